What follows belongs to an exercise in optimizing a design on an open flow for small area, a short achievable clock period and few clock cycles per item; a production flow would make more cautious choices. Function was checked by simulation only, so behaviour that the tests miss may differ from the original. The runs stand in the order in which they began. Some may have run side by side, so a run need not build on the results above it, and the first need not be the original design. The series may have gaps, and a smaller design here may also do less where the tests do not look. No activity file was given, so power comes from the tool's default toggle rates.

### flow/design.v
module fpc_pred #(
    parameter LSZ_MAX = 4
) (
    input  wire        clk,
    input  wire        clear,        
    input  wire [2:0]  clear_lsz,    
    input  wire        obs_valid,    
    input  wire [63:0] obs_data,
    output wire [63:0] pred_f,       
    output wire [63:0] pred_d        
);
    localparam DEPTH = 1 << LSZ_MAX;
    reg [63:0]        tf [0:DEPTH-1];
    reg [63:0]        td [0:DEPTH-1];
    reg [LSZ_MAX-1:0] ctx_f;
    reg [LSZ_MAX-1:0] ctx_d;
    reg [63:0]        last_d;
    reg [2:0]         lsz;
    wire [LSZ_MAX-1:0] mask = (1 << lsz) - 1;
    assign pred_f = tf[ctx_f];
    assign pred_d = last_d + td[ctx_d];
    wire [63:0] delta   = obs_data - last_d;
    wire [63:0] hash_f  = ({{(64-LSZ_MAX){1'b0}}, ctx_f} << 6) ^ (obs_data >> 48);
    wire [63:0] hash_d  = ({{(64-LSZ_MAX){1'b0}}, ctx_d} << 2) ^ (delta >> 40);
    integer i;
    always @(posedge clk) begin
        if (clear) begin
            for (i = 0; i < DEPTH; i = i + 1) begin
                tf[i] <= 64'd0;
                td[i] <= 64'd0;
            end
            ctx_f  <= {LSZ_MAX{1'b0}};
            ctx_d  <= {LSZ_MAX{1'b0}};
            last_d <= 64'd0;
            lsz    <= clear_lsz;
        end else if (obs_valid) begin
            tf[ctx_f] <= obs_data;
            td[ctx_d] <= delta;
            ctx_f     <= hash_f[LSZ_MAX-1:0] & mask;
            ctx_d     <= hash_d[LSZ_MAX-1:0] & mask;
            last_d    <= obs_data;
        end
    end
endmodule
module fpc_half (
    input  wire [63:0] a,
    input  wire [63:0] pred_f,
    input  wire [63:0] pred_d,
    output wire        sel,       
    output reg  [2:0]  code,
    output reg  [3:0]  nbytes,
    output wire [63:0] resid
);
    function [3:0] lzb;
        input [63:0] r;
        begin
            if      (r[63:56] != 0) lzb = 4'd0;
            else if (r[55:48] != 0) lzb = 4'd1;
            else if (r[47:40] != 0) lzb = 4'd2;
            else if (r[39:32] != 0) lzb = 4'd3;
            else if (r[31:24] != 0) lzb = 4'd4;
            else if (r[23:16] != 0) lzb = 4'd5;
            else if (r[15:8]  != 0) lzb = 4'd6;
            else if (r[7:0]   != 0) lzb = 4'd7;
            else                    lzb = 4'd8;
        end
    endfunction
    wire [63:0] res_f = pred_f ^ a;
    wire [63:0] res_d = pred_d ^ a;
    wire [3:0]  z_f   = lzb(res_f);
    wire [3:0]  z_d   = lzb(res_d);
    assign sel   = (z_d > z_f);
    assign resid = sel ? res_d : res_f;
    wire [3:0] z = sel ? z_d : z_f;
    always @(*) begin
        case (z)
            4'd0:    begin code = 3'd0; nbytes = 4'd8; end
            4'd1:    begin code = 3'd1; nbytes = 4'd7; end
            4'd2:    begin code = 3'd2; nbytes = 4'd6; end
            4'd3:    begin code = 3'd3; nbytes = 4'd5; end
            4'd4:    begin code = 3'd3; nbytes = 4'd5; end
            4'd5:    begin code = 3'd4; nbytes = 4'd3; end
            4'd6:    begin code = 3'd5; nbytes = 4'd2; end
            4'd7:    begin code = 3'd6; nbytes = 4'd1; end
            default: begin code = 3'd7; nbytes = 4'd0; end
        endcase
    end
endmodule
module fpc_enc (
    input  wire        clk,
    input  wire        rst,
    input  wire        cfg_valid,
    output wire        cfg_ready,
    input  wire [1:0]  cfg_lsz,       
    input  wire        in_valid,
    output wire        in_ready,
    input  wire [63:0] in_data,
    input  wire        in_last,
    output reg         out_valid,
    input  wire        out_ready,
    output reg  [63:0] out_data,
    output reg  [3:0]  out_nbytes,
    output reg         out_last
);
    localparam LSZ_MAX = 4;
    localparam ST_V1  = 3'd0,    
               ST_V2  = 3'd1,    
               ST_HDR = 3'd2,    
               ST_P1  = 3'd3,    
               ST_P2  = 3'd4;    
    reg [2:0]  state;
    reg        sel1, sel2;
    reg [2:0]  code1, code2;
    reg [3:0]  nb1, nb2;
    reg [63:0] res1, res2;
    reg        pad;           
    reg        last_rec;      
    wire [63:0] pred_f, pred_d;
    wire        h_sel;
    wire [2:0]  h_code;
    wire [3:0]  h_nb;
    wire [63:0] h_res;
    assign cfg_ready = (state == ST_V1);
    assign in_ready  = (state == ST_V1) || (state == ST_V2);
    wire take   = in_valid && in_ready;
    wire do_cfg = cfg_valid && cfg_ready;
    fpc_pred #(.LSZ_MAX(LSZ_MAX)) u_pred (
        .clk       (clk),
        .clear     (rst || do_cfg),
        .clear_lsz (rst ? 3'd4 : {1'b0, cfg_lsz} + 3'd1),
        .obs_valid (take),
        .obs_data  (in_data),
        .pred_f    (pred_f),
        .pred_d    (pred_d)
    );
    fpc_half u_half (
        .a      (in_data),
        .pred_f (pred_f),
        .pred_d (pred_d),
        .sel    (h_sel),
        .code   (h_code),
        .nbytes (h_nb),
        .resid  (h_res)
    );
    wire has_p2 = pad || (nb2 != 4'd0);
    always @(posedge clk) begin
        if (rst) begin
            state <= ST_V1;
        end else begin
            case (state)
                ST_V1: if (take) begin
                    sel1     <= h_sel;
                    code1    <= h_code;
                    nb1      <= h_nb;
                    res1     <= h_res;
                    last_rec <= in_last;
                    if (in_last) begin
                        pad   <= 1'b1;
                        sel2  <= 1'b0;
                        code2 <= 3'd7;
                        nb2   <= 4'd0;
                        res2  <= 64'd0;
                        state <= ST_HDR;
                    end else begin
                        pad   <= 1'b0;
                        state <= ST_V2;
                    end
                end
                ST_V2: if (take) begin
                    sel2     <= h_sel;
                    code2    <= h_code;
                    nb2      <= h_nb;
                    res2     <= h_res;
                    last_rec <= in_last;
                    state    <= ST_HDR;
                end
                ST_HDR: if (out_ready) begin
                    if (nb1 != 4'd0)  state <= ST_P1;
                    else if (has_p2)  state <= ST_P2;
                    else              state <= ST_V1;
                end
                ST_P1: if (out_ready) begin
                    if (has_p2) state <= ST_P2;
                    else        state <= ST_V1;
                end
                ST_P2: if (out_ready) begin
                    state <= ST_V1;
                end
                default: state <= ST_V1;
            endcase
        end
    end
    always @(*) begin
        out_valid  = 1'b0;
        out_data   = 64'd0;
        out_nbytes = 4'd0;
        out_last   = 1'b0;
        case (state)
            ST_HDR: begin
                out_valid  = 1'b1;
                out_data   = {56'd0, sel1, code1, sel2, code2};
                out_nbytes = 4'd1;
                out_last   = last_rec && (nb1 == 4'd0) && !has_p2;
            end
            ST_P1: begin
                out_valid  = 1'b1;
                out_data   = res1;
                out_nbytes = nb1;
                out_last   = last_rec && !has_p2;
            end
            ST_P2: begin
                out_valid  = 1'b1;
                out_data   = pad ? 64'd0 : res2;
                out_nbytes = pad ? 4'd1 : nb2;
                out_last   = last_rec;
            end
            default: ;
        endcase
    end
endmodule
### flow/run.sh
#!/bin/bash
# synth_recipe.tcl (not shown) runs the flow's synth.tcl, then flattens the netlist and writes it again
# the make line also repeats each setting of config.mk as NAME=value (left out here)
make -C /OpenROAD-flow-scripts/flow DESIGN_CONFIG=/design/flow/config.mk WORK_HOME=/design/flow/orfs CLKGATE_MAP_FILE= SYNTH_SCRIPT=/design/flow/synth_recipe.tcl finish
### flow/config.mk
export PLATFORM = sky130hd
export DESIGN_NAME = fpc_enc
export DESIGN_NICKNAME = fpc_enc
export VERILOG_FILES = /design/flow/design.v
export SDC_FILE = /design/flow/constraint.sdc
export NUM_CORES = 4
export LEC_CHECK = 0
export CAP_MARGIN = 20
export CORE_MARGIN = 2
export CORE_UTILIZATION = 40
export SLEW_MARGIN = 20
### flow/constraint.sdc
create_clock -name core_clock -period 12.0 [get_ports {clk}]
set_input_delay 2.4000 -clock core_clock [delete_from_list [all_inputs] [get_ports {clk}]]
set_output_delay 2.4000 -clock core_clock [all_outputs]
set_load 0.01 [all_outputs]
==> reports/metrics.yaml, run 1 <==
wl_met2_um: 176000
drv_slew: 0
powerDensity_nw_per_um2: 170
clock-sinks: 2280
critPathMaxFanout: 46
grt_first_pass_wirelength_um: 498000
portBuffers: 143
antenna_found_initial: 16
yosysSeqAreaShare_pct: 62.1
regArea_um2: 67700
route.met3.wl_um: 25700
final_util_pct: 45.1
first_pass_iters: 6
post_drt_wl_per_cell_um: 30.5
pre_cts_ws_ps: 1910
synth_warnings: 3
cp-start-kind: "flop"
gr-total-overflow: 0
path_buf_inv: 4
drive_above_1_share_pct: 16.5
final_area_um2: 122000
route.detailed.drc: 0
slew_headroom_pct: 20.2
cp.required_ps: 12750
finalHoldWorstSlack_ps: 476
insertion_delay_ps: 910
ys_types: 106
grt_use_total_pct: 25.1
hpwl_um: 204000
skew_ps: 43.9
fin_ws_ps: 1850
finalCriticalPeriod_ps: 10150
setup_violations: 0
clk_pin_slew_ps: 60
crit_slowest_cell: "dfxtp_4"
cts_tree: "done"
start_util_pct: 40.2
wl_met1_um: 132000
fin_setup_tns_ps: 0
fill_cells: 23900
gp_congestion: 0.911
fin_crit_sh_pct: 84.6
rows: 191
cts_buffer_depth: 3
syn_avg_cell_area_um2: 13.9
fp.dieH_um: 526
hold_viol_final: 0
path_delay_family: "simple AND/OR/NAND/NOR gates"
path_class: "flop to flop"
hp-class: "flop to flop"
placed_area_um2: 115000
peakVddDrop_mv: 0.146
ys_seq_elements: 2280
worstPathArrival_ps: 10910
worstMarginPinSlew_ps: 1190
maxCapViolations: 0
slowest_delay_ps: 920
syn-cell-area_um2: 109000
cts_made_buffers: 225
syn_nets: 8045
status: "complete, no violations"
routed.top_layer: "met5"
syn2layout_area_growth_pct: 12.0
rsz0062_at_grt: "false"
first_iter_violations: 7838
holdBufCountCts: 0
die_width_um: 526
dieArea_um2: 277000
final_nets: 7958
p_leak_nw: 43.3
async_flop_share_pct: 0
core_area_um2: 271000
ctsResizeCount: 0
setup.worst_path.end_class: "flop"
viasPerCell: 5.85
totalWireLength_um: 352000
post_cts_buffers: 0
postSynthCellCount: 7838
synth_edf_count: 2197
synth_flop_cell: "edfxtp_1"
grt_pass1_vias: 68900
grt_max_degree: 107
multi_input_area_um2: 39000
io-pin-count: 144
cts-htree-levels: 4
max_freq_mhz: 98.5
vias: 67300
clockRootBuffer: "clkbuf_16"
ant_nets: 0
[power breakdown]
part | internal, W | leakage, nW | switching, W
sequential | 0.00963 | 24.2 | 0.000267
combinational | 0.00128 | 15.6 | 0.00253
clock | 0.00390 | 3.47 | 0.00312
total | 0.0148 | 43.3 | 0.00592
[metal layers]
metal | track usage, % | vias to the layer above
li1 | - | 28600
met3 | 3.56 | 689
met1 | 31.1 | 35000
met5 | 0 | -
met2 | 43.1 | 3065
met4 | 12.1 | 2
[cell families (layout without fill, tap and decap cells)]
logic type,after synthesis,in the layout,synth area share [%]
flip-flops,2280,2280,62.1
other,0,5,0
adder cells (fa/ha/maj),135,135,1.56
XOR/XNOR,255,255,2.18
AO/OA/AOI/OAI,748,748,4.54
buffers and inverters,789,888,2.91
AND/OR/NAND/NOR,2931,2931,13.3
multiplexers,700,700,13.4
[path summary, 6_finish.rpt]
check | from | to | slack (ps) | depth (start not counted)
worst max-delay path | flop | code2[1] | 1850 | 27
worst max register to register | flop | code2[1] | 1850 | 27
worst min-delay path | u_pred.last_d[63] | u_pred.last_d[63] | 480 | 2
worst min register to register | u_pred.last_d[63] | u_pred.last_d[63] | 480 | 2
[cell usage after synthesis, types with 30 or more instances]
cell	n	area (um2)
dfxtp_1	83	1660
a21oi_1	275	1380
nand4_1	52	325
nand3_1	49	245
buf_1	69	259
nand2b_1	30	188
a21o_1	73	548
nor3_1	80	400
a211oi_1	35	263
a22o_1	60	526
edfxtp_1	2197	66000
o21ai_0	113	566
xnor2_1	161	1410
mux4_2	603	13600
and2_1	1048	6560
nand2_1	323	1210
ha_1	133	1660
clkbuf_1	532	2000
inv_1	103	387
nor2_1	1190	4470
mux2i_1	92	921
xor2_1	83	727
buf_2	57	285
nor2b_1	40	250
[layout make-up]
class,count,share of cell area (%)
clock inverters,115,0.954
well taps,3570,3.66
multi-input cells,4769,32.0
diodes,5,0.0103
clock buffers,298,4.93
repair buffers,367,2.68
flip-flops and latches,2280,55.5
inverters,108,0.332
[cells in the final DEF (no fill, tap or decap), types with 29 or more instances in the layout]
master	netlist	layout
edfxtp_1	2197	2197
nor2_1	1190	1176
and2_1	1048	1047
mux4_2	603	603
nand2_1	323	294
a21oi_1	275	274
clkbuf_16	0	229
buf_4	12	210
xnor2_1	161	153
clkdlybuf4s50_1	0	142
ha_1	133	133
inv_1	103	103
o21ai_0	113	101
mux2i_1	92	92
dfxtp_1	83	75
nor3_1	80	74
xor2_1	83	74
a21o_1	73	73
clkbuf_1	532	66
a22o_1	60	60
nand4_1	52	52
clkinv_1	4	49
nand3_1	49	45
nor2b_1	40	40
a211oi_1	35	34
clkinv_2	0	29
[worst min-delay path: stages, from the launching register on]
cell and delay [ps]:
dfxtp_1 320, nand2_1 50, a21oi_1 50
[flip-flops by register name, summed over array words and instances (netlist names), 4 cells and up, named ones only]
signal and flops:
u_pred.ctx_d 4, nb2 4, u_pred.ctx_f 4, u_pred.td 1024, res1 64, res2 64, u_pred.tf 1024, u_pred.last_d 64
nb1 4
[metrics by stage]
step                      std cells  power (W)
after floorplan                7838     0.0123
after global placement        11100     0.0138
after detailed placement      11100     0.0138
after CTS                     11500     0.0207
after global routing          11500     0.0213
final                         11500     0.0207
Testbench counts, summed over its fixed seeds: cycles 39,247, values 18,000.
==> inputs of run 2 (changes only) <==
==> flow/design.v (replaced) <==
module fpc_pred (
    input  wire        clk,
    input  wire        clear,        
    input  wire [1:0]  clear_lsz,    
    input  wire        obs,          
    input  wire [63:0] a,
    output wire [63:0] pred_f,       
    output wire [63:0] td,           
    output wire [63:0] last          
);
    reg [63:0] tf [0:15];
    reg [63:0] tdt [0:15];
    reg [15:0] vf, vd;
    reg [3:0]  ctx_f, ctx_d;
    reg [63:0] last_r;
    reg [1:0]  lsz;
    wire [3:0] mask = {lsz == 2'd3, lsz >= 2'd2, lsz != 2'd0, 1'b1};
    assign pred_f = vf[ctx_f] ? tf[ctx_f] : 64'd0;
    assign td     = vd[ctx_d] ? tdt[ctx_d] : 64'd0;
    assign last   = last_r;
    wire [63:0] delta = a - last_r;
    integer i;
    always @(posedge clk) begin
        for (i = 0; i < 16; i = i + 1) begin
            if (obs && ctx_f == i) tf[i]  <= a;
            if (obs && ctx_d == i) tdt[i] <= delta;
        end
        if (clear) begin
            vf     <= 16'd0;
            vd     <= 16'd0;
            ctx_f  <= 4'd0;
            ctx_d  <= 4'd0;
            last_r <= 64'd0;
            lsz    <= clear_lsz;
        end else if (obs) begin
            vf[ctx_f] <= 1'b1;
            vd[ctx_d] <= 1'b1;
            ctx_f     <= a[51:48] & mask;
            ctx_d     <= {ctx_d[1:0] ^ delta[43:42], delta[41:40]} & mask;
            last_r    <= a;
        end
    end
endmodule
module fpc_half (
    input  wire [63:0] res_f,
    input  wire [63:0] res_d,
    output wire        sel,       
    output reg  [2:0]  code,
    output wire [63:0] resid
);
    function [3:0] lzb;
        input [63:0] r;
        begin
            if      (r[63:56] != 0) lzb = 4'd0;
            else if (r[55:48] != 0) lzb = 4'd1;
            else if (r[47:40] != 0) lzb = 4'd2;
            else if (r[39:32] != 0) lzb = 4'd3;
            else if (r[31:24] != 0) lzb = 4'd4;
            else if (r[23:16] != 0) lzb = 4'd5;
            else if (r[15:8]  != 0) lzb = 4'd6;
            else if (r[7:0]   != 0) lzb = 4'd7;
            else                    lzb = 4'd8;
        end
    endfunction
    wire [3:0] z_f = lzb(res_f);
    wire [3:0] z_d = lzb(res_d);
    assign sel   = (z_d > z_f);
    assign resid = sel ? res_d : res_f;
    wire [3:0] z = sel ? z_d : z_f;
    always @(*) begin
        case (z)
            4'd0:    code = 3'd0;
            4'd1:    code = 3'd1;
            4'd2:    code = 3'd2;
            4'd3:    code = 3'd3;
            4'd4:    code = 3'd3;
            4'd5:    code = 3'd4;
            4'd6:    code = 3'd5;
            4'd7:    code = 3'd6;
            default: code = 3'd7;
        endcase
    end
endmodule
module fpc_enc (
    input  wire        clk,
    input  wire        rst,
    input  wire        cfg_valid,
    output wire        cfg_ready,
    input  wire [1:0]  cfg_lsz,       
    input  wire        in_valid,
    output wire        in_ready,
    input  wire [63:0] in_data,
    input  wire        in_last,
    output wire        out_valid,
    input  wire        out_ready,
    output wire [63:0] out_data,
    output wire [3:0]  out_nbytes,
    output wire        out_last
);
    localparam [1:0] K_V1 = 2'd0,     
                     K_V2 = 2'd1,     
                     K_PAD = 2'd2;    
    function [3:0] nb_of;             
        input [2:0] c;
        case (c)
            3'd0: nb_of = 4'd8; 3'd1: nb_of = 4'd7; 3'd2: nb_of = 4'd6;
            3'd3: nb_of = 4'd5; 3'd4: nb_of = 4'd3; 3'd5: nb_of = 4'd2;
            3'd6: nb_of = 4'd1; default: nb_of = 4'd0;
        endcase
    endfunction
    reg adv;
    assign in_ready  = adv;
    assign cfg_ready = adv;
    reg        first;                 
    reg        vA, cA, lastA;
    reg [1:0]  kA, lszA;
    reg [63:0] aA;
    always @(posedge clk) begin
        if (rst) begin
            vA    <= 1'b0;
            cA    <= 1'b0;
            first <= 1'b1;
        end else if (adv) begin
            vA    <= in_valid;
            cA    <= cfg_valid;
            if (in_valid) first <= !first || in_last;
        end
        if (adv) begin
            aA    <= in_data;
            lastA <= in_last;
            kA    <= !first ? K_V2 : in_last ? K_PAD : K_V1;
            lszA  <= cfg_lsz;
        end
    end
    wire [63:0] pred_f, td, last;
    fpc_pred u_pred (
        .clk       (clk),
        .clear     (rst || (adv && cA)),
        .clear_lsz (rst ? 2'd3 : lszA),
        .obs       (adv && vA),
        .a         (aA),
        .pred_f    (pred_f),
        .td        (td),
        .last      (last)
    );
    reg        vB, lastB;
    reg [1:0]  kB;
    reg [63:0] rfB, pdB, aB;
    always @(posedge clk) begin
        if (rst)      vB <= 1'b0;
        else if (adv) vB <= vA;
        if (adv) begin
            kB    <= kA;
            lastB <= lastA;
            rfB   <= pred_f ^ aA;
            pdB   <= last + td;
            aB    <= aA;
        end
    end
    wire        h_sel;
    wire [2:0]  h_code;
    wire [63:0] h_res;
    fpc_half u_half (
        .res_f  (rfB),
        .res_d  (pdB ^ aB),
        .sel    (h_sel),
        .code   (h_code),
        .resid  (h_res)
    );
    reg        v1, last1, s1;
    reg [1:0]  k1;
    reg [2:0]  c1;
    reg [63:0] r1;
    reg        v0, last0, s0;
    reg [1:0]  k0;
    reg [2:0]  c0;
    reg [63:0] r0;
    wire [3:0] n1 = nb_of(c1);
    wire [3:0] n0 = nb_of(c0);
    wire       q0_can = v0 && (k0 != K_V1 || v1);
    wire       emit   = adv && q0_can;
    reg  [3:0] clen;
    reg        cend;
    always @(*) begin
        case (k0)
            K_V1:    begin clen = n0 + 4'd1; cend = last1 && (n1 == 4'd0); end
            K_V2:    begin clen = n0;        cend = last0 && (n0 != 4'd0); end
            default: begin clen = n0 + 4'd2; cend = 1'b1; end
        endcase
    end
    wire [7:0]  hdr  = {s0, c0, (k0 == K_PAD) ? 4'b0111 : {s1, c1}};
    wire [79:0] cdat = (k0 == K_V2) ? {16'd0, r0} : {8'd0, r0, hdr};
    wire q0_load = adv && (emit || !v0);
    always @(posedge clk) begin
        if (rst) begin
            v1 <= 1'b0;
            v0 <= 1'b0;
        end else begin
            if (adv)     v1 <= vB;
            if (q0_load) v0 <= v1;
        end
        if (adv) begin
            k1    <= kB;
            last1 <= lastB;
            s1    <= h_sel;
            c1    <= h_code;
            r1    <= h_res;
        end
        if (q0_load) begin
            k0    <= k1;
            last0 <= last1;
            s0    <= s1;
            c0    <= c1;
            r0    <= r1;
        end
    end
    reg [63:0] row [0:2];
    reg [2:0]  rlast;
    reg [3:0]  rnb [0:2];
    reg [1:0]  w;                     
    reg [2:0]  p;                     
    assign out_valid  = (w != 2'd0);
    assign out_data   = row[0];
    assign out_nbytes = rnb[0];
    assign out_last   = rlast[0];
    wire       pop = out_valid && out_ready;
    wire [1:0] w1  = w - {1'b0, pop};
    wire [143:0] win = {64'd0, cdat} << {p, 3'b000};
    wire [4:0]   pos = {w1, p} + {1'b0, clen};
    wire [4:0]   fin = pos - 5'd1;            
    reg [1:0]  w_n;
    reg [2:0]  p_n;
    always @(*) begin
        if (emit && cend) begin
            w_n = fin[4:3] + 2'd1;
            p_n = 3'd0;
        end else if (emit) begin
            w_n = pos[4:3];
            p_n = pos[2:0];
        end else begin
            w_n = w1;
            p_n = p;
        end
    end
    integer k, j;
    reg [63:0] rs;
    reg        ls;
    reg [3:0]  ns;
    always @(posedge clk) begin
        for (k = 0; k < 3; k = k + 1) begin
            rs = (pop && k < 2) ? row[k+1]   : row[k];
            ls = (pop && k < 2) ? rlast[k+1] : rlast[k];
            ns = (pop && k < 2) ? rnb[k+1]   : rnb[k];
            if (emit && k == w1) begin
                for (j = 0; j < 8; j = j + 1)
                    if (j >= p) rs[8*j +: 8] = win[8*j +: 8];
            end else if (emit && k == w1 + 1) begin
                rs = win[64 +: 64];
            end else if (emit && k == w1 + 2) begin
                rs = win[128 +: 16];
            end
            if (emit && k >= w1) begin
                ls = cend && (k == fin[4:3]);
                ns = (cend && k == fin[4:3]) ? {1'b0, fin[2:0]} + 4'd1 : 4'd8;
            end
            row[k]   <= rs;
            rlast[k] <= ls;
            rnb[k]   <= ns;
        end
        if (rst) begin
            w <= 2'd0;
            p <= 3'd0;
        end else begin
            w <= w_n;
            p <= p_n;
        end
    end
    wire       q0n_v = q0_load ? v1    : v0;
    wire [1:0] q0n_k = q0_load ? k1    : k0;
    wire [3:0] q0n_n = q0_load ? n1    : n0;
    wire       q1n_v = adv     ? vB    : v1;
    reg  [3:0] len_n;
    always @(*) begin
        if (!q0n_v)                len_n = 4'd0;
        else if (q0n_k == K_V1)    len_n = q1n_v ? q0n_n + 4'd1 : 4'd0;
        else if (q0n_k == K_V2)    len_n = q0n_n;
        else                       len_n = q0n_n + 4'd2;
    end
    wire [5:0] room = {1'b0, w_n, p_n} + {2'd0, len_n};
    always @(posedge clk) begin
        if (rst) adv <= 1'b1;
        else     adv <= (room <= 6'd24);
    end
endmodule
==> reports/metrics.yaml, run 2 <==
ys_types: 87  # -18%
worstPathArrival_ps: 7680  # -3230 ps
worstHoldStart: "kA[0]"
start_util_pct: 40.1  # -0.11 points
regToRegSetupSlack_ps: 4920  # +3070 ps
synth_warnings: 8  # +5
power_frac_clock_pct: 39.1  # +5.2 points
synth_edf_count: 2549  # +16%
gp_congestion: 0.916  # +0.56%
post_drt_wl_per_cell_um: 29.5  # -3.4%
grt_max_degree: 157  # +47%
status: "complete, no violations"
ys_seq_elements: 2778  # +22%
core_area_um2: 282000  # +4.0%
max_freq_mhz: 141  # +43%
die_width_um: 535  # +1.8%
final_common_cell: "edfxtp_1"
cts_buffer_depth: 4  # +1
p_seq_share_pct: 49.6  # +1.8 points
syn2layout_area_growth_pct: 14.2
cp.required_ps: 12600  # -150 ps
drv_slew: 0  # unchanged
fin_setup_tns_ps: 0  # unchanged
cp-startpoint: "u_pred.ctx_d[0]"
rsz0062_at_grt: "false"
first_pass_iters: 5  # -1
ctsResizeCount: 0  # unchanged
synth_top_area_share_pct: 67.8  # +7.2 points
synth_flop_cell: "edfxtp_1"
antenna_found_initial: 10  # -6
first_iter_violations: 10100  # +29%
totalWireLength_um: 355000  # +0.99%
grt_first_pass_wirelength_um: 502000  # +0.90%
clockRootBuffer: "clkbuf_16"
syn_avg_cell_area_um2: 14.4  # +3.3%
gr-total-overflow: 0  # unchanged
path_class: "flop to flop"
holdBufCountCts: 0  # unchanged
final_nets: 8295  # +4.2%
rows: 195  # +2.1%
setup_violations: 0  # unchanged
pre_cts_ws_ps: 4650  # +2740 ps
async_flop_share_pct: 0  # unchanged
cts-htree-levels: 5  # +1
synth_most_common_cell: "edfxtp_1"
peakVddDrop_mv: 0.112  # -23%
route.detailed.drc: 0  # unchanged
post_cts_buffers: 0  # unchanged
setup.worst_path.end_class: "flop"
switching_power_w: 0.00580  # -2.0%
syn_nets: 8103  # +0.72%
cts_tree: "done"
vias: 72800  # +8.2%
top_regs: "u_pred.tdt (1024), u_pred.tf (1024), row (192)"
fp.dieH_um: 535  # +1.8%
intPower_w: 0.0174  # +18%
hold_viol_final: 0  # unchanged
hpwl_um: 210000  # +3.0%
io-pin-count: 144  # unchanged
cts_made_buffers: 298  # +32%
p_leak_nw: 43.3  # -0.11%
maxCapViolations: 0  # unchanged
total_power_w: 0.0232  # +12%
viasPerCell: 6.05  # +3.5%
final_cell_mix: "edfxtp_1, a22oi_1, nand2_1, a21oi_1, nor2_1"
grt_use_total_pct: 24.0  # -1.1 points
fin_crit_sh_pct: 59.0  # -26 points
synth_common_cells: "edfxtp_1, a22oi_1, nand2_1"
drive_above_1_share_pct: 9.51  # -6.9 points
skew_ps: 60.8  # +16.9 ps
clock-sinks: 2778  # +22%
fin_ws_ps: 4920  # +3070 ps
clk_pin_slew_ps: 60  # about the same
yosysSeqAreaShare_pct: 71.8  # +9.7 points
syn-cell-area_um2: 113000  # +3.7%
critPathMaxFanout: 25  # -46%
rr_startpoint: "u_pred.ctx_d[0]"
ant_nets: 0  # unchanged
final_util_pct: 45.8  # +0.76 points
cp-start-kind: "flop"
powerDensity_nw_per_um2: 180  # +6.0%
dieArea_um2: 287000  # +3.7%
worstMarginPinSlew_ps: 1190  # +5.09 ps
slew_headroom_pct: 18.3  # -2.0 points
postSynthCellCount: 7869  # +0.40%
synth_area_leaders: "edfxtp_1, a22oi_1, dfxtp_1"
insertion_delay_ps: 890  # -20 ps
portBuffers: 143  # unchanged
finalCriticalPeriod_ps: 7080  # -3070 ps
hp-class: "flop to flop"
synth_top_area_cell: "edfxtp_1"
grt_pass1_vias: 69700  # +1.2%
p_sw_share_pct: 25.0  # -3.6 points
combPwrFrac_pct: 11.3  # -7.1 points
## run 2: cell types whose count changed after synthesis, sizes merged, moves of 201 or more
cell / change
a22oi: +652
and2: -1002
clkbuf: -201
edfxtp: +352
mux4: -595
nand2: +246
nor2: -775
## run 2: path summary, 6_finish.rpt
check                                to  cells after the start
worst max-delay path            pdB[61]                     19
worst min-delay path              kB[0]                      0
worst max register to register  pdB[61]                     19
worst min register to register    kB[0]                      0
## run 2: kinds of logic after synthesis
logic type / count (synthesis) / synth area share (%)
compound gates: 2200 / 13.3
mux: 275 / 2.54
xor+xnor: 270 / 2.09
simple gates: 1585 / 6.38
buf+inv: 599 / 2.02
fa+ha+maj: 162 / 1.82
flops: 2778 / 71.8
## run 2: power groups by stage
stage	clock, W	combinational (W)	sequential (W)
6_report	0.00909	0.00261	0.0115
5_1_grt	0.00954	0.00281	0.0116
4_1_cts	0.00917	0.00258	0.0115
3_5_place_dp	0	0.00257	0.0117
3_3_place_gp	0	0.00253	0.0117
2_1_floorplan	0	0.00144	0.0116
## run 2: layout make-up
type,count,area [um2]
clock buffer,386,8070
clock inverter,141,1420
timing repair buffer,349,3040
inverter,142,536
multi-input combinational,4492,30100
antenna,4,10.0
sequential,2778,81100
tap,3743,4680
fill,24500,153000
## run 2: metrics by stage
step                      hold slack [ps]  cell area [um2]  cells
after global placement                403           119000  11500
after CTS                             415           129000  12000
after global routing                  420           129000  12000
after floorplan                       400           113000   7869
final                                 408           129000  12000
after detailed placement              405           119000  11500
## run 2: worst max-delay path, stage by stage (launching register included)
cell and delay [ps]:
dfxtp_1 490, inv_1 230, ha_1 490, o21ai_0 260, nand2_2 570, buf_4 490
buf_4 550, nor2_1 80, a311oi_1 700, ha_1 430, a21o_1 210, o21bai_1 180
a2111oi_0 430, o21bai_1 160, nor3_2 510, a211o_1 280, nand2_1 120, a211o_1 320
a21oi_1 180, xnor2_1 80
## run 2: layer usage
metal  vias to the layer above  wire length, um  part of all wire (%)  global-route usage, %
li1                      31300                -                     -                      -
met1                     37000           144000                    40                   33.2
met2                      3979           167000                    47                   38.7
met3                       553            32800                   9.2                   3.86
met4                         0            11600                   3.3                   7.59
met5                         -                0                     0                      0
Testbench counts for the RTL of run 2, summed over its fixed seeds: cycles 18,314, values 18,000.
==> inputs of run 3 (changes only) <==
--- a/flow/design.v
+++ b/flow/design.v
@@ -146,5 +146,5 @@
     reg        vB, lastB;
     reg [1:0]  kB;
-    reg [63:0] rfB, pdB, aB;
+    reg [63:0] rfB, pdB;
     always @(posedge clk) begin
         if (rst)      vB <= 1'b0;
@@ -155,62 +155,45 @@
             rfB   <= pred_f ^ aA;
             pdB   <= last + td;
-            aB    <= aA;
-        end
-    end
-    wire        h_sel;
-    wire [2:0]  h_code;
-    wire [63:0] h_res;
+        end
+    end
+    wire        sC;
+    wire [2:0]  cC;
+    wire [63:0] rC;
     fpc_half u_half (
         .res_f  (rfB),
-        .res_d  (pdB ^ aB),
-        .sel    (h_sel),
-        .code   (h_code),
-        .resid  (h_res)
+        .res_d  (pdB ^ last),
+        .sel    (sC),
+        .code   (cC),
+        .resid  (rC)
     );
-    reg        v1, last1, s1;
-    reg [1:0]  k1;
-    reg [2:0]  c1;
-    reg [63:0] r1;
-    reg        v0, last0, s0;
-    reg [1:0]  k0;
-    reg [2:0]  c0;
-    reg [63:0] r0;
-    wire [3:0] n1 = nb_of(c1);
-    wire [3:0] n0 = nb_of(c0);
-    wire       q0_can = v0 && (k0 != K_V1 || v1);
-    wire       emit   = adv && q0_can;
+    wire [3:0] nC = nb_of(cC);
+    reg        vQ, lastQ, sQ;
+    reg [1:0]  kQ;
+    reg [2:0]  cQ;
+    reg [63:0] rQ;
+    wire [3:0] nQ = nb_of(cQ);
+    wire       q_can = vQ && (kQ != K_V1 || vB);
+    wire       emit  = adv && q_can;
     reg  [3:0] clen;
     reg        cend;
     always @(*) begin
-        case (k0)
-            K_V1:    begin clen = n0 + 4'd1; cend = last1 && (n1 == 4'd0); end
-            K_V2:    begin clen = n0;        cend = last0 && (n0 != 4'd0); end
-            default: begin clen = n0 + 4'd2; cend = 1'b1; end
+        case (kQ)
+            K_V1:    begin clen = nQ + 4'd1; cend = lastB && (nC == 4'd0); end
+            K_V2:    begin clen = nQ;        cend = lastQ && (nQ != 4'd0); end
+            default: begin clen = nQ + 4'd2; cend = 1'b1; end
         endcase
     end
-    wire [7:0]  hdr  = {s0, c0, (k0 == K_PAD) ? 4'b0111 : {s1, c1}};
-    wire [79:0] cdat = (k0 == K_V2) ? {16'd0, r0} : {8'd0, r0, hdr};
-    wire q0_load = adv && (emit || !v0);
-    always @(posedge clk) begin
-        if (rst) begin
-            v1 <= 1'b0;
-            v0 <= 1'b0;
-        end else begin
-            if (adv)     v1 <= vB;
-            if (q0_load) v0 <= v1;
-        end
-        if (adv) begin
-            k1    <= kB;
-            last1 <= lastB;
-            s1    <= h_sel;
-            c1    <= h_code;
-            r1    <= h_res;
-        end
-        if (q0_load) begin
-            k0    <= k1;
-            last0 <= last1;
-            s0    <= s1;
-            c0    <= c1;
-            r0    <= r1;
+    wire [7:0]  hdr  = {sQ, cQ, (kQ == K_PAD) ? 4'b0111 : {sC, cC}};
+    wire [79:0] cdat = (kQ == K_V2) ? {16'd0, rQ} : {8'd0, rQ, hdr};
+    wire q_load = adv && (emit || !vQ);
+    always @(posedge clk) begin
+        if (rst)         vQ <= 1'b0;
+        else if (q_load) vQ <= vB;
+        if (q_load) begin
+            kQ    <= kB;
+            lastQ <= lastB;
+            sQ    <= sC;
+            cQ    <= cC;
+            rQ    <= rC;
         end
     end
@@ -276,8 +259,8 @@
         end
     end
-    wire       q0n_v = q0_load ? v1    : v0;
-    wire [1:0] q0n_k = q0_load ? k1    : k0;
-    wire [3:0] q0n_n = q0_load ? n1    : n0;
-    wire       q1n_v = adv     ? vB    : v1;
+    wire       q0n_v = q_load ? vB : vQ;
+    wire [1:0] q0n_k = q_load ? kB : kQ;
+    wire [3:0] q0n_n = q_load ? nC : nQ;
+    wire       q1n_v = adv    ? vA : vB;
     reg  [3:0] len_n;
     always @(*) begin
--- a/flow/config.mk
+++ b/flow/config.mk
@@ -6,6 +6,8 @@
 export NUM_CORES = 4
 export LEC_CHECK = 0
+export ABC_CLOCK_PERIOD_IN_PS = 4000
 export CAP_MARGIN = 20
 export CORE_MARGIN = 2
 export CORE_UTILIZATION = 40
+export SETUP_SLACK_MARGIN = 5
 export SLEW_MARGIN = 20
==> reports/metrics.yaml, run 3 <==
max_freq_mhz: 150  # +6.5%
fin_setup_tns_ps: 0  # unchanged
combPwrFrac_pct: 18.8  # +7.5 points
slew_headroom_pct: 11.7  # -6.6 points
p_sw_share_pct: 29.6  # +4.6 points
finalCriticalPeriod_ps: 6650  # -430 ps
total_power_w: 0.0241  # +3.9%
p_seq_share_pct: 47.3  # -2.3 points
setup_violations: 0  # unchanged
final_nets: 8120  # -2.1%
skew_ps: 57.5  # -3.24 ps
cp-start-kind: "flop"
insertion_delay_ps: 890  # about the same
syn2layout_area_growth_pct: 13.5
syn-cell-area_um2: 109000  # -3.6%
power_frac_clock_pct: 33.9  # -5.2 points
syn_avg_cell_area_um2: 14.1  # -1.8%
hpwl_um: 210000  # +0.18%
ys_seq_elements: 2642  # -4.9%
final_area_um2: 124000  # -4.2%
ant_nets: 0  # unchanged
dpl.cell_count: 11200  # -2.9%
grt_first_pass_wirelength_um: 505000  # +0.62%
post_drt_wl_per_cell_um: 30.7  # +4.0%
portBuffers: 143  # unchanged
rsz0062_at_grt: "false"
maxCapViolations: 0  # unchanged
hp-class: "flop to flop"
start_util_pct: 40.2  # +0.10 points
drv_slew: 0  # unchanged
yosysSeqAreaShare_pct: 70.7  # -1.1 points
dieArea_um2: 276000  # -3.6%
status: "complete, no violations"
fin_crit_sh_pct: 55.4  # -3.6 points
route.detailed.drc: 0  # unchanged
async_flop_share_pct: 0  # unchanged
powerDensity_nw_per_um2: 195  # +8.5%
synth_flop_cell: "edfxtp_1"
antenna_found_initial: 11  # +1
synth_most_common_cell: "edfxtp_1"
peakVddDrop_mv: 0.138  # +23%
setup.worst_path.end_class: "flop"
synth_common_cells: "edfxtp_1, a22oi_1, nand2_1"
fin_ws_ps: 5350  # +430 ps
final_cell_mix: "edfxtp_1, a22oi_1, nand2_1, a21oi_1, nor2_1"
critPathMaxFanout: 29  # +16%
cts-htree-levels: 5  # unchanged
cts_buffer_depth: 4  # unchanged
fin_cells: 11700  # -3.1%
path_class: "flop to flop"
final_common_cell: "edfxtp_1"
core_area_um2: 271000  # -3.8%
synth_edf_count: 2414  # -5.3%
cp.required_ps: 12590  # about the same
synth_top_area_share_pct: 66.6  # -1.2 points
rows: 191  # -2.1%
holdBufCountCts: 0  # unchanged
cts_made_buffers: 276  # -7.4%
fp.dieH_um: 526  # -1.8%
syn_nets: 7959  # -1.8%
viasPerCell: 6.15  # +1.7%
clock-sinks: 2642  # -4.9%
p_leak_nw: 41.1  # -5.0%
ys_types: 85  # -2.3%
die_width_um: 526  # -1.8%
totalWireLength_um: 358000  # +0.72%
grt_max_degree: 91  # -42%
io-pin-count: 144  # unchanged
hold_viol_final: 0  # unchanged
cts_tree: "done"
switching_power_w: 0.00714  # +23%
grt_pass1_vias: 69100  # -0.81%
synth_warnings: 8  # unchanged
first_iter_violations: 9580  # -4.9%
intPower_w: 0.0170  # -2.5%
gr-total-overflow: 0  # unchanged
gp_congestion: 0.966  # +5.4%
vias: 71700  # -1.5%
synth_top_area_cell: "edfxtp_1"
clockRootBuffer: "clkbuf_16"
fill_cells: 23600  # -3.5%
pre_cts_ws_ps: 4630  # -20.3 ps
top_regs: "u_pred.tdt (1024), u_pred.tf (1024), row (192)"
clk_pin_slew_ps: 60  # about the same
grt_use_total_pct: 25.0  # +0.98 points
placed_area_um2: 115000  # -3.7%
postSynthCellCount: 7723  # -1.9%
worstPathArrival_ps: 7240  # -440 ps
worstMarginPinSlew_ps: 1310  # +119 ps
synth_area_leaders: "edfxtp_1, a22oi_1, dfxtp_1"
drive_above_1_share_pct: 9.24  # -0.27 points
first_pass_iters: 8  # +3
[run 3: power groups by stage]
stage / clock (W) / combinational (W) / sequential (W)
floorplan: 0 / 0.00248 / 0.0114
global placement: 0 / 0.00431 / 0.0116
detailed placement: 0 / 0.00436 / 0.0116
CTS: 0.00825 / 0.00440 / 0.0114
global route: 0.00861 / 0.00479 / 0.0114
finish: 0.00819 / 0.00454 / 0.0114
[run 3: logic make-up after synthesis]
kind of cell	after synthesis	share of synthesized area, %
AOI/OAI and AO/OA	2205	13.8
muxes	274	2.64
buffers and inverters	595	2.05
xor gates and xnor gates	271	2.19
DFF	2642	70.7
adders and majority gates	164	1.91
and+or+nand+nor	1572	6.68
[run 3: metal layers]
| metal | part of all wire (%) | GRT usage [%] | vias to the layer above | wire [um] |
|---|---|---|---|---|
| li1 | - | - | 30700 | - |
| met1 | 40 | 33.5 | 36400 | 142000 |
| met2 | 47 | 40.9 | 4002 | 170000 |
| met3 | 9.2 | 4.40 | 643 | 32800 |
| met4 | 3.6 | 8.53 | 4 | 13000 |
| met5 | 0.0076 | 0 | - | 27 |
[run 3: final timing paths]
kind	start	endpoint	slack (ps)	depth (start not counted)
worst max-delay path	u_pred.ctx_d[2]	pdB[63]	5350	20
worst min-delay path	lastA	lastB	420	0
worst max register to register	u_pred.ctx_d[2]	pdB[63]	5350	20
worst min register to register	lastA	lastB	420	0
[run 3: through the flow]
stage | util [%] | hold WS, ps
global placement | 42.4 | 406
finish | 45.6 | 415
CTS | 45.6 | 418
detailed placement | 42.4 | 420
global route | 45.6 | 416
floorplan | - | 400
[run 3: final cells by class]
| cell class | instances | area [um2] | area share, % |
|---|---|---|---|
| clock buffer | 361 | 7400 | 5.99 |
| inverter | 131 | 495 | 0.401 |
| antenna | 3 | 7.51 | 0.00607 |
| tap | 3570 | 4470 | 3.61 |
| timing repair buffer | 342 | 2960 | 2.39 |
| clock inverter | 116 | 967 | 0.783 |
| sequential | 2642 | 77100 | 62.4 |
| multi-input combinational | 4491 | 30200 | 24.5 |
[run 3: timing repair]
item / in CTS / in global routing
setup endpoints to repair: 5 / 19
pin swaps: 2 / 3
gates resized for setup: 5 / 18
gates cloned: 2 / 3
endpoints found under the hold margin: 0 / 0
setup buffers: 0 / 3
[run 3: critical path: stages, from the launching register on]
cell and delay [ps]:
dfxtp_2 560, nor2b_1 490, and2_4 560, buf_4 570
buf_4 430, a22oi_1 150, nand4_1 130, o22ai_1 150
nor2_1 430, ha_1 400, a21oi_1 200, o21ai_0 140
a21oi_1 170, o21ai_0 120, a221oi_1 600, a31o_2 310
nor4_1 100, o41ai_1 340, nand2b_1 100, a21oi_1 250
xnor2_1 100
Testbench counts for the RTL of run 3, summed over its fixed seeds: cycles 18,308, values 18,000.
==> inputs of run 4 (changes only) <==
--- a/flow/design.v
+++ b/flow/design.v
@@ -5,38 +5,58 @@
     input  wire        obs,          
     input  wire [63:0] a,
-    output wire [63:0] pred_f,       
-    output wire [63:0] td,           
+    output reg  [63:0] pred_f,       
+    output reg  [63:0] td,           
     output wire [63:0] last          
 );
     reg [63:0] tf [0:15];
     reg [63:0] tdt [0:15];
-    reg [15:0] vf, vd;
-    reg [3:0]  ctx_f, ctx_d;
+    reg [15:0] vf, vd;                
+    reg [15:0] of, od;                
+    reg [15:0] hf, hd;                
+    reg [3:0]  ctx_d;
     reg [63:0] last_r;
     reg [1:0]  lsz;
     wire [3:0] mask = {lsz == 2'd3, lsz >= 2'd2, lsz != 2'd0, 1'b1};
-    assign pred_f = vf[ctx_f] ? tf[ctx_f] : 64'd0;
-    assign td     = vd[ctx_d] ? tdt[ctx_d] : 64'd0;
-    assign last   = last_r;
+    integer i;
+    always @(*) begin
+        pred_f = 64'd0;
+        td     = 64'd0;
+        for (i = 0; i < 16; i = i + 1) begin
+            pred_f = pred_f | (tf[i]  & {64{hf[i]}});
+            td     = td     | (tdt[i] & {64{hd[i]}});
+        end
+    end
+    assign last = last_r;
     wire [63:0] delta = a - last_r;
-    integer i;
+    wire [3:0]  cf_n  = a[51:48] & mask;
+    wire [3:0]  cd_n  = {ctx_d[1:0] ^ delta[43:42], delta[41:40]} & mask;
+    wire [15:0] of_n  = 16'd1 << cf_n;
+    wire [15:0] od_n  = 16'd1 << cd_n;
+    wire [15:0] vf_n  = vf | of;
+    wire [15:0] vd_n  = vd | od;
     always @(posedge clk) begin
         for (i = 0; i < 16; i = i + 1) begin
-            if (obs && ctx_f == i) tf[i]  <= a;
-            if (obs && ctx_d == i) tdt[i] <= delta;
+            if (obs && of[i]) tf[i]  <= a;
+            if (obs && od[i]) tdt[i] <= delta;
         end
         if (clear) begin
             vf     <= 16'd0;
             vd     <= 16'd0;
-            ctx_f  <= 4'd0;
+            of     <= 16'd1;
+            od     <= 16'd1;
+            hf     <= 16'd0;
+            hd     <= 16'd0;
             ctx_d  <= 4'd0;
             last_r <= 64'd0;
             lsz    <= clear_lsz;
         end else if (obs) begin
-            vf[ctx_f] <= 1'b1;
-            vd[ctx_d] <= 1'b1;
-            ctx_f     <= a[51:48] & mask;
-            ctx_d     <= {ctx_d[1:0] ^ delta[43:42], delta[41:40]} & mask;
-            last_r    <= a;
+            vf     <= vf_n;
+            vd     <= vd_n;
+            of     <= of_n;
+            od     <= od_n;
+            hf     <= of_n & vf_n;
+            hd     <= od_n & vd_n;
+            ctx_d  <= cd_n;
+            last_r <= a;
         end
     end
@@ -157,43 +177,59 @@
         end
     end
-    wire        sC;
-    wire [2:0]  cC;
-    wire [63:0] rC;
+    wire        h_sel;
+    wire [2:0]  h_code;
+    wire [63:0] h_res;
     fpc_half u_half (
         .res_f  (rfB),
-        .res_d  (pdB ^ last),
-        .sel    (sC),
-        .code   (cC),
-        .resid  (rC)
+        .res_d  (pdB ^ last),      
+        .sel    (h_sel),
+        .code   (h_code),
+        .resid  (h_res)
     );
-    wire [3:0] nC = nb_of(cC);
-    reg        vQ, lastQ, sQ;
-    reg [1:0]  kQ;
-    reg [2:0]  cQ;
-    reg [63:0] rQ;
-    wire [3:0] nQ = nb_of(cQ);
-    wire       q_can = vQ && (kQ != K_V1 || vB);
-    wire       emit  = adv && q_can;
+    reg        v1, last1, s1;
+    reg [1:0]  k1;
+    reg [2:0]  c1;
+    reg [63:0] r1;
+    reg        v0, last0, s0;
+    reg [1:0]  k0;
+    reg [2:0]  c0;
+    reg [63:0] r0;
+    wire [3:0] n1 = nb_of(c1);
+    wire [3:0] n0 = nb_of(c0);
+    wire       q0_can = v0 && (k0 != K_V1 || v1);
+    wire       emit   = adv && q0_can;
     reg  [3:0] clen;
     reg        cend;
     always @(*) begin
-        case (kQ)
-            K_V1:    begin clen = nQ + 4'd1; cend = lastB && (nC == 4'd0); end
-            K_V2:    begin clen = nQ;        cend = lastQ && (nQ != 4'd0); end
-            default: begin clen = nQ + 4'd2; cend = 1'b1; end
+        case (k0)
+            K_V1:    begin clen = n0 + 4'd1; cend = last1 && (n1 == 4'd0); end
+            K_V2:    begin clen = n0;        cend = last0 && (n0 != 4'd0); end
+            default: begin clen = n0 + 4'd2; cend = 1'b1; end
         endcase
     end
-    wire [7:0]  hdr  = {sQ, cQ, (kQ == K_PAD) ? 4'b0111 : {sC, cC}};
-    wire [79:0] cdat = (kQ == K_V2) ? {16'd0, rQ} : {8'd0, rQ, hdr};
-    wire q_load = adv && (emit || !vQ);
-    always @(posedge clk) begin
-        if (rst)         vQ <= 1'b0;
-        else if (q_load) vQ <= vB;
-        if (q_load) begin
-            kQ    <= kB;
-            lastQ <= lastB;
-            sQ    <= sC;
-            cQ    <= cC;
-            rQ    <= rC;
+    wire [7:0]  hdr  = {s0, c0, (k0 == K_PAD) ? 4'b0111 : {s1, c1}};
+    wire [79:0] cdat = (k0 == K_V2) ? {16'd0, r0} : {8'd0, r0, hdr};
+    wire q0_load = adv && (emit || !v0);
+    always @(posedge clk) begin
+        if (rst) begin
+            v1 <= 1'b0;
+            v0 <= 1'b0;
+        end else begin
+            if (adv)     v1 <= vB;
+            if (q0_load) v0 <= v1;
+        end
+        if (adv) begin
+            k1    <= kB;
+            last1 <= lastB;
+            s1    <= h_sel;
+            c1    <= h_code;
+            r1    <= h_res;
+        end
+        if (q0_load) begin
+            k0    <= k1;
+            last0 <= last1;
+            s0    <= s1;
+            c0    <= c1;
+            r0    <= r1;
         end
     end
@@ -259,8 +295,8 @@
         end
     end
-    wire       q0n_v = q_load ? vB : vQ;
-    wire [1:0] q0n_k = q_load ? kB : kQ;
-    wire [3:0] q0n_n = q_load ? nC : nQ;
-    wire       q1n_v = adv    ? vA : vB;
+    wire       q0n_v = q0_load ? v1    : v0;
+    wire [1:0] q0n_k = q0_load ? k1    : k0;
+    wire [3:0] q0n_n = q0_load ? n1    : n0;
+    wire       q1n_v = adv     ? vB    : v1;
     reg  [3:0] len_n;
     always @(*) begin
==> flow/flow/run.sh (new file) <==
#!/bin/bash
set -euo pipefail
MARGIN=8
sed -E "s/SETUP_SLACK_MARGIN=[-0-9.]+/SETUP_SLACK_MARGIN=${MARGIN}/" standard.sh > standard_margin.sh
grep -q "SETUP_SLACK_MARGIN=${MARGIN} " standard_margin.sh
bash standard_margin.sh > make_flow.log 2>&1
==> flow/standard.sh (new file) <==
#!/bin/bash
# synth_recipe.tcl (not shown) runs the flow's synth.tcl, then flattens the netlist and writes it again
# the make line also repeats each setting of config.mk as NAME=value (left out here)
make -C /OpenROAD-flow-scripts/flow DESIGN_CONFIG=/design/flow/config.mk WORK_HOME=/design/flow/orfs CLKGATE_MAP_FILE= SYNTH_SCRIPT=/design/flow/synth_recipe.tcl "${@:-finish}"
--- a/flow/config.mk
+++ b/flow/config.mk
@@ -6,5 +6,4 @@
 export NUM_CORES = 4
 export LEC_CHECK = 0
-export ABC_CLOCK_PERIOD_IN_PS = 4000
 export CAP_MARGIN = 20
 export CORE_MARGIN = 2
removed: flow/run.sh
==> reports/metrics.yaml, run 4 <==
first_pass_iters: 8  # unchanged
synthSimpleGateAreaFrac_pct: 5.68  # -0.99 points
slew_headroom_pct: 21.3  # +9.6 points
synth_edf_count: 2485  # +2.9%
route.detailed.drc: 0  # unchanged
path_buf_inv: 4  # +2
synth_compound_area_share_pct: 14.2  # +0.38 points
finalCriticalPeriod_ps: 4540  # -2110 ps
path_cells: "buf_12, buf_4, a22o_1, a221oi_2, nand4_1, ha_4, and4_4, and3_4, nand3_2, o31ai_4, buf_6, o31ai_4, buf_4, o32ai_4, a31oi_4, o21ai_4, a311oi_2, xnor2_1"
fin_setup_tns_ps: 0  # unchanged
worstMarginPinSlew_ps: 1180  # -130 ps
cp-start-kind: "flop"
totalWireLength_um: 369000  # +3.1%
gr-total-overflow: 0  # unchanged
final_cell_mix: "edfxtp_1, nand2_1, a22o_1, a221oi_1, buf_4"
viasPerCell: 6.14  # -0.23%
gp_congestion: 0.900  # -6.8%
cp.required_ps: 12620  # +30 ps
grt_max_degree: 90  # -1.1%
synth_top_area_cell: "edfxtp_1"
cts_tree: "done"
post_drt_wl_per_cell_um: 30.9  # +0.76%
clock-sinks: 2773  # +5.0%
synth_area_leaders: "edfxtp_1, dfxtp_1, a22o_1"
postSynthCellCount: 7514  # -2.7%
setup_violations: 0  # unchanged
syn_nets: 7739  # -2.8%
first_iter_violations: 9783  # +2.1%
p_seq_share_pct: 48.7  # +1.4 points
drive_above_1_share_pct: 17.0  # +7.8 points
core_area_um2: 277000  # +2.3%
synth_most_common_cell: "edfxtp_1"
status: "complete, no violations"
synth_fa_ha_area_share_pct: 1.74  # -0.17 points
async_flop_share_pct: 0  # unchanged
cts_buffer_depth: 4  # unchanged
syn_avg_cell_area_um2: 14.9  # +5.4%
hold_viol_final: 0  # unchanged
finalHoldWorstSlack_ps: 414  # -1.48 ps
path_delay_family: "compound AO/OA/AOI/OAI gates"
critPathMaxFanout: 9  # -69%
synth_common_cells: "edfxtp_1, nand2_1, a22o_1"
antenna_found_initial: 8  # -3
max_freq_mhz: 220  # +47%
clk_pin_slew_ps: 60  # about the same
syn-cell-area_um2: 112000  # +2.5%
hp-class: "flop to flop"
final_nets: 8225  # +1.3%
synth_warnings: 8  # unchanged
grt_pass1_vias: 69700  # +0.85%
insertion_delay_ps: 960  # +70 ps
power_frac_clock_pct: 37.1  # +3.2 points
synth_comb_area_leader: "compound AO/OA/AOI/OAI gates"
powerDensity_nw_per_um2: 181  # -7.5%
clockRootBuffer: "clkbuf_16"
cts-htree-levels: 5  # unchanged
path_class: "flop to flop"
intPower_w: 0.0177  # +3.9%
final_common_cell: "edfxtp_1"
hpwl_um: 199000  # -5.3%
holdBufCountCts: 0  # unchanged
maxCapViolations: 0  # unchanged
synthXorXnorAreaFrac_pct: 2.06  # -0.13 points
regToRegSetupSlack_ps: 7460  # +2110 ps
p_leak_nw: 45.5  # +11%
synth_flop_cell: "edfxtp_1"
grt_first_pass_wirelength_um: 515000  # +1.9%
vias: 73200  # +2.1%
portBuffers: 143  # unchanged
skew_ps: 114  # +56.3 ps
syn2layout_area_growth_pct: 19.6
rsz0062_at_grt: "true"
worstPathArrival_ps: 5150  # -2090 ps
die_width_um: 532  # +1.2%
fin_crit_sh_pct: 37.8  # -18 points
start_util_pct: 40.3  # +0.085 points
yosysSeqAreaShare_pct: 72.0  # +1.3 points
rows: 193  # +1.0%
ant_nets: 0  # unchanged
top_regs: "u_pred.tdt (1024), u_pred.tf (1024), row (192)"
switching_power_w: 0.00646  # -9.4%
dieArea_um2: 283000  # +2.5%
combPwrFrac_pct: 14.2  # -4.6 points
cts_made_buffers: 307  # +11%
synthMuxAreaShare_pct: 2.39  # -0.25 points
ys_types: 91  # +7.1%
p_sw_share_pct: 26.8  # -2.8 points
grt_use_total_pct: 25.0  # about the same
io-pin-count: 144  # unchanged
ys_seq_elements: 2773  # +5.0%
setup.worst_path.end_class: "flop"
crit_slowest_cell: "nand4_1"
fp.dieH_um: 532  # +1.2%
synth_top_area_share_pct: 66.8  # +0.28 points
drv_slew: 0  # unchanged
slowest_delay_ps: 520  # -80 ps
peakVddDrop_mv: 0.114  # -17%
[run 4: cell count changes after synthesis, moves of 39 or more]
cell,change
a21oi_1,-126
a221oi_1,+392
a22o_1,+410
a22oi_1,-662
and2_1,-41
clkbuf_1,-78
dfxtp_1,+60
edfxtp_1,+71
nand2_1,+39
nand3_1,-105
nor2_1,-67
o22ai_1,-112
[run 4: per-layer routing]
| metal | global-route usage [%] | up-vias | part of all wire, % |
|---|---|---|---|
| li1 | - | 31000 | - |
| met1 | 33.9 | 37400 | 40 |
| met2 | 40.1 | 4176 | 47 |
| met3 | 4.64 | 687 | 9.7 |
| met4 | 8.94 | 0 | 4.0 |
| met5 | 0 | - | 0 |
[run 4: path summary, 6_finish.rpt]
path / to / startpoint / cells past startpoint
worst max-delay path: pdB[60] / u_pred.hd[2] / 18
worst min-delay path: r0[10] / r1[10] / 0
worst max register to register: pdB[60] / u_pred.hd[2] / 18
worst min register to register: r0[10] / r1[10] / 0
[run 4: through the flow]
step	total power [W]	instance area (um2)	utilization (%)	setup WS, ps	instances
global placement	0.0149	118000	42.6	4590	11100
CTS	0.0240	132000	47.6	7590	11900
detailed placement	0.0149	118000	42.6	4590	11100
floorplan	0.0135	112000	-	6420	7514
global route	0.0248	134000	48.2	7460	11900
finish	0.0241	134000	48.2	7460	11900
[run 4: area by class of cell]
| cell class | instances | area, um2 |
|---|---|---|
| timing repair buffer | 600 | 6410 |
| tap | 3705 | 4640 |
| multi-input combinational | 4180 | 32000 |
| inverter | 134 | 546 |
| fill | 23500 | 143000 |
| sequential | 2773 | 80500 |
| clock inverter | 142 | 1140 |
| clock buffer | 389 | 8230 |
| timing repair inverter | 4 | 31.3 |
| antenna | 5 | 12.5 |
[run 4: power by group through the flow]
stage | combinational, W | sequential, W | clock (W)
after floorplan | 0.00173 | 0.0118 | 0
after global placement | 0.00294 | 0.0119 | 0
after detailed placement | 0.00299 | 0.0119 | 0
after CTS | 0.00321 | 0.0117 | 0.00902
after global routing | 0.00362 | 0.0118 | 0.00940
final | 0.00342 | 0.0117 | 0.00896
[run 4: what timing repair did]
| item | in CTS | in global routing |
|---|---|---|
| cloned | 27 | 3 |
| setup endpoints to repair | 1136 | 463 |
| setup buffers | 192 | 71 |
| resized for setup | 500 | 181 |
| pin swaps | 108 | 137 |
[run 4: cells by family after synthesis]
logic type      after synthesis
compound gates             2106
xor+xnor                    262
fa+ha+maj                   153
buf+inv                     566
flops                      2773
mux                         264
simple gates               1390
Testbench counts for the RTL of run 4, summed over its fixed seeds: cycles 18,314, values 18,000.
==> inputs of run 5 (changes only) <==
--- a/flow/design.v
+++ b/flow/design.v
@@ -129,4 +129,24 @@
         endcase
     endfunction
+    function [63:0] add64;
+        input [63:0] x, y;
+        reg   [63:0] g, p, gn, pn;
+        integer lv, b;
+        begin
+            g = x & y;
+            p = x ^ y;
+            for (lv = 1; lv < 64; lv = lv * 2) begin
+                gn = g;
+                pn = p;
+                for (b = lv; b < 64; b = b + 1) begin
+                    gn[b] = g[b] | (p[b] & g[b-lv]);
+                    pn[b] = p[b] & p[b-lv];
+                end
+                g = gn;
+                p = pn;
+            end
+            add64 = (x ^ y) ^ {g[62:0], 1'b0};
+        end
+    endfunction
     reg adv;
     assign in_ready  = adv;
@@ -174,5 +194,5 @@
             lastB <= lastA;
             rfB   <= pred_f ^ aA;
-            pdB   <= last + td;
+            pdB   <= add64(last, td);
         end
     end
@@ -306,8 +326,22 @@
         else                       len_n = q0n_n + 4'd2;
     end
-    wire [5:0] room = {1'b0, w_n, p_n} + {2'd0, len_n};
+    function [4:0] fill_after;
+        input [1:0] wx;               
+        reg   [4:0] ps, fs;
+        begin
+            ps = {wx, p} + {1'b0, clen};
+            fs = ps - 5'd1;
+            if (emit && cend) fill_after = {fs[4:3] + 2'd1, 3'd0};
+            else if (emit)    fill_after = ps;
+            else              fill_after = {wx, p};
+        end
+    endfunction
+    wire [5:0] room_keep = {1'b0, fill_after(w)}        + {2'd0, len_n};
+    wire [5:0] room_pop  = {1'b0, fill_after(w - 2'd1)} + {2'd0, len_n};
+    wire       adv_keep  = (room_keep <= 6'd24);
+    wire       adv_pop   = (room_pop  <= 6'd24);
     always @(posedge clk) begin
         if (rst) adv <= 1'b1;
-        else     adv <= (room <= 6'd24);
+        else     adv <= pop ? adv_pop : adv_keep;
     end
 endmodule
==> reports/metrics.yaml, run 5 <==
syn_nets: 7736  # -0.039%
drive_above_1_share_pct: 17.6  # +0.53 points
ys_seq_elements: 2773  # unchanged
synth_common_cells: "edfxtp_1, nand2_1, a221oi_1"
antenna_found_initial: 22  # +14
portBuffers: 143  # unchanged
gr-total-overflow: 0  # unchanged
path_delay_family: "compound AO/OA/AOI/OAI gates"
setup.worst_path.end_class: "flop"
hp-class: "flop to flop"
io-pin-count: 144  # unchanged
fin_crit_sh_pct: 38.2  # +0.44 points
synth_flop_cell: "edfxtp_1"
drv_slew: 0  # unchanged
start_util_pct: 40.3  # about the same
clockRootBuffer: "clkbuf_16"
core_area_um2: 277000  # about the same
combPwrFrac_pct: 22.8  # +8.6 points
path_common_cell: "a31oi_4"
worstMarginPinSlew_ps: 1160  # -22.1 ps
fin_cells: 12000  # +0.21%
post_drt_wl_per_cell_um: 30.7  # -0.69%
status: "complete, no violations"
first_iter_violations: 9767  # -0.16%
final_cell_mix: "edfxtp_1, nand2_1, a22o_1, a221oi_1, buf_4"
cp-startpoint: "u_pred.hd[9]"
path_buf_inv: 2  # -2
powerDensity_nw_per_um2: 210  # +16%
finalCriticalPeriod_ps: 4590  # +53.3 ps
cts_tree: "done"
synth_edf_count: 2485  # unchanged
hold_viol_final: 0  # unchanged
rows: 193  # unchanged
peakVddDrop_mv: 0.146  # +28%
ant_nets: 0  # unchanged
p_leak_nw: 45.4  # -0.21%
final_common_cell: "edfxtp_1"
vias: 73200  # -0.0055%
fp.dieH_um: 532  # about the same
intPower_w: 0.0195  # +10%
worstPathArrival_ps: 5220  # +70 ps
p_seq_share_pct: 45.5  # -3.2 points
grt_use_total_pct: 24.9  # -0.064 points
syn_avg_cell_area_um2: 14.8  # about the same
synth_top_area_share_pct: 66.9  # +0.11 points
p_sw_share_pct: 30.6  # +3.8 points
cp-start-kind: "flop"
crit_slowest_cell: "ha_4"
cts-htree-levels: 5  # unchanged
worstHoldStart: "r1[52]"
viasPerCell: 6.13  # -0.21%
critPathMaxFanout: 31  # +22
skew_ps: 95.0  # -18.8 ps
cts_made_buffers: 305  # -0.65%
gp_congestion: 0.924  # +2.6%
fin_setup_tns_ps: 0  # unchanged
hpwl_um: 201000  # +0.78%
rsz0062_at_grt: "true"
async_flop_share_pct: 0  # unchanged
syn2layout_area_growth_pct: 19.9
path_class: "flop to flop"
final_nets: 8256  # +0.38%
first_pass_iters: 19  # +11
totalWireLength_um: 367000  # -0.48%
switching_power_w: 0.00860  # +33%
slew_headroom_pct: 22.8  # +1.5 points
power_frac_clock_pct: 31.7  # -5.4 points
grt_max_degree: 90  # unchanged
setup_violations: 0  # unchanged
cts_buffer_depth: 4  # unchanged
cp.required_ps: 12640  # +20 ps
postSynthCellCount: 7507  # -0.093%
die_width_um: 532  # about the same
top_regs: "u_pred.tdt (1024), u_pred.tf (1024), row (192)"
syn-cell-area_um2: 111000  # -0.16%
slowest_delay_ps: 500  # -20 ps
maxCapViolations: 0  # unchanged
grt_first_pass_wirelength_um: 515000  # about the same
holdBufCountCts: 0  # unchanged
dieArea_um2: 283000  # -0.16%
insertion_delay_ps: 950  # about the same
clk_pin_slew_ps: 60  # about the same
path_cells: "buf_12, a22o_1, a221oi_2, nand4_1, ha_4, nor2b_4, o2111ai_4, a31oi_4, a21bo_4, a31oi_4, o21a_4, o32a_1, buf_4, o31a_1, o21bai_1, a21oi_2, xnor2_1"
yosysSeqAreaShare_pct: 72.1  # +0.12 points
finalHoldWorstSlack_ps: 407  # -6.75 ps
clock-sinks: 2773  # unchanged
dpl.cell_count: 11100  # -0.23%
grt_pass1_vias: 70300  # +0.90%
rr_startpoint: "u_pred.hd[9]"
synth_warnings: 8  # unchanged
synth_most_common_cell: "edfxtp_1"
synth_area_leaders: "edfxtp_1, dfxtp_1, a221oi_1"
ys_types: 88  # -3.3%
synth_top_area_cell: "edfxtp_1"
max_freq_mhz: 218  # -1.2%
route.detailed.drc: 0  # unchanged
-- run 5: logic make-up (layout without fill, tap and decap cells) --
kind of cell / Yosys count / count (layout) / share of synthesized area, %
flip-flops: 2773 / 2773 / 72.1
AO/OA/AOI/OAI: 2075 / 2077 / 13.8
AND/OR/NAND/NOR: 1388 / 1395 / 5.62
buffers and inverters: 573 / 1305 / 2.07
XOR/XNOR: 273 / 273 / 2.15
multiplexers: 268 / 268 / 2.42
adder cells (fa/ha/maj): 157 / 157 / 1.79
other: 0 / 4 / 0
-- run 5: layout make-up --
type,count,area (um2)
fill,23400,143000
sequential,2773,80500
multi-input combinational,4170,32100
clock buffer,386,8110
timing repair buffer,644,6560
tap,3705,4640
clock inverter,142,1210
inverter,132,542
antenna,4,10.0
timing repair inverter,1,8.76
-- run 5: worst register-to-register path: stages (launching register included) --
cell,delay [ps]
dfxtp_4,380
buf_12,200
a22o_1,250
a221oi_2,170
nand4_1,490
ha_4,500
nor2b_4,170
o2111ai_4,150
a31oi_4,180
a21bo_4,180
a31oi_4,120
o21a_4,260
o32a_1,440
buf_4,180
o31a_1,250
o21bai_1,190
a21oi_2,80
xnor2_1,120
-- run 5: repair_timing --
| action | CTS | global route |
|---|---|---|
| cloned | 17 | 7 |
| endpoints found under the setup margin | 1866 | 802 |
| hold endpoints to repair | 0 | 0 |
| setup buffers | 244 | 80 |
| gates resized for setup | 611 | 220 |
| pin swaps | 132 | 134 |
-- run 5: worst paths after layout --
kind	end	slack (ps)	depth (start not counted)
min	r0[52]	410	0
min reg2reg	r0[52]	410	0
max reg2reg	pdB[56]	7410	17
max	pdB[56]	7410	17
-- run 5: metrics by stage --
step           power (W)  cell area (um2)  utilization [%]  setup WS, ps
2_1_floorplan     0.0158           112000                -          6790
3_3_place_gp      0.0180           118000             42.5          5830
3_5_place_dp      0.0181           118000             42.5          5670
4_1_cts           0.0276           132000             47.7          7590
5_1_grt           0.0289           134000             48.3          7390
6_report          0.0281           134000             48.3          7410
-- run 5: power by group through the flow --
stage	combinational, W	clock, W	sequential, W
6_report	0.00641	0.00891	0.0128
5_1_grt	0.00677	0.00935	0.0128
4_1_cts	0.00585	0.00899	0.0128
3_5_place_dp	0.00505	0	0.0130
3_3_place_gp	0.00496	0	0.0130
2_1_floorplan	0.00301	0	0.0128
-- run 5: metal layers --
| metal | vias to the layer above | global-route usage [%] | wire length [um] |
|---|---|---|---|
| met5 | - | 0 | 56 |
| met4 | 8 | 10.1 | 17000 |
| met3 | 738 | 4.10 | 33100 |
| met2 | 4057 | 39.3 | 168000 |
| met1 | 37400 | 34.4 | 149000 |
| li1 | 31000 | - | - |
Testbench counts for the RTL of run 5, summed over its fixed seeds: cycles 18,314, values 18,000.
==> inputs of run 6 (changes only) <==
--- a/flow/design.v
+++ b/flow/design.v
@@ -102,4 +102,27 @@
     end
 endmodule
+module fpc_add64 (
+    input  wire [63:0] x,
+    input  wire [63:0] y,
+    output wire [63:0] s
+);
+    reg [63:0] g, p, gn, pn;
+    integer lv, b;
+    always @(*) begin
+        g = x & y;
+        p = x ^ y;
+        for (lv = 1; lv < 64; lv = lv * 2) begin
+            gn = g;
+            pn = p;
+            for (b = lv; b < 64; b = b + 1) begin
+                gn[b] = g[b] | (p[b] & g[b-lv]);
+                pn[b] = p[b] & p[b-lv];
+            end
+            g = gn;
+            p = pn;
+        end
+    end
+    assign s = (x ^ y) ^ {g[62:0], 1'b0};
+endmodule
 module fpc_enc (
     input  wire        clk,
@@ -129,24 +152,4 @@
         endcase
     endfunction
-    function [63:0] add64;
-        input [63:0] x, y;
-        reg   [63:0] g, p, gn, pn;
-        integer lv, b;
-        begin
-            g = x & y;
-            p = x ^ y;
-            for (lv = 1; lv < 64; lv = lv * 2) begin
-                gn = g;
-                pn = p;
-                for (b = lv; b < 64; b = b + 1) begin
-                    gn[b] = g[b] | (p[b] & g[b-lv]);
-                    pn[b] = p[b] & p[b-lv];
-                end
-                g = gn;
-                p = pn;
-            end
-            add64 = (x ^ y) ^ {g[62:0], 1'b0};
-        end
-    endfunction
     reg adv;
     assign in_ready  = adv;
@@ -187,4 +190,6 @@
     reg [1:0]  kB;
     reg [63:0] rfB, pdB;
+    wire [63:0] pred_d;
+    fpc_add64 u_add (.x(last), .y(td), .s(pred_d));
     always @(posedge clk) begin
         if (rst)      vB <= 1'b0;
@@ -194,5 +199,5 @@
             lastB <= lastA;
             rfB   <= pred_f ^ aA;
-            pdB   <= add64(last, td);
+            pdB   <= pred_d;
         end
     end
--- a/flow/config.mk
+++ b/flow/config.mk
@@ -8,5 +8,7 @@
 export CAP_MARGIN = 20
 export CORE_MARGIN = 2
-export CORE_UTILIZATION = 40
+export CORE_UTILIZATION = 55
 export SETUP_SLACK_MARGIN = 5
 export SLEW_MARGIN = 20
+export SYNTH_HIERARCHICAL = 1
+export SYNTH_MINIMUM_KEEP_SIZE = 0
==> reports/metrics.yaml, run 6 <==
core_area_um2: 204000  # -26%
cp-startpoint: "u_pred.hd[7]"
grt_pass1_vias: 70900  # +0.81%
top_regs: "u_pred.tdt (1024), u_pred.tf (1024), row (192)"
cts_buffer_depth: 4  # unchanged
start_util_pct: 55.2  # +15 points
post_drt_wl_per_cell_um: 34.7  # +13%
synth_top_area_cell: "edfxtp_1"
drv_slew: 0  # unchanged
async_flop_share_pct: 0  # unchanged
cts_tree: "done"
slowest_delay_ps: 470  # -30 ps
ant_nets: 0  # unchanged
viasPerCell: 6.82  # +11%
cp.required_ps: 12660  # +20 ps
syn2layout_area_growth_pct: 18.9
path_cells: "buf_12, buf_16, a22o_1, a221oi_1, nand4_1, ha_4, nand4_1, nor4_4, o21ai_2, a2111o_1, a211oi_4, nor2_2, o221a_4, buf_4, buf_6, o21ai_2, xor2_1"
hp-class: "flop to flop"
critPathMaxFanout: 6  # -81%
reg2regPathDepth: 17  # unchanged
syn_nets: 7747  # +0.14%
multi_input_area_um2: 33900  # +5.9%
fin_setup_tns_ps: 0  # unchanged
grt_max_degree: 121  # +34%
ys_seq_elements: 2773  # unchanged
hold_depth: 0  # unchanged
total_power_w: 0.0273  # -2.9%
cts_made_buffers: 301  # -1.3%
syn_avg_cell_area_um2: 15.0  # +1.0%
first_pass_iters: 6  # -13
fin_crit_sh_pct: 37.2  # -1.0 points
clock-sinks: 2773  # unchanged
vias: 74400  # +1.6%
maxCapViolations: 0  # unchanged
peakVddDrop_mv: 0.152  # +3.9%
gr-total-overflow: 0  # unchanged
hold_viol_final: 0  # unchanged
final_nets: 8247  # -0.11%
hpwl_um: 213000  # +5.9%
first_iter_violations: 9842  # +0.77%
clockRootBuffer: "clkbuf_16"
skew_ps: 76.7  # -18.4 ps
crit_end: "pdB[50]"
finalCriticalPeriod_ps: 4470  # -121 ps
regArea_um2: 80500  # unchanged
clk_pin_slew_ps: 60  # about the same
ys_types: 110  # +25%
route.detailed.drc: 0  # unchanged
gp_congestion: 0.933  # +0.95%
setup_violations: 0  # unchanged
postSynthCellCount: 7518  # +0.15%
worstMarginPinSlew_ps: 1150  # -5.60 ps
synth_area_leaders: "edfxtp_1, dfxtp_1, a221oi_1"
cp-start-kind: "flop"
grt_use_total_pct: 35.4  # +10 points
max_freq_mhz: 224  # +2.7%
synth_warnings: 15  # +7
holdBufCountCts: 0  # unchanged
fill_cells: 14400  # -38%
worstPathArrival_ps: 5130  # -90 ps
status: "complete, no violations"
yosysSeqAreaShare_pct: 71.3  # -0.82 points
antenna_found_initial: 15  # -32%
syn-cell-area_um2: 113000  # +1.1%
insertion_delay_ps: 940  # about the same
crit_slowest_cell: "a2111o_1"
totalWireLength_um: 379000  # +3.2%
p_leak_nw: 46.4  # +2.3%
synth_top_area_share_pct: 66.2  # -0.76 points
synth_edf_count: 2485  # unchanged
dieArea_um2: 209000  # -26%
slew_headroom_pct: 22.8  # about the same
setup.worst_path.end_class: "flop"
synth_common_cells: "edfxtp_1, a221oi_1, a22o_1"
grt_first_pass_wirelength_um: 528000  # +2.5%
final_common_cell: "edfxtp_1"
powerDensity_nw_per_um2: 203  # -3.2%
rsz0062_at_grt: "true"
fp.dieH_um: 457  # -14%
synth_most_common_cell: "edfxtp_1"
regToRegSetupSlack_ps: 7530  # +120 ps
drive_above_1_share_pct: 19.7  # +2.1 points
io-pin-count: 144  # unchanged
final_cell_mix: "edfxtp_1, a22o_1, a221oi_1, nand2_1, buf_4"
die_width_um: 457  # -14%
synth_flop_cell: "edfxtp_1"
rr_startpoint: "u_pred.hd[7]"
reg2reg_to: "pdB[50]"
rows: 166  # -14%
path_class: "flop to flop"
portBuffers: 143  # unchanged
cts-htree-levels: 5  # unchanged
run 6: cell types whose count changed after synthesis, sizes merged, moves of 15 or more:
cell,before,now
o211ai,9,35
xor2,108,186
mux2,12,90
nand2,617,501
a21oi,314,269
and3,43,15
a221oi,527,542
o21a,28,67
o21ai,298,233
nor4,13,40
xnor2,165,81
and2,14,55
run 6: stage by stage:
step	hold WS [ps]	setup WS, ps	instances	cell area [um2]	util (%)
floorplan	400	6730	7518	114000	-
CTS	400	7610	10800	133000	64.9
global placement	402	4830	10100	118000	57.9
detailed placement	405	4770	10100	118000	57.9
global route	402	7440	10900	134000	65.7
finish	400	7530	10900	134000	65.7
run 6: modules after synthesis, one instance, submodules excluded:
module	area, um2	flip-flops and latches	times used
fpc_pred	82100	2212	1
fpc_add64	3640	0	1
fpc_enc	25500	561	1
fpc_half	1540	0	1
run 6: cell families after synthesis:
logic type,share of synthesized area [%]
flip-flops,71.3
AO/OA/AOI/OAI,14.1
AND/OR/NAND/NOR,5.40
buffers and inverters,2.02
multiplexers,3.31
XOR/XNOR,2.08
adder cells (fa/ha/maj),1.77
run 6: repair_timing:
action | 4_1_cts | 5_1_grt
cloned | 23 | 2
pin swaps | 207 | 118
setup endpoints to repair | 1103 | 526
resized for setup | 614 | 200
setup buffers | 220 | 68
run 6: layout make-up:
| type | count | area share (%) |
|---|---|---|
| Antenna cell | 3 | 0.00560 |
| Clock buffer | 391 | 6.10 |
| Clock inverter | 125 | 0.744 |
| Inverter | 141 | 0.440 |
| Multi-Input combinational cell | 4171 | 25.3 |
| Sequential cell | 2773 | 60.1 |
| Tap cell | 2688 | 2.51 |
| Timing Repair Buffer | 628 | 4.80 |
| Timing Repair inverter | 2 | 0.0243 |
run 6: metal layers:
| layer | wire (um) | up-vias | global-route usage, % | share of wire (%) |
|---|---|---|---|---|
| met5 | 64 | - | 0 | 0.017 |
| met4 | 18000 | 8 | 14.8 | 4.8 |
| met3 | 33800 | 704 | 6.02 | 8.9 |
| met2 | 176000 | 4039 | 55.9 | 47 |
| met1 | 150000 | 38400 | 48.9 | 40 |
| li1 | - | 31300 | - | - |
run 6: worst min path at each step:
stage | start | endpoint
finish | r1[12] | r0[12]
global route | r1[58] | r0[58]
CTS | r1[58] | r0[58]
detailed placement | r1[45] | r0[45]
global placement | kA[0] | kB[0]
floorplan | kB[0] | k1[0]
run 6: power by group:
group / switching [W] / leakage, nW / internal [W]
registers: 0.000532 / 25.5 / 0.0119
clock network: 0.00368 / 4.48 / 0.00510
logic: 0.00400 / 16.4 / 0.00210
total: 0.00822 / 46.4 / 0.0191
run 6: critical path, delay by kind of cell, from the launching register on:
family | cells | cell delay [ps]
AOI/OAI and AO/OA | 7 | 1760
and+or+nand+nor | 4 | 1000
buffers and inverters | 4 | 560
adders and majority gates | 1 | 410
DFF | 1 | 360
xor gates and xnor gates | 1 | 90
Testbench counts for the RTL of run 6, summed over its fixed seeds: cycles 18,314, values 18,000.
==> inputs of run 7 (changes only) <==
--- a/flow/design.v
+++ b/flow/design.v
@@ -102,27 +102,4 @@
     end
 endmodule
-module fpc_add64 (
-    input  wire [63:0] x,
-    input  wire [63:0] y,
-    output wire [63:0] s
-);
-    reg [63:0] g, p, gn, pn;
-    integer lv, b;
-    always @(*) begin
-        g = x & y;
-        p = x ^ y;
-        for (lv = 1; lv < 64; lv = lv * 2) begin
-            gn = g;
-            pn = p;
-            for (b = lv; b < 64; b = b + 1) begin
-                gn[b] = g[b] | (p[b] & g[b-lv]);
-                pn[b] = p[b] & p[b-lv];
-            end
-            g = gn;
-            p = pn;
-        end
-    end
-    assign s = (x ^ y) ^ {g[62:0], 1'b0};
-endmodule
 module fpc_enc (
     input  wire        clk,
@@ -190,6 +167,4 @@
     reg [1:0]  kB;
     reg [63:0] rfB, pdB;
-    wire [63:0] pred_d;
-    fpc_add64 u_add (.x(last), .y(td), .s(pred_d));
     always @(posedge clk) begin
         if (rst)      vB <= 1'b0;
@@ -199,5 +174,5 @@
             lastB <= lastA;
             rfB   <= pred_f ^ aA;
-            pdB   <= pred_d;
+            pdB   <= last + td;
         end
     end
@@ -331,22 +306,8 @@
         else                       len_n = q0n_n + 4'd2;
     end
-    function [4:0] fill_after;
-        input [1:0] wx;               
-        reg   [4:0] ps, fs;
-        begin
-            ps = {wx, p} + {1'b0, clen};
-            fs = ps - 5'd1;
-            if (emit && cend) fill_after = {fs[4:3] + 2'd1, 3'd0};
-            else if (emit)    fill_after = ps;
-            else              fill_after = {wx, p};
-        end
-    endfunction
-    wire [5:0] room_keep = {1'b0, fill_after(w)}        + {2'd0, len_n};
-    wire [5:0] room_pop  = {1'b0, fill_after(w - 2'd1)} + {2'd0, len_n};
-    wire       adv_keep  = (room_keep <= 6'd24);
-    wire       adv_pop   = (room_pop  <= 6'd24);
+    wire [5:0] room = {1'b0, w_n, p_n} + {2'd0, len_n};
     always @(posedge clk) begin
         if (rst) adv <= 1'b1;
-        else     adv <= pop ? adv_pop : adv_keep;
+        else     adv <= (room <= 6'd24);
     end
 endmodule
--- a/flow/config.mk
+++ b/flow/config.mk
@@ -9,6 +9,7 @@
 export CORE_MARGIN = 2
 export CORE_UTILIZATION = 55
+export CTS_BUF_LIST = sky130_fd_sc_hd__clkbuf_16
+export CTS_CLUSTER_DIAMETER = 60
+export CTS_CLUSTER_SIZE = 24
 export SETUP_SLACK_MARGIN = 5
 export SLEW_MARGIN = 20
-export SYNTH_HIERARCHICAL = 1
-export SYNTH_MINIMUM_KEEP_SIZE = 0
==> reports/metrics.yaml, run 7 <==
top_regs: "u_pred.tdt (1024), u_pred.tf (1024), row (192)"
use_met3_pct: 5.08  # -0.94 points
synth_area_leaders: "edfxtp_1, dfxtp_1, a22o_1"
cts-htree-levels: 4  # -1
grt.met2_usage_pct: 57.6  # +1.7 points
rows: 165  # -0.60%
ys_seq_elements: 2773  # unchanged
route.detailed.drc: 0  # unchanged
gp_congestion: 0.952  # +2.0%
portBuffers: 143  # unchanged
clk_pin_slew_ps: 100  # +40 ps
pre_cts_ws_ps: 5050  # +273 ps
antenna_found_initial: 8  # -7
fin_crit_sh_pct: 37.9  # +0.68 points
met1_usage_pct: 49.4  # +0.48 points
synth_common_cells: "edfxtp_1, nand2_1, a22o_1"
core_area_um2: 202000  # -1.1%
cts_made_buffers: 180  # -40%
fin_cells: 10800  # -1.6%
yosysSeqAreaShare_pct: 72.0  # +0.70 points
skew_ps: 53.3  # -23.4 ps
grt_pass1_vias: 68500  # -3.5%
finalCriticalPeriod_ps: 4550  # +81.3 ps
hold_viol_final: 0  # unchanged
async_flop_share_pct: 0  # unchanged
slew_headroom_pct: 21.0  # -1.7 points
start_util_pct: 55.3  # +0.077 points
synth_edf_count: 2485  # unchanged
first_pass_iters: 9  # +3
dpl.cell_count: 10100  # -0.13%
hpwl_um: 206000  # -2.9%
insertion_delay_ps: 890  # -50 ps
switching_power_w: 0.00641  # -22%
drv_slew: 0  # unchanged
synth_top_area_share_pct: 66.8  # +0.65 points
fin_ws_ps: 7450  # -81.3 ps
synth_most_common_cell: "edfxtp_1"
syn_avg_cell_area_um2: 14.9  # -0.92%
synth_warnings: 8  # -7
synth_flop_cell: "edfxtp_1"
grt_busiest_layer: "met2"
syn-cell-area_um2: 112000  # -0.97%
final_cell_mix: "edfxtp_1, nand2_1, a22o_1, a221oi_1, buf_4"
fill_cells: 14700  # +1.6%
setup_violations: 0  # unchanged
max_freq_mhz: 220  # -1.8%
peakVddDrop_mv: 0.145  # -4.3%
clock-sinks: 2773  # unchanged
synth_top_area_cell: "edfxtp_1"
clockRootBuffer: "clkbuf_16"
cp.required_ps: 12610  # -50 ps
first_iter_violations: 9916  # +0.75%
dieArea_um2: 207000  # -0.96%
intPower_w: 0.0158  # -17%
grt_first_pass_wirelength_um: 522000  # -1.1%
hp-class: "flop to flop"
rsz0062_at_grt: "true"
syn2layout_area_growth_pct: 16.4
p_sw_share_pct: 28.9  # -1.2 points
syn_nets: 7739  # -0.10%
io-pin-count: 144  # unchanged
drive_above_1_share_pct: 16.9  # -2.7 points
ant_nets: 0  # unchanged
holdBufCountCts: 0  # unchanged
totalWireLength_um: 377000  # -0.39%
setup.worst_path.end_class: "flop"
fp.dieH_um: 455  # -0.48%
grt_max_degree: 127  # +5.0%
maxCapViolations: 0  # unchanged
worstPathArrival_ps: 5160  # +30 ps
gr-total-overflow: 0  # unchanged
final_util_pct: 64.4  # -1.3 points
viasPerCell: 6.83  # +0.19%
cts_tree: "done"
ys_types: 91  # -17%
total_power_w: 0.0222  # -19%
grt_use_total_pct: 35.8  # +0.40 points
critPathMaxFanout: 13  # +7
cts_buffer_depth: 3  # -1
die_width_um: 455  # -0.48%
path_class: "flop to flop"
final_common_cell: "edfxtp_1"
post_drt_wl_per_cell_um: 35.1  # +1.2%
status: "complete, no violations"
vias: 73400  # -1.4%
p_leak_nw: 44.4  # -4.3%
fin_setup_tns_ps: 0  # unchanged
worstMarginPinSlew_ps: 1180  # +27.5 ps
final_nets: 8152  # -1.2%
p_seq_share_pct: 52.9  # +7.5 points
cp-start-kind: "flop"
reg2regPathDepth: 18  # +1
power_frac_clock_pct: 30.9  # -1.3 points
powerDensity_nw_per_um2: 171  # -16%
hold_depth: 0  # unchanged
postSynthCellCount: 7514  # -0.053%
combPwrFrac_pct: 16.1  # -6.3 points
-- run 7: worst max-delay path: stages (launching register included) --
cell and delay (ps):
dfxtp_4 390, buf_12 170, buf_4 160, a22o_1 210
a221oi_2 160, nand4_1 530, ha_4 510, and4_4 230
and3_4 240, o2111ai_2 180, o31ai_4 100, buf_6 160
o31ai_4 100, o32ai_4 350, a31oi_4 170, o21ai_4 270
buf_6 140, a21oi_2 40, xnor2_1 120
-- run 7: final cells by class --
type,instances,area (um2),area share (%)
inverters,134,548,0.422
clock inverters,147,1690,1.30
flip-flops and latches,2773,80500,62.0
repair buffers,652,6970,5.36
well taps,2672,3340,2.57
multi-input cells,4183,32200,24.8
diodes,2,5.00,0.00385
repair inverters,3,28.8,0.0221
clock buffers,186,4650,3.58
-- run 7: final timing paths --
kind | from | endpoint | slack [ps]
max | u_pred.hd[11] | pdB[54] | 7450
min | r1[6] | r0[6] | 420
max reg2reg | u_pred.hd[11] | pdB[54] | 7450
min reg2reg | r1[6] | r0[6] | 420
-- run 7: power groups by stage --
stage                     combinational (W)  sequential, W  clock [W]
after floorplan                     0.00173         0.0118          0
after global placement              0.00302         0.0120          0
after detailed placement            0.00307         0.0120          0
after CTS                           0.00335         0.0117    0.00690
after global routing                0.00378         0.0118    0.00723
final                               0.00358         0.0117    0.00686
-- run 7: cells by family after synthesis --
| logic type | count (synthesis) | share of synthesized area [%] |
|---|---|---|
| AO/OA/AOI/OAI | 2106 | 14.2 |
| XOR/XNOR | 262 | 2.06 |
| adder cells (fa/ha/maj) | 153 | 1.74 |
| buffers and inverters | 566 | 1.96 |
| flip-flops | 2773 | 72.0 |
| multiplexers | 264 | 2.39 |
| AND/OR/NAND/NOR | 1390 | 5.68 |
-- run 7: what timing repair did --
action / 4_1_cts / 5_1_grt
gates resized for setup: 540 / 188
cloned: 30 / 5
setup endpoints to repair: 1683 / 1059
pin swaps: 141 / 107
setup buffers: 225 / 84
-- run 7: per-stage QoR --
stage / hold slack [ps] / instance area [um2]
finish: 424 / 130000
global route: 431 / 130000
CTS: 423 / 128000
detailed placement: 405 / 117000
global placement: 401 / 117000
floorplan: 400 / 112000
-- run 7: layer usage --
layer	vias to the layer above	wire, um
li1	30800	-
met1	37900	148000
met2	4041	178000
met3	683	33200
met4	2	17900
met5	-	7
Testbench counts for the RTL of run 7, summed over its fixed seeds: cycles 18,314, values 18,000.
==> inputs of run 8 (changes only) <==
--- a/flow/design.v
+++ b/flow/design.v
@@ -12,10 +12,12 @@
     reg [63:0] tdt [0:15];
     reg [15:0] vf, vd;                
-    reg [15:0] of, od;                
-    reg [15:0] hf, hd;                
-    reg [3:0]  ctx_d;
+    reg [3:0]  ctx_f, ctx_d;
+    reg [15:0] hd;                    
     reg [63:0] last_r;
     reg [1:0]  lsz;
     wire [3:0] mask = {lsz == 2'd3, lsz >= 2'd2, lsz != 2'd0, 1'b1};
+    wire [15:0] of = 16'd1 << ctx_f;
+    wire [15:0] od = 16'd1 << ctx_d;
+    wire [15:0] hf = of & vf;
     integer i;
     always @(*) begin
@@ -31,7 +33,5 @@
     wire [3:0]  cf_n  = a[51:48] & mask;
     wire [3:0]  cd_n  = {ctx_d[1:0] ^ delta[43:42], delta[41:40]} & mask;
-    wire [15:0] of_n  = 16'd1 << cf_n;
     wire [15:0] od_n  = 16'd1 << cd_n;
-    wire [15:0] vf_n  = vf | of;
     wire [15:0] vd_n  = vd | od;
     always @(posedge clk) begin
@@ -43,18 +43,14 @@
             vf     <= 16'd0;
             vd     <= 16'd0;
-            of     <= 16'd1;
-            od     <= 16'd1;
-            hf     <= 16'd0;
             hd     <= 16'd0;
+            ctx_f  <= 4'd0;
             ctx_d  <= 4'd0;
             last_r <= 64'd0;
             lsz    <= clear_lsz;
         end else if (obs) begin
-            vf     <= vf_n;
+            vf     <= vf | of;
             vd     <= vd_n;
-            of     <= of_n;
-            od     <= od_n;
-            hf     <= of_n & vf_n;
             hd     <= od_n & vd_n;
+            ctx_f  <= cf_n;
             ctx_d  <= cd_n;
             last_r <= a;
==> reports/metrics.yaml, run 8 <==
status: "complete, no violations"
die_width_um: 452  # -0.65%
fin_ws_ps: 7400  # -51.2 ps
dieArea_um2: 204000  # -1.3%
vias: 71600  # -2.5%
final_common_cell: "edfxtp_1"
drv_slew: 0  # unchanged
final_util_pct: 64.2  # -0.23 points
cts_made_buffers: 175  # -2.8%
peakVddDrop_mv: 0.167  # +15%
reg2regPathDepth: 14  # -4
hold_end: "r0[33]"
worstHoldStart: "r1[33]"
synth_flop_cell: "edfxtp_1"
regToRegSetupSlack_ps: 7400  # -50 ps
synth_warnings: 8  # unchanged
dpl.cell_count: 9970  # -1.0%
finalCriticalPeriod_ps: 4600  # +51.2 ps
pre_cts_ws_ps: 5150  # +101 ps
regArea_um2: 79600  # -1.2%
synth_top_area_share_pct: 67.7  # +0.88 points
syn_avg_cell_area_um2: 14.9  # +0.18%
hold_depth: 0  # unchanged
portBuffers: 143  # unchanged
start_util_pct: 55.2  # about the same
combPwrFrac_pct: 15.5  # -0.6 points
clk_pin_slew_ps: 100  # about the same
intPower_w: 0.0153  # -2.8%
ys_types: 84  # -7.7%
first_pass_iters: 6  # -3
hold_viol_final: 0  # unchanged
async_flop_share_pct: 0  # unchanged
grt.met2_usage_pct: 55.9  # -1.7 points
reg2reg_to: "pdB[55]"
syn_nets: 7628  # -1.4%
route.detailed.drc: 0  # unchanged
cp-start-kind: "flop"
fp.dieH_um: 452  # -0.65%
final_cell_mix: "edfxtp_1, nand2_1, a22o_1, a221oi_1, buf_4"
p_sw_share_pct: 28.5  # -0.35 points
max_freq_mhz: 217  # -1.1%
grt_pass1_vias: 67300  # -1.7%
hpwl_um: 207000  # +0.48%
worstPathArrival_ps: 5190  # +30 ps
critPathMaxFanout: 8  # -5
fin_crit_sh_pct: 38.3  # +0.43 points
skew_ps: 64.7  # +11.4 ps
synth_edf_count: 2485  # unchanged
syn-cell-area_um2: 110000  # -1.3%
synth_area_leaders: "edfxtp_1, dfxtp_1, a221oi_1"
rows: 164  # -0.61%
slowest_delay_ps: 780  # +250 ps
grt_max_degree: 110  # -13%
antenna_found_initial: 10  # +2
io-pin-count: 144  # unchanged
top_regs: "u_pred.tdt (1024), u_pred.tf (1024), row (192)"
met1_usage_pct: 48.7  # -0.62 points
drive_above_1_share_pct: 16.7  # -0.25 points
worstMarginPinSlew_ps: 1200  # +21.4 ps
grt_first_pass_wirelength_um: 505000  # -3.2%
fin_cells: 10600  # -1.6%
slew_headroom_pct: 19.6  # -1.4 points
fill_cells: 14500  # -1.1%
crit_slowest_cell: "nand4_1"
grt_use_total_pct: 34.8  # -0.96 points
fin_setup_tns_ps: 0  # unchanged
postSynthCellCount: 7403  # -1.5%
syn2layout_area_growth_pct: 16.1
synth_common_cells: "edfxtp_1, nand2_1, a221oi_1"
final_nets: 8006  # -1.8%
insertion_delay_ps: 910  # +20 ps
rsz0062_at_grt: "true"
gp_congestion: 0.951  # about the same
cts_buffer_depth: 3  # unchanged
use_met3_pct: 6.07  # +0.99 points
first_iter_violations: 9638  # -2.8%
yosysSeqAreaShare_pct: 72.2  # +0.17 points
post_drt_wl_per_cell_um: 34.3  # -2.2%
p_leak_nw: 43.6  # -1.9%
clockRootBuffer: "clkbuf_16"
p_seq_share_pct: 53.6  # +0.7 points
path_cells: "buf_12, a22o_1, a221oi_2, nand4_1, ha_4, nand4_1, nor2_1, and4_1, a2111oi_4, buf_4, o31ai_4, a211o_1, buf_4, xor2_1"
maxCapViolations: 0  # unchanged
totalWireLength_um: 363000  # -3.7%
cp.required_ps: 12590  # -20 ps
power_frac_clock_pct: 30.9  # about the same
ant_nets: 0  # unchanged
powerDensity_nw_per_um2: 168  # -1.8%
clock-sinks: 2730  # -1.6%
synth_most_common_cell: "edfxtp_1"
viasPerCell: 6.77  # -0.92%
cts_tree: "done"
hp-class: "flop to flop"
gr-total-overflow: 0  # unchanged
cts-htree-levels: 4  # unchanged
setup.worst_path.end_class: "flop"
synth_top_area_cell: "edfxtp_1"
multi_input_area_um2: 32000  # -0.84%
core_area_um2: 199000  # -1.2%
path_class: "flop to flop"
rr_startpoint: "u_pred.hd[2]"
ys_seq_elements: 2730  # -1.6%
grt_busiest_layer: "met2"
switching_power_w: 0.00612  # -4.5%
setup_violations: 0  # unchanged
[run 8: cell count changes after synthesis, sizes merged, moves of 9 or more]
| cell | delta |
|---|---|
| a21oi | -13 |
| a21o | -37 |
| a22o | -14 |
| a22oi | +17 |
| dfxtp | -43 |
| nand2 | +9 |
| nor2 | -22 |
| o31ai | +9 |
| and3 | -16 |
| o22ai | -18 |
| nand3 | +10 |
| or2 | -9 |
| a31oi | -20 |
| nand4 | +11 |
[run 8: power groups by stage]
stage,combinational [W],sequential [W],clock [W]
finish,0.00331,0.0115,0.00663
global route,0.00351,0.0115,0.00702
CTS,0.00308,0.0115,0.00668
detailed placement,0.00284,0.0117,0
global placement,0.00280,0.0117,0
floorplan,0.00161,0.0116,0
[run 8: how the worst max path moves through the flow]
stage,startpoint,to,depth (start not counted),slack [ps]
final,u_pred.hd[2],pdB[55],14,7400
after CTS,u_pred.hd[3],pdB[59],17,7540
after global routing,u_pred.hd[4],pdB[59],18,7350
after detailed placement,out_ready,row[0][29],12,5150
after floorplan,out_ready,adv,20,6790
after global placement,out_ready,row[0][33],9,5210
[run 8: cells by family after synthesis]
| logic type | count (synthesis) | synth area share, % |
|---|---|---|
| mux | 267 | 2.44 |
| compound gates | 2042 | 13.9 |
| xor+xnor | 267 | 2.13 |
| simple gates | 1379 | 5.70 |
| flops | 2730 | 72.2 |
| fa+ha+maj | 153 | 1.76 |
| buf+inv | 565 | 1.95 |
[run 8: routing by layer]
| layer | up-vias | routed length (um) |
|---|---|---|
| met3 | 628 | 34600 |
| met1 | 36800 | 144000 |
| met2 | 3873 | 171000 |
| met4 | 6 | 13500 |
| met5 | - | 53 |
| li1 | 30300 | - |
[run 8: layout make-up]
cell class	count	area share (%)
Antenna cell	8	0.0156
Clock buffer	178	3.48
Clock inverter	137	1.33
Inverter	129	0.405
Multi-Input combinational cell	4112	25.0
Sequential cell	2730	62.2
Tap cell	2656	2.60
Timing Repair Buffer	630	4.97
Timing Repair inverter	3	0.0205
[run 8: stage by stage]
stage / hold WS [ps] / area (um2) / total power, W
3_3_place_gp: 401 / 116000 / 0.0145
2_1_floorplan: 400 / 111000 / 0.0132
3_5_place_dp: 405 / 116000 / 0.0146
4_1_cts: 408 / 126000 / 0.0213
5_1_grt: 408 / 128000 / 0.0221
6_report: 409 / 128000 / 0.0214
[run 8: worst max-delay path, delay by kind of cell, from the launching register on]
family	cells	cell delay, ps
buffers and inverters	3	520
AND/OR/NAND/NOR	4	1340
AO/OA/AOI/OAI	5	1240
flip-flops	1	450
adder cells (fa/ha/maj)	1	580
XOR/XNOR	1	130
[run 8: what timing repair did]
| action | CTS | global route |
|---|---|---|
| setup buffers | 164 | 100 |
| gates resized for setup | 517 | 221 |
| pin swaps | 117 | 111 |
| hold buffers | 0 | 0 |
| setup endpoints to repair | 1106 | 589 |
| cloned | 18 | 5 |
Testbench counts for the RTL of run 8, summed over its fixed seeds: cycles 18,314, values 18,000.
==> inputs of run 9 (changes only) <==
--- a/flow/config.mk
+++ b/flow/config.mk
@@ -8,5 +8,5 @@
 export CAP_MARGIN = 20
 export CORE_MARGIN = 2
-export CORE_UTILIZATION = 55
+export CORE_UTILIZATION = 70
 export CTS_BUF_LIST = sky130_fd_sc_hd__clkbuf_16
 export CTS_CLUSTER_DIAMETER = 60
==> reports/metrics.yaml, run 9 <==
route.detailed.drc: 0  # unchanged
worstPathArrival_ps: 5240  # +50 ps
grt_use_total_pct: 43.5  # +8.7 points
syn2layout_area_growth_pct: 15.0
fp.dieH_um: 401  # -11%
hpwl_um: 196000  # -5.5%
multi_input_area_um2: 31900  # about the same
max_freq_mhz: 215  # -0.95%
core_area_um2: 156000  # -22%
first_pass_iters: 7  # +1
cts_tree: "done"
finalCriticalPeriod_ps: 4640  # +43.9 ps
synth_top_area_cell: "edfxtp_1"
p_seq_share_pct: 54.9  # +1.3 points
insertion_delay_ps: 870  # -40 ps
top_regs: "u_pred.tdt (1024), u_pred.tf (1024), row (192)"
powerDensity_nw_per_um2: 166  # -1.0%
switching_power_w: 0.00589  # -3.8%
gr-total-overflow: 0  # unchanged
ys_types: 84  # unchanged
postSynthCellCount: 7403  # unchanged
fill_cells: 7924  # -45%
cts-htree-levels: 4  # unchanged
fin_crit_sh_pct: 38.7  # +0.37 points
start_util_pct: 70.5  # +15 points
ant_nets: 0  # unchanged
final_common_cell: "edfxtp_1"
cts_buffer_depth: 3  # unchanged
final_nets: 7986  # -0.25%
antenna_found_initial: 21  # +11
grt_pass1_vias: 71500  # +6.3%
synth_flop_cell: "edfxtp_1"
rows: 145  # -12%
syn_nets: 7628  # unchanged
power_frac_clock_pct: 29.7  # -1.2 points
gp_congestion: 1.00  # +5.6%
async_flop_share_pct: 0  # unchanged
combPwrFrac_pct: 15.4  # about the same
path_class: "flop to flop"
cp-start-kind: "flop"
cts_made_buffers: 162  # -7.4%
post_drt_wl_per_cell_um: 36.6  # +6.6%
first_iter_violations: 13500  # +40%
viasPerCell: 7.63  # +13%
setup.worst_path.end_class: "flop"
final_area_um2: 127000  # -1.0%
intPower_w: 0.0151  # -1.3%
synth_most_common_cell: "edfxtp_1"
p_sw_share_pct: 28.0  # -0.53 points
critPathMaxFanout: 8  # unchanged
ys_seq_elements: 2730  # unchanged
clock-sinks: 2730  # unchanged
grt_max_degree: 133  # +21%
worstMarginPinSlew_ps: 1380  # +176 ps
setup_violations: 0  # unchanged
dieArea_um2: 161000  # -21%
holdBufCountCts: 0  # unchanged
rsz0062_at_grt: "true"
clk_pin_slew_ps: 90  # about the same
synth_area_leaders: "edfxtp_1, dfxtp_1, a221oi_1"
totalWireLength_um: 364000  # +0.12%
synth_edf_count: 2485  # unchanged
fin_setup_tns_ps: 0  # unchanged
synth_common_cells: "edfxtp_1, nand2_1, a221oi_1"
cp.required_ps: 12590  # about the same
placed_area_um2: 115000  # -0.84%
regArea_um2: 79600  # about the same
hp-class: "flop to flop"
vias: 75800  # +5.9%
maxCapViolations: 0  # unchanged
p_leak_nw: 43.4  # -0.48%
hold_viol_final: 0  # unchanged
synth_top_area_share_pct: 67.7  # unchanged
yosysSeqAreaShare_pct: 72.2  # unchanged
slew_headroom_pct: 8.05  # -12 points
grt_first_pass_wirelength_um: 500000  # -0.95%
die_width_um: 401  # -11%
io-pin-count: 144  # unchanged
status: "complete, no violations"
clockRootBuffer: "clkbuf_16"
skew_ps: 56.0  # -8.69 ps
synth_warnings: 8  # unchanged
peakVddDrop_mv: 0.176  # +5.4%
portBuffers: 143  # unchanged
drv_slew: 0  # unchanged
drive_above_1_share_pct: 16.2  # -0.52 points
syn_avg_cell_area_um2: 14.9  # unchanged
final_cell_mix: "edfxtp_1, nand2_1, a22o_1, a221oi_1, buf_4"
syn-cell-area_um2: 110000  # unchanged
[run 9: cell count changes in the layout (fill, tap and decap cells not counted), moves of 13 or more]
cell	previous run	this run
o21ai_2	31	17
inv_6	33	19
o21ai_1	21	43
dlygate4sd2_1	54	70
clkinv_8	24	10
buf_4	379	361
a221oi_1	481	458
a221oi_2	45	67
clkdlybuf4s15_1	13	0
[run 9: layer usage]
| layer | global-route usage, % | share of wire, % | routed length (um) | vias to the layer above |
|---|---|---|---|---|
| met4 | 25.8 | 7.5 | 27300 | 20 |
| met5 | 0 | 0.067 | 243 | - |
| li1 | - | - | - | 30200 |
| met3 | 10.8 | 14 | 52700 | 1447 |
| met1 | 56.6 | 33 | 119000 | 37000 |
| met2 | 67.2 | 45 | 165000 | 7133 |
[run 9: what timing repair did]
action / CTS / global route
cloned: 26 / 5
pin swaps: 113 / 105
setup endpoints to repair: 1200 / 721
setup buffers: 178 / 100
endpoints found under the hold margin: 0 / 0
resized for setup: 509 / 225
[run 9: logic make-up after synthesis]
logic type / after synthesis / share of synthesized area, %
AO/OA/AOI/OAI: 2042 / 13.9
adder cells (fa/ha/maj): 153 / 1.76
XOR/XNOR: 267 / 2.13
AND/OR/NAND/NOR: 1379 / 5.70
multiplexers: 267 / 2.44
buffers and inverters: 565 / 1.95
flip-flops: 2730 / 72.2
[run 9: worst max-delay path, cell delays in order, from the launching register on]
cell      delay [ps]
dfxtp_4          430
buf_16           190
a22o_1           240
a221oi_2         250
nand4_1          690
ha_4             550
a21oi_2          180
o21ai_4           90
a211oi_2         260
o22ai_2          130
a211oi_4         190
buf_6            170
o21ai_4          100
buf_6            130
a311oi_4         360
o21bai_1         140
a21boi_1         190
xnor2_1           90
[run 9: per-stage QoR]
step                      utilization (%)  hold WS, ps  total power (W)  instances  worst slack [ps]
after global routing                 81.1          413           0.0214       9937              7320
final                                81.1          411           0.0210       9941              7360
after floorplan                         -          400           0.0132       7403              6790
after CTS                            79.7          420           0.0206       9831              7680
after detailed placement             73.4          405           0.0144       9345              5350
after global placement               73.3          402           0.0144       9341              5440
[run 9: power by group through the flow]
stage | clock network (W) | registers (W) | logic (W)
after CTS | 0.00616 | 0.0115 | 0.00296
after detailed placement | 0 | 0.0117 | 0.00271
after global placement | 0 | 0.0117 | 0.00265
after floorplan | 0 | 0.0116 | 0.00161
final | 0.00624 | 0.0115 | 0.00324
after global routing | 0.00651 | 0.0115 | 0.00339
[run 9: final timing paths]
kind / to / start / slack, ps / depth (start not counted)
worst min-delay path: lastB / lastA / 410 / 0
worst max register to register: pdB[58] / u_pred.hd[11] / 7360 / 17
worst min register to register: lastB / lastA / 410 / 0
worst max-delay path: pdB[58] / u_pred.hd[11] / 7360 / 17
[run 9: cell type report]
class	instances	area share, %
clock inverters	115	1.04
flip-flops and latches	2730	62.8
repair buffers	622	5.14
repair inverters	3	0.0207
inverters	129	0.412
diodes	4	0.00790
clock buffers	167	3.30
multi-input cells	4113	25.2
well taps	2058	2.03

==> static timing again, ports no longer ideal <==
How much do the figures lean on ideal ports? The routed layouts below were timed once more, with nothing changed but the port constraints. Step 1 (the two cells are an assumption about what drives the block):
set clk [get_ports {clk}]
set_driving_cell -lib_cell sky130_fd_sc_hd__clkbuf_16 $clk
set_driving_cell -lib_cell sky130_fd_sc_hd__buf_2 [delete_from_list [all_inputs] $clk]
Step 2 moves the port delays by t, midway between the first and last clock arrival at a register: inputs arrive t later, outputs are due t later. That takes back most of the time a late clock gives input paths. a / b / c = ideal / step 1 / step 2; a / b = the first two.
run | t (ns) | slack for setup (ns) | worst setup path at the end | clock arrival spread, ns
run 1 | 0.989 | 1.847 / 1.847 / 1.847 | register to register | 0.044 / 0.044
run 2 | 0.951 | 4.920 / 4.920 / 4.596 | input to register | 0.061 / 0.062
run 3 | 0.951 | 5.351 / 5.351 / 4.703 | input to register | 0.058 / 0.058
run 4 | 1.008 | 7.465 / 7.465 / 6.598 | input to register | 0.118 / 0.118
run 5 | 0.998 | 7.411 / 7.411 / 7.159 | input to register | 0.096 / 0.096
run 6 | 0.985 | 7.532 / 7.532 / 7.158 | input to register | 0.077 / 0.076
run 7 | 0.952 | 7.451 / 7.451 / 6.737 | input to register | 0.056 / 0.056
run 8 | 0.963 | 7.399 / 7.399 / 7.132 | input to register | 0.068 / 0.068
run 9 | 0.934 | 7.356 / 7.356 / 7.044 | input to register | 0.060 / 0.060
After both steps every run listed still meets setup and hold. The setup slack of run 4, which loses most, moves by 0.000 ns with the drivers and by -0.867 ns with both steps.
